This design comes from an exercise in tuning for small area, a short achievable clock period and few clock cycles on the open sky130 flow, not from production work. The RTL was checked by simulation tests, not by an equivalence proof against the original design. The runs stand in the order in which they began. Some may have run side by side, so a run need not build on the results above it, and the first need not be the original design. Not every run is shown, and edits may drop behaviour that the tests do not exercise. Power figures rest on the tool's default switching activity, not on a simulated workload.

$ cat flow/run.sh
#!/bin/bash
# synth_recipe.tcl (not shown) runs the flow's synth.tcl, then flattens the netlist and writes it again
# the make line also repeats each setting of config.mk as NAME=value (left out here)
make -C /OpenROAD-flow-scripts/flow DESIGN_CONFIG=/design/flow/config.mk WORK_HOME=/design/flow/orfs CLKGATE_MAP_FILE= SYNTH_SCRIPT=/design/flow/synth_recipe.tcl finish
$ cat flow/config.mk
export PLATFORM = sky130hd
export DESIGN_NAME = bfx
export DESIGN_NICKNAME = bfx
export VERILOG_FILES = /design/flow/design.v
export SDC_FILE = /design/flow/constraint.sdc
export NUM_CORES = 4
export LEC_CHECK = 0
export CAP_MARGIN = 20
export CORE_MARGIN = 2
export CORE_UTILIZATION = 40
export PLACE_DENSITY = 0.6
export SLEW_MARGIN = 20
$ cat flow/constraint.sdc
create_clock -name core_clock -period 9.0 [get_ports {clk}]
set_input_delay 1.8000 -clock core_clock [delete_from_list [all_inputs] [get_ports {clk}]]
set_output_delay 1.8000 -clock core_clock [all_outputs]
set_load 0.01 [all_outputs]
$ cat flow/design.v
module bfx (
    input  wire        clk,
    input  wire        rst,           
    input  wire        src_valid,
    input  wire        src_end,
    input  wire [7:0]  src_char,
    output wire        src_ready,
    input  wire        start,
    input  wire        stop_req,
    input  wire        eof_bit,
    input  wire        budget_en,
    input  wire [19:0] step_budget,
    output wire        in_req,
    input  wire        in_ack,
    input  wire        in_eos,
    input  wire [7:0]  in_byte,
    output wire        out_valid,
    output wire [7:0]  out_data,
    input  wire        out_fail,
    output wire [1:0]  ld_status,     
    output wire [1:0]  err_kind,      
    output wire [11:0] err_pos,
    output wire [1:0]  run_state,     
    output wire [2:0]  fault_cause    
);
    localparam IW       = 7;              
    localparam PROG_MAX = 1 << IW;        
    localparam PW       = 9;              
    localparam TAPE     = 1 << PW;        
    localparam [PW-1:0] PTR_ZERO = 1 << (PW - 1);    
    localparam [PW-1:0] PTR_TOP  = {PW{1'b1}};
    localparam OP_TGL = 3'd0, OP_LEFT = 3'd1, OP_RIGHT = 3'd2, OP_IN = 3'd3,
               OP_OUT = 3'd4, OP_JZF  = 3'd5, OP_JNZB  = 3'd6, OP_SELF = 3'd7;
    localparam LD_UNLOADED = 2'd0, LD_LOADING = 2'd1, LD_LOADED = 2'd2, LD_FAILED = 2'd3;
    reg [1:0]    ld_q;
    reg          ld_err_q;         
    reg [1:0]    err_kind_q;
    reg [11:0]   err_pos_q;
    reg [IW:0]   len_q;            
    reg [11:0]   spos_q;           
    reg [IW:0]   sp_q;             
    reg [2:0]    prog   [0:PROG_MAX-1];
    reg [IW-1:0] jt     [0:PROG_MAX-1];
    reg [11:0]   stk_pos[0:63];
    reg [IW:0]   ip_q;             
    function [3:0] decode;         
        input [7:0] c;
        case (c)
            8'h2B, 8'h2D: decode = {1'b1, OP_TGL};
            8'h3C:        decode = {1'b1, OP_LEFT};
            8'h3E:        decode = {1'b1, OP_RIGHT};
            8'h2C:        decode = {1'b1, OP_IN};
            8'h2E:        decode = {1'b1, OP_OUT};
            8'h5B:        decode = {1'b1, OP_JZF};
            8'h5D:        decode = {1'b1, OP_JNZB};
            default:      decode = 4'd0;
        endcase
    endfunction
    assign src_ready = 1'b1;
    wire       beat     = src_valid;
    wire       new_load = (ld_q != LD_LOADING);
    wire [IW:0]  k      = new_load ? {(IW+1){1'b0}} : len_q;
    wire [11:0]  c      = new_load ? 12'd0 : spos_q;
    wire [IW:0]  sp     = new_load ? {(IW+1){1'b0}} : sp_q;
    wire         skip   = new_load ? 1'b0 : ld_err_q;
    wire [3:0]   dc     = decode(src_char);
    wire         is_cmd = dc[3];
    wire [2:0]   sop    = dc[2:0];
    wire [IW:0]  sp_m1  = sp - 1'b1;
    wire [IW-1:0] top   = ip_q[IW-1:0];
    wire [IW-1:0] link  = jt[top];
    wire         self_lp = (top == k[IW-1:0] - 1'b1);
    wire ld_store = beat && !src_end && !skip && is_cmd &&
                    (k != PROG_MAX) && !(sop == OP_JNZB && sp == 0);
    always @(posedge clk) begin
        if (rst) begin
            ld_q       <= LD_UNLOADED;
            ld_err_q   <= 1'b0;
            err_kind_q <= 2'd0;
            err_pos_q  <= 12'd0;
            len_q      <= {(IW+1){1'b0}};
            spos_q     <= 12'd0;
            sp_q       <= {(IW+1){1'b0}};
        end else if (beat) begin
            if (new_load) begin
                err_kind_q <= 2'd0;
                err_pos_q  <= 12'd0;
            end
            if (src_end) begin
                len_q  <= k;
                ld_err_q <= 1'b0;
                if (skip) begin
                    ld_q <= LD_FAILED;
                end else if (sp != 0) begin
                    ld_q       <= LD_FAILED;
                    err_kind_q <= 2'd2;
                    err_pos_q  <= stk_pos[sp_m1[5:0]];
                end else begin
                    ld_q <= LD_LOADED;
                end
            end else begin
                ld_q     <= LD_LOADING;
                spos_q   <= c + 1'b1;
                len_q    <= k;
                sp_q     <= sp;
                ld_err_q <= skip;
                if (!skip && is_cmd) begin
                    if (k == PROG_MAX) begin
                        ld_err_q   <= 1'b1;
                        err_kind_q <= 2'd3;
                        err_pos_q  <= c;
                    end else if (sop == OP_JNZB && sp == 0) begin
                        ld_err_q   <= 1'b1;
                        err_kind_q <= 2'd1;
                        err_pos_q  <= c;
                    end else begin
                        len_q <= k + 1'b1;
                        if (sop == OP_JZF)  sp_q <= sp + 1'b1;
                        if (sop == OP_JNZB) sp_q <= sp - 1'b1;
                    end
                end
            end
        end
    end
    always @(posedge clk) begin
        if (ld_store) begin
            prog[k[IW-1:0]] <= (sop == OP_JNZB && self_lp) ? OP_SELF : sop;
            if (sop == OP_JZF) begin
                jt[k[IW-1:0]]      <= top;
                stk_pos[sp[5:0]]   <= c;
            end
            if (sop == OP_JNZB) begin
                jt[k[IW-1:0]] <= k[IW-1:0] ^ top;
                jt[top]       <= k[IW-1:0] ^ top;
            end
        end
    end
    assign ld_status = ld_q;
    assign err_kind  = err_kind_q;
    assign err_pos   = err_pos_q;
    localparam R_IDLE = 2'd0, R_RUN = 2'd1, R_HALT = 2'd2, R_FAULT = 2'd3;
    reg [1:0]    rs_q;             
    reg          wait_q;           
    reg [2:0]    cause_q;
    reg [PW-1:0] ptr_q;            
    reg [PW-1:0] lo_q, hi_q;       
    reg [TAPE-1:0] ring;           
    reg [19:0]   rem_q;            
    reg          ben_q, eof_q, stop_q;
    reg [7:0]    in_buf_q;         
    reg [2:0]    in_rem_q;
    reg          in_eos_q;
    reg [7:0]    out_buf_q;        
    reg [2:0]    out_cnt_q;
    wire [2:0]    op      = prog[ip_q[IW-1:0]];
    wire [IW-1:0] target  = jt[ip_q[IW-1:0]] ^ ip_q[IW-1:0];
    wire          cur     = ring[0];
    wire [IW:0]   ip_inc  = ip_q + 1'b1;
    wire [IW:0]   ip_jmp  = {1'b0, target} + 1'b1;
    wire running  = (rs_q == R_RUN) && !wait_q;
    wire boundary = !stop_q && !(ben_q && rem_q == 20'd0);
    wire exec     = running && boundary;
    wire in_fetch = (op == OP_IN) && (in_rem_q == 3'd0) && !in_eos_q;
    wire push     = (op == OP_OUT) && (out_cnt_q == 3'd7);
    wire [7:0] out_w = {cur, out_buf_q[7:1]};
    assign in_req    = (exec && in_fetch) || wait_q;
    assign out_valid = exec && push;
    assign out_data  = out_w;
    wire in_ans_bit = in_eos ? eof_q : in_byte[0];
    reg          adv;
    reg [IW:0]   nip;
    always @(posedge clk) begin
        adv = 1'b0;
        nip = ip_inc;
        if (rst) begin
            rs_q      <= R_IDLE;
            wait_q    <= 1'b0;
            cause_q   <= 3'd0;
            ip_q      <= {(IW+1){1'b0}};
            stop_q    <= 1'b0;
        end else if (beat) begin
            rs_q    <= R_IDLE;
            wait_q  <= 1'b0;
            cause_q <= 3'd0;
            if (ld_store && sop == OP_JZF)  ip_q <= {1'b0, k[IW-1:0]};
            if (ld_store && sop == OP_JNZB) ip_q <= {1'b0, link};
        end else if (start && ld_q == LD_LOADED) begin
            rs_q      <= (len_q == 0) ? R_HALT : R_RUN;
            wait_q    <= 1'b0;
            cause_q   <= 3'd0;
            ip_q      <= {(IW+1){1'b0}};
            ptr_q     <= PTR_ZERO;
            lo_q      <= PTR_ZERO;
            hi_q      <= PTR_ZERO;
            ring[0]   <= 1'b0;
            rem_q     <= step_budget;
            ben_q     <= budget_en;
            eof_q     <= eof_bit;
            stop_q    <= 1'b0;
            in_rem_q  <= 3'd0;
            in_eos_q  <= 1'b0;
            out_cnt_q <= 3'd0;
        end else begin
            stop_q <= stop_req;
            if (wait_q) begin
                if (in_ack) begin
                    wait_q  <= 1'b0;
                    ring[0] <= in_ans_bit;
                    if (in_eos) in_eos_q <= 1'b1;
                    else begin
                        in_buf_q <= {1'b0, in_byte[7:1]};
                        in_rem_q <= 3'd7;
                    end
                    adv = 1'b1;
                end
            end else if (running) begin
                if (stop_q) begin
                    rs_q    <= R_FAULT;
                    cause_q <= 3'd3;
                end else if (ben_q && rem_q == 20'd0) begin
                    rs_q    <= R_FAULT;
                    cause_q <= 3'd2;
                end else begin
                    case (op)
                        OP_TGL: begin
                            ring[0] <= ~cur;
                            adv = 1'b1;
                        end
                        OP_LEFT: begin
                            if (ptr_q == {PW{1'b0}}) begin
                                rs_q    <= R_FAULT;
                                cause_q <= 3'd4;
                            end else begin
                                ring <= {ring[TAPE-2:0], ring[TAPE-1]};
                                if (ptr_q == lo_q) begin
                                    ring[0] <= 1'b0;
                                    lo_q    <= lo_q - 1'b1;
                                end
                                ptr_q <= ptr_q - 1'b1;
                                adv = 1'b1;
                            end
                        end
                        OP_RIGHT: begin
                            if (ptr_q == PTR_TOP) begin
                                rs_q    <= R_FAULT;
                                cause_q <= 3'd4;
                            end else begin
                                ring <= {ring[0], ring[TAPE-1:1]};
                                if (ptr_q == hi_q) begin
                                    ring[0] <= 1'b0;
                                    hi_q    <= hi_q + 1'b1;
                                end
                                ptr_q <= ptr_q + 1'b1;
                                adv = 1'b1;
                            end
                        end
                        OP_IN: begin
                            if (in_rem_q != 3'd0) begin
                                ring[0]  <= in_buf_q[0];
                                in_buf_q <= {1'b0, in_buf_q[7:1]};
                                in_rem_q <= in_rem_q - 1'b1;
                                adv = 1'b1;
                            end else if (in_eos_q) begin
                                ring[0] <= eof_q;
                                adv = 1'b1;
                            end else if (in_ack) begin
                                ring[0] <= in_ans_bit;
                                if (in_eos) in_eos_q <= 1'b1;
                                else begin
                                    in_buf_q <= {1'b0, in_byte[7:1]};
                                    in_rem_q <= 3'd7;
                                end
                                adv = 1'b1;
                            end else begin
                                wait_q <= 1'b1;
                            end
                        end
                        OP_OUT: begin
                            if (out_cnt_q != 3'd7) begin
                                out_buf_q <= out_w;
                                out_cnt_q <= out_cnt_q + 1'b1;
                                adv = 1'b1;
                            end else if (out_fail) begin
                                rs_q    <= R_FAULT;
                                cause_q <= 3'd1;
                            end else begin
                                out_cnt_q <= 3'd0;
                                adv = 1'b1;
                            end
                        end
                        OP_JZF: begin
                            adv = 1'b1;
                            nip = cur ? ip_inc : ip_jmp;
                        end
                        OP_JNZB: begin
                            adv = 1'b1;
                            nip = cur ? ip_jmp : ip_inc;
                        end
                        default: begin   
                            if (cur) begin
                                if (ben_q) rem_q <= 20'd0;
                            end else begin
                                adv = 1'b1;
                            end
                        end
                    endcase
                end
            end
            if (adv) begin
                ip_q  <= nip;
                rem_q <= rem_q - 1'b1;
                rs_q  <= (nip == len_q) ? R_HALT : R_RUN;
            end
        end
    end
    assign run_state   = rs_q;
    assign fault_cause = cause_q;
endmodule
==> metrics.md, run 1 <==
| Metric | Value |
|---|---|
| EDFF count, synth | `2,631` |
| Worst Hold Class | `flip-flop to flip-flop` |
| Root Driver | `clkbuf_16` |
| Vias in the first global route | `slightly above 60,000` |
| Post-CTS Setup Bufs | `0` |
| H-tree depth | `5` |
| Placed Area | `around 120,000 um^2` |
| Final setup viols | `0` |
| # resized after CTS | `0` |
| DRC viols | `0` |
| Post-CTS Hold Fix Bufs | `0` |
| Outcome | `timing/DRC/antenna clean` |
| Cts bufs inserted | `292` |
| Core Region | `about 280,000 um^2` |
| Max Cap Viol | `0` |
| P&R area growth vs syn | `13.1%` |
| Design Area, Final | `129,000 um^2` |
| Gr usage total | `0.199` |
| Crit Path Category | `flip-flop to primary output` |
| Initial Util | `0.403` |
| Wire length of the first global-routing pass | `425,000 um` |
| Overflow after GRT | `0` |
| Layout cell share with drive strength beyond 1 | `0.250` |
| Worst skew pair latency | `930 ps` |
| Pre-CTS WS | `1540 ps` |
| Fin nets | `6,622` |
| Gpl congestion | `about 0.91` |
| Worst Path Arrival | `5310 ps` |
| Worst-margin pin slew | `about 1300 ps` |
| IO Pins | `just under 80` |
| Peak Freq | `0.141 GHz` |
| Worst setup SP type | `flip-flop` |
| Commonest non-fill, non-tap cell in the layout | `edfxtp_1` |
| Final period util | `0.790` |
| Final worst setup slack | `1890 ps` |
| Vias | `between 60,000 and 70,000` |
| Post-synth ARST share | `0` |
| DIE HEIGHT | `537 um` |
| Row count | `~200` |
| Final Max Slew Viols | `0` |
| Max-slew headroom | `0.159` |
| WHS | `around 450 ps` |
| CTS tree | `done` |
| Fill cells | `23,900` |
| Synth unique cells | `101` |
| Initial antenna violation count | `9` |
| First-pass DRT Iterations | `6` |
| Min Tclk post-route | `7110 ps` |
| CTS Buffer Depth | `4` |
| Clock sink count | `between 2,000 and 3,000` |
| Post-synth top flop | `edfxtp_1` |
| Placed insts | `9,998` |
| Wire per inst | `27.8 um` |
| Multi-input gate area | `about 32,000 um^2` |
| RSZ-0062 raised after global routing | `no` |
| Largest net degree at the start of global routing | `approximately 160` |
| Final hold vios | `0` |
| Number of port buffers | `77` |
| Fin cells | `10,500` |
| Synth Instances | `between 6,000 and 7,000` |
| Die X | `537 um` |
| Syn_area_per_cell | `17.7 um^2` |
| Starting DRT DRC Count | `7,345` |
| Post-synthesis register bit count | `2,698` |
| Final wirelength | `293,000 um` |
| Register area | `80,400 um^2` |
| Most frequent cells in the layout | `edfxtp_1, mux2_2, mux4_2, nor2_1, mux2i_1` |
| Clock Skew | `87.1 ps` |
| CTS clk-pin slew, worst paths | `~60 ps` |
| Crit end category | `primary output` |
| Antenna viol nets, final | `0` |
| Post-synthesis sequential area ratio | `0.706` |
| Mapped Area | `114,000 um^2` |
| Hpwl dp | `roughly 180,000 um` |
| Required @ worst endpoint | `about 7200 ps` |
| Max Fanout on Critical Path | `22` |
| Syn Nets | `6,516` |
| Routed vias/inst | `roughly 5.8` |
| YS warnings | `1` |
| Full die area | `289,000 um^2` |
-- worst max-delay path, cell delays in order, from the launching register on --
cell	delay, ps
dfxtp_2	930
inv_1	560
buf_4	370
nor2_1	130
buf_4	310
and3_1	260
nor4_1	90
nor4_1	430
buf_4	240
and3_1	200
nand2_1	110
nor2_1	190
clkdlybuf4s50_1	600
-- final timing paths --
kind / from / to / slack, ps / depth (start not counted)
min: out_buf_q[4]$_DFFE_PP_ / out_buf_q[3]$_DFFE_PP_ / 450 / 0
min reg2reg: out_buf_q[4]$_DFFE_PP_ / out_buf_q[3]$_DFFE_PP_ / 450 / 0
max: flip-flop / out_valid / 1890 / 12
max reg2reg: ld_q[0]$_SDFFE_PP0P_ / stk_pos[44][6]$_DFFE_PP_ / 2490 / 13
-- final cells by class --
class / count / area share
antenna: 3 / 0.0000583
clock buffer: 349 / 0.0592
clock inverter: 186 / 0.0156
inverter: 40 / 0.00122
multi-input combinational: 3277 / 0.245
sequential: 2698 / 0.624
tap: 3743 / 0.0364
timing repair buffer: 244 / 0.0182
-- stage by stage --
stage | TNS [ps] | util
6_report | 0 | 0.456
3_5_place_dp | 0 | 0.421
5_1_grt | 0 | 0.456
4_1_cts | 0 | 0.455
2_1_floorplan | -895990 | -
3_3_place_gp | 0 | 0.421
-- synthesized netlist by cell type, types with 7 or more instances --
library cell / count / area share
nor2_1: 383 / 0.013
nand3b_1: 13 / 0.00086
o211ai_1: 10 / 0.00066
xor2_1: 275 / 0.021
nand3_1: 118 / 0.0052
edfxtp_1: 2631 / 0.69
ha_1: 21 / 0.0023
nand4_1: 28 / 0.0015
o21ai_0: 74 / 0.0033
xnor2_1: 83 / 0.0064
or4_1: 7 / 0.00046
mux4_2: 419 / 0.083
nor3_1: 40 / 0.0018
buf_4: 24 / 0.0016
or2_2: 10 / 0.00055
nand2b_1: 23 / 0.0013
or3_1: 25 / 0.0014
a22oi_1: 130 / 0.0086
a21o_1: 7 / 0.00046
a31oi_1: 8 / 0.00044
dfxtp_1: 67 / 0.012
nor4_1: 14 / 0.00077
buf_6: 35 / 0.0035
a211oi_1: 26 / 0.0017
and2_1: 24 / 0.0013
buf_2: 78 / 0.0034
nor2b_1: 22 / 0.0012
buf_1: 36 / 0.0012
mux2i_1: 324 / 0.028
a21oi_1: 85 / 0.0037
o22ai_1: 162 / 0.0089
mux2_2: 550 / 0.054
and3_1: 23 / 0.0013
o31ai_1: 23 / 0.0015
clkbuf_1: 252 / 0.0083
inv_1: 37 / 0.0012
a222oi_1: 15 / 0.0013
nand2_1: 218 / 0.0072
-- logic make-up (layout without fill, tap and decap cells) --
group	Yosys count	count (layout)	synth area share
buf+inv	472	819	0.0203
flops	2698	2698	0.706
compound gates	608	608	0.0362
mux	1297	1297	0.167
simple gates	990	990	0.0407
fa+ha+maj	22	22	0.00248
xor+xnor	359	359	0.0277
other cells	1	4	0.0000329
-- per-layer routing --
| metal | global-route usage | part of all wire |
|---|---|---|
| met1 | 0.277 | 0.42 |
| met2 | 0.309 | 0.46 |
| met3 | 0.0425 | 0.087 |
| met4 | 0.0735 | 0.038 |
| met5 | 0 | 0.00027 |
-- sequential cells by signal, indices dropped and copies added, names as in the netlist, 2 cells and up, named ones only --
name        flops
lo_q            9
ptr_q           9
out_buf_q       7
out_cnt_q       3
prog          384
rem_q          20
in_rem_q        3
jt            896
in_buf_q        8
spos_q         12
ld_q            2
err_pos_q      12
ring          512
sp_q            8
stk_pos       768
hi_q            9
rs_q            2
len_q           8
cause_q         3
err_kind_q      2
ip_q            8
Testbench counts, summed over its fixed seeds: cycles 133,844.
Power of run 1 is not shown: the default activity estimate is doubtful for this run.
==> inputs of run 2 (changes only) <==
==> flow/design.v (replaced) <==
module bfx (
    input  wire        clk,
    input  wire        rst,           
    input  wire        src_valid,
    input  wire        src_end,
    input  wire [7:0]  src_char,
    output wire        src_ready,
    input  wire        start,
    input  wire        stop_req,
    input  wire        eof_bit,
    input  wire        budget_en,
    input  wire [19:0] step_budget,
    output wire        in_req,
    input  wire        in_ack,
    input  wire        in_eos,
    input  wire [7:0]  in_byte,
    output wire        out_valid,
    output wire [7:0]  out_data,
    input  wire        out_fail,
    output wire [1:0]  ld_status,     
    output wire [1:0]  err_kind,      
    output wire [11:0] err_pos,
    output wire [1:0]  run_state,     
    output wire [2:0]  fault_cause    
);
    localparam IW       = 7;              
    localparam PROG_MAX = 1 << IW;        
    localparam PW       = 9;              
    localparam TAPE     = 1 << PW;        
    localparam [PW-1:0] PTR_ZERO = 1 << (PW - 1);    
    localparam [PW-1:0] PTR_TOP  = {PW{1'b1}};
    localparam OP_TGL = 3'd0, OP_LEFT = 3'd1, OP_RIGHT = 3'd2, OP_IN = 3'd3,
               OP_OUT = 3'd4, OP_JZF  = 3'd5, OP_JNZB  = 3'd6, OP_SELF = 3'd7;
    localparam LD_UNLOADED = 2'd0, LD_LOADING = 2'd1, LD_LOADED = 2'd2, LD_FAILED = 2'd3;
    reg [1:0]    ld_q;
    reg          ld_err_q;         
    reg [1:0]    err_kind_q;
    reg [11:0]   err_pos_q;
    reg [IW:0]   len_q;            
    reg [IW:0]   k;                
    reg [11:0]   c;                
    reg [IW:0]   sp;               
    reg [2:0]    prog_e [0:63];
    reg [2:0]    prog_o [0:63];
    reg [IW-1:0] jt_e   [0:63];
    reg [IW-1:0] jt_o   [0:63];
    reg [3:0]    pos_hi [0:63];
    reg [511:0]  ring;             
    reg [IW:0]   ip_q;             
    reg [IW:0]   ip1_q;            
    wire         odd  = ip_q[0];
    wire [2:0]   pe   = prog_e[ip1_q[IW-1:1]];
    wire [2:0]   po   = prog_o[ip_q[IW-1:1]];
    wire [IW-1:0] je  = jt_e[ip1_q[IW-1:1]];
    wire [IW-1:0] jo  = jt_o[ip_q[IW-1:1]];
    wire [2:0]   opA  = odd ? po : pe;
    wire [2:0]   opB  = odd ? pe : po;
    wire [IW-1:0] jA  = odd ? jo : je;
    wire [IW-1:0] jB  = odd ? je : jo;
    function [3:0] decode;         
        input [7:0] c;
        case (c)
            8'h2B, 8'h2D: decode = {1'b1, OP_TGL};
            8'h3C:        decode = {1'b1, OP_LEFT};
            8'h3E:        decode = {1'b1, OP_RIGHT};
            8'h2C:        decode = {1'b1, OP_IN};
            8'h2E:        decode = {1'b1, OP_OUT};
            8'h5B:        decode = {1'b1, OP_JZF};
            8'h5D:        decode = {1'b1, OP_JNZB};
            default:      decode = 4'd0;
        endcase
    endfunction
    assign src_ready = 1'b1;
    wire       beat     = src_valid;
    wire       new_load = (ld_q != LD_LOADING);
    wire         skip   = ld_err_q;
    wire [3:0]   dc     = decode(src_char);
    wire         is_cmd = dc[3];
    wire [2:0]   sop    = dc[2:0];
    wire [IW:0]  sp_m1  = sp - 1'b1;
    wire [IW-1:0] top   = ip_q[IW-1:0];
    wire [IW-1:0] link  = jA;              
    wire [IW-1:0] k7    = k[IW-1:0];
    wire         self_lp = (top == k7 - 1'b1);
    wire ld_store = beat && !src_end && !skip && is_cmd &&
                    (k != PROG_MAX) && !(sop == OP_JNZB && sp == 0);
    always @(posedge clk) begin
        if (rst) begin
            ld_q       <= LD_UNLOADED;
            ld_err_q   <= 1'b0;
            err_kind_q <= 2'd0;
            err_pos_q  <= 12'd0;
            len_q      <= {(IW+1){1'b0}};
            k          <= {(IW+1){1'b0}};
            c          <= 12'd0;
            sp         <= {(IW+1){1'b0}};
        end else if (beat) begin
            if (new_load) begin
                err_kind_q <= 2'd0;
                err_pos_q  <= 12'd0;
            end
            if (src_end) begin
                len_q    <= k;
                k        <= {(IW+1){1'b0}};
                c        <= 12'd0;
                sp       <= {(IW+1){1'b0}};
                ld_err_q <= 1'b0;
                if (skip) begin
                    ld_q <= LD_FAILED;
                end else if (sp != 0) begin
                    ld_q       <= LD_FAILED;
                    err_kind_q <= 2'd2;
                    err_pos_q  <= {pos_hi[sp_m1[5:0]], ring[448], ring[384], ring[320],
                                   ring[256], ring[192], ring[128], ring[64], ring[0]};
                end else begin
                    ld_q <= LD_LOADED;
                end
            end else begin
                ld_q <= LD_LOADING;
                c    <= c + 1'b1;
                if (!skip && is_cmd) begin
                    if (k == PROG_MAX) begin
                        ld_err_q   <= 1'b1;
                        err_kind_q <= 2'd3;
                        err_pos_q  <= c;
                    end else if (sop == OP_JNZB && sp == 0) begin
                        ld_err_q   <= 1'b1;
                        err_kind_q <= 2'd1;
                        err_pos_q  <= c;
                    end else begin
                        k <= k + 1'b1;
                        if (sop == OP_JZF)  sp <= sp + 1'b1;
                        if (sop == OP_JNZB) sp <= sp - 1'b1;
                    end
                end
            end
        end
    end
    wire [2:0]    wop  = (sop == OP_JNZB && self_lp) ? OP_SELF : sop;
    wire [IW-1:0] wjt  = (sop == OP_JNZB) ? (k7 ^ top) : top;
    always @(posedge clk) begin
        if (ld_store) begin
            if (k7[0]) prog_o[k7[IW-1:1]] <= wop;
            else       prog_e[k7[IW-1:1]] <= wop;
            if (sop == OP_JZF || sop == OP_JNZB) begin
                if (k7[0]) jt_o[k7[IW-1:1]] <= wjt;
                else       jt_e[k7[IW-1:1]] <= wjt;
            end
            if (sop == OP_JNZB) begin
                if (top[0]) jt_o[top[IW-1:1]] <= wjt;
                else        jt_e[top[IW-1:1]] <= wjt;
            end
            if (sop == OP_JZF)
                pos_hi[sp[5:0]] <= c[11:8];
        end
    end
    assign ld_status = ld_q;
    assign err_kind  = err_kind_q;
    assign err_pos   = err_pos_q;
    localparam R_IDLE = 2'd0, R_RUN = 2'd1, R_HALT = 2'd2, R_FAULT = 2'd3;
    reg [1:0]    rs_q;             
    reg          wait_q;           
    reg [2:0]    cause_q;
    reg [PW-1:0] ptr_q;            
    reg [PW-1:0] lo_q, hi_q;       
    reg [19:0]   rem_q;            
    reg          ben_q, eof_q, stop_q;
    reg [7:0]    in_buf_q;         
    reg [2:0]    in_rem_q;
    reg          in_eos_q;
    reg [7:0]    out_buf_q;        
    reg [2:0]    out_cnt_q;
    reg          pend_q;           
    wire [IW-1:0] tgtA   = jA ^ ip_q[IW-1:0];
    wire [IW-1:0] tgtB   = jB ^ ip1_q[IW-1:0];
    wire [IW:0]   ip2    = ip1_q + 1'b1;
    wire          a_last = (ip1_q == len_q);      
    wire          b_last = (ip2 == len_q);        
    wire          halt_now = (ip_q == len_q);
    wire c0 = ring[0];
    wire at_hi = (ptr_q == hi_q);
    wire at_lo = (ptr_q == lo_q);
    wire nR = at_hi ? 1'b0 : ring[1];             
    wire nL = at_lo ? 1'b0 : ring[TAPE-1];        
    wire edge_r = (ptr_q == PTR_TOP);
    wire edge_l = (ptr_q == {PW{1'b0}});
    wire rem0 = (rem_q == 20'd0);
    wire rem1 = (rem_q == 20'd1);
    wire running  = (rs_q == R_RUN) && !wait_q;
    wire exec     = running && !halt_now && !stop_q && !(ben_q && rem0);
    wire in_have  = (in_rem_q != 3'd0);
    wire in_nofetch_bit = in_have ? in_buf_q[0] : eof_q;
    wire need_fetch = !in_have && !in_eos_q;
    wire in_ans_bit = in_eos ? eof_q : in_byte[0];
    wire A_tgl  = (opA == OP_TGL);
    wire A_l    = (opA == OP_LEFT);
    wire A_r    = (opA == OP_RIGHT);
    wire A_mv   = A_l | A_r;
    wire A_in   = (opA == OP_IN);
    wire A_out  = (opA == OP_OUT);
    wire A_jz   = (opA == OP_JZF);
    wire A_jnz  = (opA == OP_JNZB);
    wire A_self = (opA == OP_SELF);
    wire A_edge = (A_l & edge_l) | (A_r & edge_r);
    wire A_fetch = A_in & need_fetch;
    wire A_push  = A_out & (out_cnt_q == 3'd7);
    wire A_taken = (A_jz & ~c0) | (A_jnz & c0);
    wire vA = A_tgl ? ~c0 : A_in ? in_nofetch_bit : c0;
    wire nb = A_r ? nR : A_l ? nL : vA;           
    wire B_tgl  = (opB == OP_TGL);
    wire B_l    = (opB == OP_LEFT);
    wire B_r    = (opB == OP_RIGHT);
    wire B_mv   = B_l | B_r;
    wire B_in   = (opB == OP_IN);
    wire B_out  = (opB == OP_OUT);
    wire B_jz   = (opB == OP_JZF);
    wire B_jnz  = (opB == OP_JNZB);
    wire B_self = (opB == OP_SELF);
    wire B_edge = (B_l & edge_l) | (B_r & edge_r);
    wire B_fetch = B_in & need_fetch;
    wire B_push  = B_out & (out_cnt_q == 3'd7);
    wire B_taken = (B_jz & ~nb) | ((B_jnz | B_self) & nb);
    wire dual = !a_last && !A_self && !A_taken && !A_fetch && !A_edge && !A_push &&
                !(A_mv && B_mv) && !(A_in && B_in) && !(A_out && B_out) &&
                !(pend_q && B_fetch) && !(ben_q && rem1);
    wire obit  = A_out ? c0 : nb;
    wire [7:0] out_w = {obit, out_buf_q[7:1]};
    assign in_req    = wait_q;
    assign out_valid = pend_q;
    assign out_data  = out_buf_q;
    wire B_inbit = in_have ? in_buf_q[0] : eof_q;
    wire vB = B_tgl ? ~nb : B_in ? B_inbit : nb;
    reg          adv;
    reg [IW:0]   nip, nip1;
    reg          nhalt;
    reg          rot_r, rot_l;
    reg          v0, vP;
    reg          do_ring0;
    reg          consume_in, fetch_in, shift_out;
    reg          two;
    always @(posedge clk) begin
        adv = 1'b0;
        nip = ip1_q;
        nip1 = ip2;
        nhalt = a_last;
        rot_r = 1'b0; rot_l = 1'b0;
        v0 = c0; vP = c0;
        do_ring0 = 1'b0;
        consume_in = 1'b0; fetch_in = 1'b0; shift_out = 1'b0;
        two = 1'b0;
        if (rst) begin
            rs_q      <= R_IDLE;
            wait_q    <= 1'b0;
            cause_q   <= 3'd0;
            ip_q      <= {(IW+1){1'b0}};
            ip1_q     <= {{IW{1'b0}}, 1'b1};
            stop_q    <= 1'b0;
            pend_q    <= 1'b0;
        end else if (beat) begin
            rs_q    <= R_IDLE;
            wait_q  <= 1'b0;
            pend_q  <= 1'b0;
            cause_q <= 3'd0;
            rot_l = ld_store && sop == OP_JZF;
            rot_r = ld_store && sop == OP_JNZB;
            if (ld_store && sop == OP_JZF) begin
                ip_q  <= {1'b0, k7};
                ip1_q <= {1'b0, k7} + 1'b1;
            end
            if (ld_store && sop == OP_JNZB) begin
                ip_q  <= {1'b0, link};
                ip1_q <= {1'b0, link} + 1'b1;
            end
        end else if (start && ld_q == LD_LOADED) begin
            rs_q      <= (len_q == 0) ? R_HALT : R_RUN;
            wait_q    <= 1'b0;
            cause_q   <= 3'd0;
            ip_q      <= {(IW+1){1'b0}};
            ip1_q     <= {{IW{1'b0}}, 1'b1};
            ptr_q     <= PTR_ZERO;
            lo_q      <= PTR_ZERO;
            hi_q      <= PTR_ZERO;
            ring[0]   <= 1'b0;
            rem_q     <= step_budget;
            ben_q     <= budget_en;
            eof_q     <= eof_bit;
            stop_q    <= 1'b0;
            in_rem_q  <= 3'd0;
            in_eos_q  <= 1'b0;
            out_cnt_q <= 3'd0;
            pend_q    <= 1'b0;
        end else begin
            stop_q <= stop_req;
            pend_q <= 1'b0;
            if (pend_q && out_fail) begin
                rs_q    <= R_FAULT;
                cause_q <= 3'd1;
            end else if (wait_q) begin
                if (in_ack) begin
                    wait_q   <= 1'b0;
                    v0       = in_ans_bit;
                    do_ring0 = 1'b1;
                    fetch_in = 1'b1;
                    adv      = 1'b1;
                end
            end else if (running) begin
                if (halt_now) begin
                    rs_q <= R_HALT;
                end else if (stop_q) begin
                    rs_q    <= R_FAULT;
                    cause_q <= 3'd3;
                end else if (ben_q && rem0) begin
                    rs_q    <= R_FAULT;
                    cause_q <= 3'd2;
                end else if (A_edge) begin
                    rs_q    <= R_FAULT;
                    cause_q <= 3'd4;
                end else if (A_fetch) begin
                    if (!pend_q) wait_q <= 1'b1;
                end else if (A_self) begin
                    if (c0) begin
                        if (ben_q) rem_q <= 20'd0;
                    end else begin
                        adv = 1'b1;
                    end
                end else if (!dual) begin
                    adv = 1'b1;
                    if (A_taken) begin
                        nip   = {1'b0, tgtA} + 1'b1;
                        nip1  = {1'b0, tgtA} + 2'd2;
                        nhalt = 1'b0;
                    end
                    if (A_mv) begin
                        rot_r = A_r; rot_l = A_l;
                        v0 = nb; vP = c0;
                    end else begin
                        v0 = vA;
                    end
                    do_ring0   = 1'b1;
                    consume_in = A_in;
                    shift_out  = A_out;
                    if (A_push) begin
                        pend_q <= 1'b1;
                        nhalt  = 1'b0;
                    end
                end else begin
                    consume_in = A_in;
                    shift_out  = A_out | B_out;
                    do_ring0   = 1'b1;
                    if (A_mv) begin
                        rot_r = A_r; rot_l = A_l;
                        vP = c0;
                    end
                    v0 = vA;
                    if (B_edge) begin
                        rs_q    <= R_FAULT;
                        cause_q <= 3'd4;
                        shift_out = A_out;
                    end else if (B_fetch) begin
                        adv    = 1'b1;
                        wait_q <= 1'b1;
                        nhalt  = 1'b0;
                        if (A_mv) v0 = nb;
                    end else begin
                        adv = 1'b1;
                        two = 1'b1;
                        consume_in = A_in | B_in;
                        if (B_push) pend_q <= 1'b1;
                        if (B_mv) begin
                            rot_r = B_r; rot_l = B_l;
                            vP = vA;
                            v0 = B_r ? nR : nL;
                        end else begin
                            v0 = vB;
                        end
                        nip   = ip2;
                        nip1  = ip2 + 1'b1;
                        nhalt = b_last && !B_push;
                        if (B_taken) begin
                            nhalt = 1'b0;
                            if (B_self) begin
                                nip  = ip1_q;
                                nip1 = ip2;
                            end else begin
                                nip  = {1'b0, tgtB} + 1'b1;
                                nip1 = {1'b0, tgtB} + 2'd2;
                            end
                        end
                    end
                end
            end
            if (rot_r) begin
                ring <= {vP, ring[TAPE-1:1]};
                ptr_q <= ptr_q + 1'b1;
                if (at_hi) hi_q <= hi_q + 1'b1;
            end
            if (rot_l) begin
                ring <= {ring[TAPE-2:1], vP, ring[TAPE-1]};
                ptr_q <= ptr_q - 1'b1;
                if (at_lo) lo_q <= lo_q - 1'b1;
            end
            if (do_ring0) ring[0] <= v0;
        end
        if (beat && !rst) begin
            if (rot_r)
                ring <= {ring[0], ring[TAPE-1:1]};
            if (rot_l) begin
                ring <= {ring[TAPE-2:0], ring[TAPE-1]};
                ring[0]   <= c[0];
                ring[64]  <= c[1];
                ring[128] <= c[2];
                ring[192] <= c[3];
                ring[256] <= c[4];
                ring[320] <= c[5];
                ring[384] <= c[6];
                ring[448] <= c[7];
            end
        end
        if (!beat && !rst) begin
            if (consume_in && in_have) begin
                in_buf_q <= {1'b0, in_buf_q[7:1]};
                in_rem_q <= in_rem_q - 1'b1;
            end
            if (fetch_in) begin
                if (in_eos) in_eos_q <= 1'b1;
                else begin
                    in_buf_q <= {1'b0, in_byte[7:1]};
                    in_rem_q <= 3'd7;
                end
            end
            if (shift_out) begin
                out_buf_q <= out_w;
                out_cnt_q <= out_cnt_q + 1'b1;
            end
            if (adv) begin
                rem_q <= rem_q - (two ? 20'd2 : 20'd1);
                ip_q  <= nip;
                ip1_q <= nip1;
                if (nhalt) rs_q <= R_HALT;
            end
        end
    end
    assign run_state   = rs_q;
    assign fault_cause = cause_q;
endmodule
--- a/flow/config.mk
+++ b/flow/config.mk
@@ -10,3 +10,4 @@
 export CORE_UTILIZATION = 40
 export PLACE_DENSITY = 0.6
+export SETUP_SLACK_MARGIN = 4
 export SLEW_MARGIN = 20
==> metrics.md, run 2 <==
| Metric | Value |
|---|---|
| Syn_area_per_cell | `~13 um^2` |
| Switching pwr | `4.63 mW` |
| Post-synth ARST share | `0` |
| Vias | `74,700` |
| Initial Util | `0.401` |
| CTS tree | `done` |
| Overflow after GRT | `0` |
| Placed insts | `10,500` |
| Largest family of logic cells by synthesized area | `compound AO/OA/AOI/OAI gates` |
| LEAKAGE | `36.0 nW` |
| Syn Nets | `a little under 8,000` |
| Final hold vios | `0` |
| Synth cell count leaders | `edfxtp_1, a221oi_1, dfxtp_1` |
| EDFF count, synth | `between 1,500 and 2,000` |
| Worst Path Arrival | `6170 ps` |
| Most frequent cells in the layout | `edfxtp_1, a221oi_1, dfxtp_1, nor3_1, a21o_1` |
| Min Tclk post-route | `between 5000 and 6000 ps` |
| DIE HEIGHT | `506 um` |
| Internal Power | `16.5 mW` |
| Synth Instances | `7,697` |
| Peak Freq | `between 0.15 and 0.2 GHz` |
| Final Max Slew Viols | `0` |
| Largest net degree at the start of global routing | `250` |
| Mapped Area | `roughly 100,000 um^2` |
| Post-synth top flop | `edfxtp_1` |
| Post-synthesis adder-cell area fraction | `0.00375` |
| Commonest non-fill, non-tap cell in the layout | `edfxtp_1` |
| Crit-path most repeated cell | `buf_4` |
| Core Region | `251,000 um^2` |
| Fin nets | `7,743` |
| Gpl congestion | `around 0.9` |
| WHS | `446 ps` |
| P&R area growth vs syn | `17.5%` |
| Share of the synthesized area in the top cell type | `0.472` |
| Post-route setup TNS | `0 ps` |
| Multiplexer share of the synthesized area | `0.0819` |
| CP peak stage delay | `420 ps` |
| Switch share | `0.219` |
| Max Fanout on Critical Path | `15` |
| Wire length of the first global-routing pass | `468,000 um` |
| Worst Hold Class | `flip-flop to flip-flop` |
| Seq pwr share | `0.512` |
| Number of flip-flops in the largest register | `512` |
| Clock power frac | `0.458` |
| Wire per inst | `slightly below 30 um` |
| First-pass DRT Iterations | `9` |
| Layout cell share with drive strength beyond 1 | `0.204` |
| Crit end category | `flip-flop` |
| Max Cap Viol | `0` |
| Most common cell in the netlist | `edfxtp_1` |
| Final worst setup slack | `3570 ps` |
| Slowest CP cell | `or3_4` |
| Number of port buffers | `77` |
| Top cells by area, synth | `edfxtp_1, dfxtp_1, a221oi_1` |
| Combinational Power Share | `0.030` |
| Root Driver | `clkbuf_16` |
| DRC viols | `0` |
| Fill cells | `21,600` |
| Peak supply drop | `approximately 230 uV` |
| Max-slew headroom | `0.147` |
| Synth unique cells | `98` |
| Register area | `59,800 um^2` |
| Clock sink count | `2,197` |
| Largest Register | `ring` |
| Yosys top cell by area | `edfxtp_1` |
| Worst-margin pin slew | `about 1300 ps` |
| IO Pins | `79` |
| Initial antenna violation count | `11` |
| XOR/XNOR share of the synthesized area | `0.0128` |
| Compound-Gate Fraction of Synth Area | `0.188` |
| Fin cells | `about 11,000` |
| Post-synthesis sequential area ratio | `0.594` |
| Final period util | `0.604` |
| Die X | `506 um` |
| Vias in the first global route | `70,500` |
| Worst setup SP type | `flip-flop` |
| Full die area | `256,000 um^2` |
| Worst skew pair latency | `just over 900 ps` |
| Hpwl dp | `177,000 um` |
| Crit Path Category | `flip-flop to flip-flop` |
| Simple-gate share of the synthesized area | `0.0779` |
| Required @ worst endpoint | `9740 ps` |
| Post-synthesis register bit count | `2,197` |
| Gr usage total | `0.236` |
| Buf/Inv on CP | `7` |
| Pre-CTS WS | `approximately 1400 ps` |
| H-tree depth | `4` |
| Power Density | `178 nW/um^2` |
| Fin util | `0.472` |
| CP top delay family | `simple AND/OR/NAND/NOR gates` |
| Post-CTS Hold Fix Bufs | `0` |
| Clock Skew | `113 ps` |
| Cts bufs inserted | `229` |
| RSZ-0062 raised after global routing | `yes` |
| Row count | `184` |
| Antenna viol nets, final | `0` |
| YS warnings | `1` |
| Starting DRT DRC Count | `around 10,000` |
| CTS Buffer Depth | `3` |
| CTS clk-pin slew, worst paths | `70 ps` |
| Final wirelength | `325,000 um` |
| Final setup viols | `0` |
| Multi-input gate area | `40,300 um^2` |
| Outcome | `timing/DRC/antenna clean` |
| Routed vias/inst | `6.65` |
-- run 2: worst register-to-register path, stage by stage (launching register included) --
cell        delay (ps)
dfxtp_4            400
buf_12             140
clkinvlp_4         110
buf_4              170
buf_4              220
a221o_1            370
a21oi_2            200
o22ai_2            100
buf_4              200
nor4_4             390
o21ai_2            120
a31oi_1            140
nand4_1            150
or3_4              420
nor3_4             250
inv_4              130
ha_4               250
a211oi_4           220
nand2_1            100
or3_4              380
nor3_4             150
nand2b_1           110
buf_4              150
nor2_1             120
o21ai_1             90
nand2_1            100
o21ai_1             70
-- run 2: what timing repair did --
| item | 4_1_cts | 5_1_grt |
|---|---|---|
| cloned | 34 | 34 |
| pin swaps | 78 | 30 |
| resized for setup | 450 | 252 |
| setup endpoints to repair | 2226 | 2028 |
| setup buffers | 133 | 60 |
-- run 2: through the flow --
stage | area, um^2 | total power [mW]
2_1_floorplan | 101000 | 11.4
3_3_place_gp | 104000 | 11.6
3_5_place_dp | 104000 | 11.6
4_1_cts | 116000 | 21.2
5_1_grt | 118000 | 21.7
6_report | 118000 | 21.1
-- run 2: cell type report --
| type | instances | share of cell area |
|---|---|---|
| Clock inverter | 140 | 0.0126 |
| Multi-Input combinational cell | 4706 | 0.341 |
| Inverter | 39 | 0.00139 |
| Tap cell | 3348 | 0.0354 |
| Sequential cell | 2197 | 0.506 |
| Clock buffer | 289 | 0.0523 |
| Timing Repair Buffer | 494 | 0.0517 |
| Antenna cell | 15 | 0.000317 |
-- run 2: metal layers --
metal	up-vias	share of wire	track usage
met5	-	0	0
met4	0	0.046	0.102
met3	671	0.093	0.0468
met2	3925	0.46	0.362
met1	38400	0.41	0.327
li1	31700	-	-
-- run 2: power by group through the flow --
stage / Combinational [mW] / Clock (mW) / Sequential [mW]
floorplan: 0.434 / 0 / 11.0
global placement: 0.555 / 0 / 11.0
detailed placement: 0.576 / 0 / 11.0
CTS: 0.607 / 9.77 / 10.8
global route: 0.694 / 10.2 / 10.8
finish: 0.636 / 9.67 / 10.8
-- run 2: path summary, 6_finish.rpt --
check                         start                     end  slack (ps)  cells past startpoint
max reg2reg         ip_q[3]$_DFF_P_       rem_q[11]$_DFF_P_        3570                     26
min          out_buf_q[6]$_DFFE_PP_  out_buf_q[5]$_DFFE_PP_         450                      0
min reg2reg  out_buf_q[6]$_DFFE_PP_  out_buf_q[5]$_DFFE_PP_         450                      0
max                 ip_q[3]$_DFF_P_       rem_q[11]$_DFF_P_        3570                     26
-- run 2: cells by family after synthesis --
| kind of cell | after synthesis |
|---|---|
| DFF | 2197 |
| AOI/OAI and AO/OA | 2414 |
| other | 1 |
| adders and majority gates | 29 |
| and+or+nand+nor | 1602 |
| xor gates and xnor gates | 147 |
| muxes | 497 |
| buffers and inverters | 810 |
Testbench counts for the RTL of run 2, summed over its fixed seeds: cycles 89,021.
==> inputs of run 3 (changes only) <==
--- a/flow/design.v
+++ b/flow/design.v
@@ -30,6 +30,6 @@
     localparam [PW-1:0] PTR_ZERO = 1 << (PW - 1);    
     localparam [PW-1:0] PTR_TOP  = {PW{1'b1}};
-    localparam OP_TGL = 3'd0, OP_LEFT = 3'd1, OP_RIGHT = 3'd2, OP_IN = 3'd3,
-               OP_OUT = 3'd4, OP_JZF  = 3'd5, OP_JNZB  = 3'd6, OP_SELF = 3'd7;
+    localparam C_TGL = 3'd0, C_LEFT = 3'd1, C_RIGHT = 3'd2, C_IN = 3'd3,
+               C_OUT = 3'd4, C_OPEN = 3'd5, C_CLOSE = 3'd6;
     localparam LD_UNLOADED = 2'd0, LD_LOADING = 2'd1, LD_LOADED = 2'd2, LD_FAILED = 2'd3;
     reg [1:0]    ld_q;
@@ -41,48 +41,59 @@
     reg [11:0]   c;                
     reg [IW:0]   sp;               
-    reg [2:0]    prog_e [0:63];
-    reg [2:0]    prog_o [0:63];
-    reg [IW-1:0] jt_e   [0:63];
-    reg [IW-1:0] jt_o   [0:63];
+    reg          bv_q;             
+    reg          bend_q;           
+    reg          bcmd_q;           
+    reg [2:0]    bop_q;            
+    reg [IW+1:0] ent_e [0:63];
+    reg [IW+1:0] ent_o [0:63];
     reg [3:0]    pos_hi [0:63];
-    reg [511:0]  ring;             
+    reg [511:0]  ring;
+    reg          dr_q, dl_q;
     reg [IW:0]   ip_q;             
     reg [IW:0]   ip1_q;            
     wire         odd  = ip_q[0];
-    wire [2:0]   pe   = prog_e[ip1_q[IW-1:1]];
-    wire [2:0]   po   = prog_o[ip_q[IW-1:1]];
-    wire [IW-1:0] je  = jt_e[ip1_q[IW-1:1]];
-    wire [IW-1:0] jo  = jt_o[ip_q[IW-1:1]];
-    wire [2:0]   opA  = odd ? po : pe;
-    wire [2:0]   opB  = odd ? pe : po;
-    wire [IW-1:0] jA  = odd ? jo : je;
-    wire [IW-1:0] jB  = odd ? je : jo;
+    wire [IW+1:0] ee  = ent_e[ip1_q[IW-1:1]];
+    wire [IW+1:0] eo  = ent_o[ip_q[IW-1:1]];
+    wire [IW+1:0] eA  = odd ? eo : ee;
+    wire [IW+1:0] eB  = odd ? ee : eo;
+    wire [IW-1:0] jA  = eA[IW-1:0];
+    wire [IW-1:0] jB  = eB[IW-1:0];
     function [3:0] decode;         
-        input [7:0] c;
-        case (c)
-            8'h2B, 8'h2D: decode = {1'b1, OP_TGL};
-            8'h3C:        decode = {1'b1, OP_LEFT};
-            8'h3E:        decode = {1'b1, OP_RIGHT};
-            8'h2C:        decode = {1'b1, OP_IN};
-            8'h2E:        decode = {1'b1, OP_OUT};
-            8'h5B:        decode = {1'b1, OP_JZF};
-            8'h5D:        decode = {1'b1, OP_JNZB};
+        input [7:0] ch;
+        case (ch)
+            8'h2B, 8'h2D: decode = {1'b1, C_TGL};
+            8'h3C:        decode = {1'b1, C_LEFT};
+            8'h3E:        decode = {1'b1, C_RIGHT};
+            8'h2C:        decode = {1'b1, C_IN};
+            8'h2E:        decode = {1'b1, C_OUT};
+            8'h5B:        decode = {1'b1, C_OPEN};
+            8'h5D:        decode = {1'b1, C_CLOSE};
             default:      decode = 4'd0;
         endcase
     endfunction
     assign src_ready = 1'b1;
-    wire       beat     = src_valid;
-    wire       new_load = (ld_q != LD_LOADING);
-    wire         skip   = ld_err_q;
-    wire [3:0]   dc     = decode(src_char);
-    wire         is_cmd = dc[3];
-    wire [2:0]   sop    = dc[2:0];
-    wire [IW:0]  sp_m1  = sp - 1'b1;
-    wire [IW-1:0] top   = ip_q[IW-1:0];
-    wire [IW-1:0] link  = jA;              
-    wire [IW-1:0] k7    = k[IW-1:0];
+    wire [3:0]   dc      = decode(src_char);
+    wire         skip    = ld_err_q;
+    wire         is_open  = (bop_q == C_OPEN);
+    wire         is_close = (bop_q == C_CLOSE);
+    wire [IW:0]  sp_m1   = sp - 1'b1;
+    wire [IW-1:0] top    = ip_q[IW-1:0];
+    wire [IW-1:0] link   = jA;             
+    wire [IW-1:0] k7     = k[IW-1:0];
     wire         self_lp = (top == k7 - 1'b1);
-    wire ld_store = beat && !src_end && !skip && is_cmd &&
-                    (k != PROG_MAX) && !(sop == OP_JNZB && sp == 0);
+    wire ld_store = bv_q && !bend_q && !skip && bcmd_q &&
+                    (k != PROG_MAX) && !(is_close && sp == 0);
+    wire push_st  = ld_store && is_open;
+    wire pop_st   = ld_store && is_close;
+    always @(posedge clk) begin
+        if (rst) begin
+            bv_q <= 1'b0;
+        end else begin
+            bv_q   <= src_valid;
+            bend_q <= src_end;
+            bcmd_q <= dc[3];
+            bop_q  <= dc[2:0];
+        end
+    end
     always @(posedge clk) begin
         if (rst) begin
@@ -95,61 +106,66 @@
             c          <= 12'd0;
             sp         <= {(IW+1){1'b0}};
-        end else if (beat) begin
-            if (new_load) begin
-                err_kind_q <= 2'd0;
-                err_pos_q  <= 12'd0;
-            end
-            if (src_end) begin
-                len_q    <= k;
-                k        <= {(IW+1){1'b0}};
-                c        <= 12'd0;
-                sp       <= {(IW+1){1'b0}};
-                ld_err_q <= 1'b0;
-                if (skip) begin
-                    ld_q <= LD_FAILED;
-                end else if (sp != 0) begin
-                    ld_q       <= LD_FAILED;
-                    err_kind_q <= 2'd2;
-                    err_pos_q  <= {pos_hi[sp_m1[5:0]], ring[448], ring[384], ring[320],
-                                   ring[256], ring[192], ring[128], ring[64], ring[0]};
+        end else begin
+            if (bv_q) begin
+                if (bend_q) begin
+                    len_q    <= k;
+                    k        <= {(IW+1){1'b0}};
+                    c        <= 12'd0;
+                    sp       <= {(IW+1){1'b0}};
+                    ld_err_q <= 1'b0;
+                    if (skip) begin
+                        ld_q <= LD_FAILED;
+                    end else if (sp != 0) begin
+                        ld_q       <= LD_FAILED;
+                        err_kind_q <= 2'd2;
+                        err_pos_q  <= {pos_hi[sp_m1[5:0]], ring[448], ring[384], ring[320],
+                                       ring[256], ring[192], ring[128], ring[64], ring[0]};
+                    end else begin
+                        ld_q <= LD_LOADED;
+                    end
                 end else begin
-                    ld_q <= LD_LOADED;
+                    c <= c + 1'b1;
+                    if (!skip && bcmd_q) begin
+                        if (k == PROG_MAX) begin
+                            ld_err_q   <= 1'b1;
+                            err_kind_q <= 2'd3;
+                            err_pos_q  <= c;
+                        end else if (is_close && sp == 0) begin
+                            ld_err_q   <= 1'b1;
+                            err_kind_q <= 2'd1;
+                            err_pos_q  <= c;
+                        end else begin
+                            k <= k + 1'b1;
+                            if (is_open)  sp <= sp + 1'b1;
+                            if (is_close) sp <= sp - 1'b1;
+                        end
+                    end
                 end
-            end else begin
+            end
+            if (src_valid) begin
                 ld_q <= LD_LOADING;
-                c    <= c + 1'b1;
-                if (!skip && is_cmd) begin
-                    if (k == PROG_MAX) begin
-                        ld_err_q   <= 1'b1;
-                        err_kind_q <= 2'd3;
-                        err_pos_q  <= c;
-                    end else if (sop == OP_JNZB && sp == 0) begin
-                        ld_err_q   <= 1'b1;
-                        err_kind_q <= 2'd1;
-                        err_pos_q  <= c;
-                    end else begin
-                        k <= k + 1'b1;
-                        if (sop == OP_JZF)  sp <= sp + 1'b1;
-                        if (sop == OP_JNZB) sp <= sp - 1'b1;
-                    end
+                if (ld_q != LD_LOADING) begin
+                    err_kind_q <= 2'd0;
+                    err_pos_q  <= 12'd0;
                 end
             end
         end
     end
-    wire [2:0]    wop  = (sop == OP_JNZB && self_lp) ? OP_SELF : sop;
-    wire [IW-1:0] wjt  = (sop == OP_JNZB) ? (k7 ^ top) : top;
+    wire          w_self = is_close && self_lp;
+    wire          w_br   = (is_open || is_close) && !w_self;
+    wire [IW-1:0] w_one  = w_self ? 7'b0100000 :
+                           {3'b000, bop_q == C_OUT, bop_q == C_IN, bop_q == C_RIGHT,
+                            bop_q == C_LEFT, bop_q == C_TGL};
+    wire [IW-1:0] wx     = is_close ? (k7 ^ top) : is_open ? top : w_one;
+    wire [IW+1:0] went   = {w_br, is_close, w_self ? w_one : wx};
     always @(posedge clk) begin
         if (ld_store) begin
-            if (k7[0]) prog_o[k7[IW-1:1]] <= wop;
-            else       prog_e[k7[IW-1:1]] <= wop;
-            if (sop == OP_JZF || sop == OP_JNZB) begin
-                if (k7[0]) jt_o[k7[IW-1:1]] <= wjt;
-                else       jt_e[k7[IW-1:1]] <= wjt;
-            end
-            if (sop == OP_JNZB) begin
-                if (top[0]) jt_o[top[IW-1:1]] <= wjt;
-                else        jt_e[top[IW-1:1]] <= wjt;
+            if (k7[0]) ent_o[k7[IW-1:1]] <= went;
+            else       ent_e[k7[IW-1:1]] <= went;
+            if (is_close) begin
+                if (top[0]) ent_o[top[IW-1:1]][IW-1:0] <= wx;
+                else        ent_e[top[IW-1:1]][IW-1:0] <= wx;
             end
-            if (sop == OP_JZF)
+            if (is_open)
                 pos_hi[sp[5:0]] <= c[11:8];
         end
@@ -178,46 +194,57 @@
     wire          b_last = (ip2 == len_q);        
     wire          halt_now = (ip_q == len_q);
-    wire c0 = ring[0];
+    wire c0 = dr_q ? ring[1] : dl_q ? ring[TAPE-1] : ring[0];
+    wire r1 = dr_q ? ring[2] : dl_q ? ring[0]      : ring[1];
+    wire l1 = dr_q ? ring[0] : dl_q ? ring[TAPE-2] : ring[TAPE-1];
     wire at_hi = (ptr_q == hi_q);
     wire at_lo = (ptr_q == lo_q);
-    wire nR = at_hi ? 1'b0 : ring[1];             
-    wire nL = at_lo ? 1'b0 : ring[TAPE-1];        
+    wire nR = at_hi ? 1'b0 : r1;                  
+    wire nL = at_lo ? 1'b0 : l1;                  
     wire edge_r = (ptr_q == PTR_TOP);
     wire edge_l = (ptr_q == {PW{1'b0}});
+    wire [19:0] rem_m1 = rem_q - 20'd1;
+    wire [19:0] rem_m2 = rem_q - 20'd2;
+    wire [IW:0] tgtA1  = {1'b0, tgtA} + 1'b1;
+    wire [IW:0] tgtA2  = {1'b0, tgtA} + 2'd2;
+    wire [IW:0] tgtB1  = {1'b0, tgtB} + 1'b1;
+    wire [IW:0] tgtB2  = {1'b0, tgtB} + 2'd2;
+    wire [IW:0] ip3    = ip1_q + 2'd2;
     wire rem0 = (rem_q == 20'd0);
     wire rem1 = (rem_q == 20'd1);
     wire running  = (rs_q == R_RUN) && !wait_q;
-    wire exec     = running && !halt_now && !stop_q && !(ben_q && rem0);
     wire in_have  = (in_rem_q != 3'd0);
     wire in_nofetch_bit = in_have ? in_buf_q[0] : eof_q;
     wire need_fetch = !in_have && !in_eos_q;
     wire in_ans_bit = in_eos ? eof_q : in_byte[0];
-    wire A_tgl  = (opA == OP_TGL);
-    wire A_l    = (opA == OP_LEFT);
-    wire A_r    = (opA == OP_RIGHT);
+    wire out_full = (out_cnt_q == 3'd7);
+    wire A_br   = eA[IW+1];
+    wire A_jz   = A_br & ~eA[IW];
+    wire A_jnz  = A_br & eA[IW];
+    wire A_tgl  = ~A_br & eA[0];
+    wire A_l    = ~A_br & eA[1];
+    wire A_r    = ~A_br & eA[2];
+    wire A_in   = ~A_br & eA[3];
+    wire A_out  = ~A_br & eA[4];
+    wire A_self = ~A_br & eA[5];
     wire A_mv   = A_l | A_r;
-    wire A_in   = (opA == OP_IN);
-    wire A_out  = (opA == OP_OUT);
-    wire A_jz   = (opA == OP_JZF);
-    wire A_jnz  = (opA == OP_JNZB);
-    wire A_self = (opA == OP_SELF);
     wire A_edge = (A_l & edge_l) | (A_r & edge_r);
     wire A_fetch = A_in & need_fetch;
-    wire A_push  = A_out & (out_cnt_q == 3'd7);
+    wire A_push  = A_out & out_full;
     wire A_taken = (A_jz & ~c0) | (A_jnz & c0);
     wire vA = A_tgl ? ~c0 : A_in ? in_nofetch_bit : c0;
     wire nb = A_r ? nR : A_l ? nL : vA;           
-    wire B_tgl  = (opB == OP_TGL);
-    wire B_l    = (opB == OP_LEFT);
-    wire B_r    = (opB == OP_RIGHT);
+    wire B_br   = eB[IW+1];
+    wire B_jz   = B_br & ~eB[IW];
+    wire B_jnz  = B_br & eB[IW];
+    wire B_tgl  = ~B_br & eB[0];
+    wire B_l    = ~B_br & eB[1];
+    wire B_r    = ~B_br & eB[2];
+    wire B_in   = ~B_br & eB[3];
+    wire B_out  = ~B_br & eB[4];
+    wire B_self = ~B_br & eB[5];
     wire B_mv   = B_l | B_r;
-    wire B_in   = (opB == OP_IN);
-    wire B_out  = (opB == OP_OUT);
-    wire B_jz   = (opB == OP_JZF);
-    wire B_jnz  = (opB == OP_JNZB);
-    wire B_self = (opB == OP_SELF);
     wire B_edge = (B_l & edge_l) | (B_r & edge_r);
     wire B_fetch = B_in & need_fetch;
-    wire B_push  = B_out & (out_cnt_q == 3'd7);
+    wire B_push  = B_out & out_full;
     wire B_taken = (B_jz & ~nb) | ((B_jnz | B_self) & nb);
     wire dual = !a_last && !A_self && !A_taken && !A_fetch && !A_edge && !A_push &&
@@ -257,19 +284,9 @@
             stop_q    <= 1'b0;
             pend_q    <= 1'b0;
-        end else if (beat) begin
+        end else if (src_valid) begin
             rs_q    <= R_IDLE;
             wait_q  <= 1'b0;
-            pend_q  <= 1'b0;
             cause_q <= 3'd0;
-            rot_l = ld_store && sop == OP_JZF;
-            rot_r = ld_store && sop == OP_JNZB;
-            if (ld_store && sop == OP_JZF) begin
-                ip_q  <= {1'b0, k7};
-                ip1_q <= {1'b0, k7} + 1'b1;
-            end
-            if (ld_store && sop == OP_JNZB) begin
-                ip_q  <= {1'b0, link};
-                ip1_q <= {1'b0, link} + 1'b1;
-            end
+            pend_q  <= 1'b0;
         end else if (start && ld_q == LD_LOADED) begin
             rs_q      <= (len_q == 0) ? R_HALT : R_RUN;
@@ -281,5 +298,4 @@
             lo_q      <= PTR_ZERO;
             hi_q      <= PTR_ZERO;
-            ring[0]   <= 1'b0;
             rem_q     <= step_budget;
             ben_q     <= budget_en;
@@ -293,8 +309,5 @@
             stop_q <= stop_req;
             pend_q <= 1'b0;
-            if (pend_q && out_fail) begin
-                rs_q    <= R_FAULT;
-                cause_q <= 3'd1;
-            end else if (wait_q) begin
+            if (wait_q) begin
                 if (in_ack) begin
                     wait_q   <= 1'b0;
@@ -327,6 +340,6 @@
                     adv = 1'b1;
                     if (A_taken) begin
-                        nip   = {1'b0, tgtA} + 1'b1;
-                        nip1  = {1'b0, tgtA} + 2'd2;
+                        nip   = tgtA1;
+                        nip1  = tgtA2;
                         nhalt = 1'b0;
                     end
@@ -375,5 +388,5 @@
                         end
                         nip   = ip2;
-                        nip1  = ip2 + 1'b1;
+                        nip1  = ip3;
                         nhalt = b_last && !B_push;
                         if (B_taken) begin
@@ -383,6 +396,6 @@
                                 nip1 = ip2;
                             end else begin
-                                nip  = {1'b0, tgtB} + 1'b1;
-                                nip1 = {1'b0, tgtB} + 2'd2;
+                                nip  = tgtB1;
+                                nip1 = tgtB2;
                             end
                         end
@@ -391,31 +404,11 @@
             end
             if (rot_r) begin
-                ring <= {vP, ring[TAPE-1:1]};
                 ptr_q <= ptr_q + 1'b1;
                 if (at_hi) hi_q <= hi_q + 1'b1;
             end
             if (rot_l) begin
-                ring <= {ring[TAPE-2:1], vP, ring[TAPE-1]};
                 ptr_q <= ptr_q - 1'b1;
                 if (at_lo) lo_q <= lo_q - 1'b1;
             end
-            if (do_ring0) ring[0] <= v0;
-        end
-        if (beat && !rst) begin
-            if (rot_r)
-                ring <= {ring[0], ring[TAPE-1:1]};
-            if (rot_l) begin
-                ring <= {ring[TAPE-2:0], ring[TAPE-1]};
-                ring[0]   <= c[0];
-                ring[64]  <= c[1];
-                ring[128] <= c[2];
-                ring[192] <= c[3];
-                ring[256] <= c[4];
-                ring[320] <= c[5];
-                ring[384] <= c[6];
-                ring[448] <= c[7];
-            end
-        end
-        if (!beat && !rst) begin
             if (consume_in && in_have) begin
                 in_buf_q <= {1'b0, in_buf_q[7:1]};
@@ -434,9 +427,46 @@
             end
             if (adv) begin
-                rem_q <= rem_q - (two ? 20'd2 : 20'd1);
+                rem_q <= two ? rem_m2 : rem_m1;
                 ip_q  <= nip;
                 ip1_q <= nip1;
                 if (nhalt) rs_q <= R_HALT;
             end
+            if (pend_q && out_fail) begin
+                rs_q    <= R_FAULT;
+                cause_q <= 3'd1;
+            end
+        end
+        if (dr_q || pop_st)
+            ring <= {ring[0], ring[TAPE-1:1]};
+        if (dl_q || push_st)
+            ring <= {ring[TAPE-2:0], ring[TAPE-1]};
+        dr_q <= !rst && rot_r;
+        dl_q <= !rst && rot_l;
+        if (rot_r || rot_l) begin
+            ring[0] <= vP;
+            if (rot_r) ring[1] <= v0;
+            else       ring[TAPE-1] <= v0;
+        end else if (do_ring0) begin
+            ring[0] <= v0;
+        end
+        if (!rst && start && !src_valid && ld_q == LD_LOADED)
+            ring[0] <= 1'b0;
+        if (!rst && bv_q) begin
+            if (push_st) begin
+                ip_q  <= {1'b0, k7};
+                ip1_q <= {1'b0, k7} + 1'b1;
+                ring[0]   <= c[0];
+                ring[64]  <= c[1];
+                ring[128] <= c[2];
+                ring[192] <= c[3];
+                ring[256] <= c[4];
+                ring[320] <= c[5];
+                ring[384] <= c[6];
+                ring[448] <= c[7];
+            end
+            if (pop_st) begin
+                ip_q  <= {1'b0, link};
+                ip1_q <= {1'b0, link} + 1'b1;
+            end
         end
     end
==> metrics.md, run 3 <==
| Metric | Value |
|---|---|
| Outcome | `timing/DRC/antenna clean` |
| Clock sink count | `2,077` |
| Worst skew pair latency | `900 ps` |
| DIE HEIGHT | `~500 um` |
| Clock Skew | `about 73 ps` |
| Post-route setup TNS | `0 ps` |
| Final worst setup slack | `roughly 3200 ps` |
| P&R area growth vs syn | `13.8%` |
| Min Tclk post-route | `5790 ps` |
| EDFF count, synth | `1,987` |
| Cts bufs inserted | `213` |
| Antenna viol nets, final | `0` |
| DRC viols | `0` |
| Final setup viols | `0` |
| Critical path capture point | `ptr_q[8]$_SDFFCE_PP1P_` |
| CTS clk-pin slew, worst paths | `60 ps` |
| CTS Buffer Depth | `3` |
| Power Density | `181 nW/um^2` |
| Number of port buffers | `77` |
| Worst setup SP type | `flip-flop` |
| Gr usage total | `0.244` |
| Initial Util | `0.403` |
| Fill cells | `21,500` |
| Starting DRT DRC Count | `9,165` |
| Vias in the first global route | `64,700` |
| Final period util | `0.643` |
| Fin nets | `8,119` |
| Post-synthesis sequential area ratio | `0.639` |
| Worst-margin pin slew | `around 1200 ps` |
| Mapped Area | `96,100 um^2` |
| YS warnings | `1` |
| H-tree depth | `4` |
| Core Region | `about 240,000 um^2` |
| Final Max Slew Viols | `0` |
| Syn_area_per_cell | `12.0 um^2` |
| Hpwl dp | `197,000 um` |
| Row count | `between 150 and 200` |
| R2R depth | `27` |
| Synth cell count leaders | `edfxtp_1, nand2_1, nor2_1` |
| Share of the synthesized area in the top cell type | `0.621` |
| Post-synth top flop | `edfxtp_1` |
| Worst r2r src | `ip_q[2]$_DFF_P_` |
| Final wirelength | `between 300,000 and 400,000 um` |
| Synth unique cells | `109` |
| Yosys top cell by area | `edfxtp_1` |
| Total Power | `slightly below 20 mW` |
| First-pass DRT Iterations | `9` |
| Crit end category | `flip-flop` |
| RR Endpoint | `ptr_q[8]$_SDFFCE_PP1P_` |
| Syn Nets | `8,116` |
| Max-slew headroom | `0.186` |
| Wire per inst | `26.9 um` |
| Max Cap Viol | `0` |
| Die X | `between 400 and 500 um` |
| Max Fanout on Critical Path | `7` |
| Largest net degree at the start of global routing | `238` |
| Gpl congestion | `approximately 1` |
| Final hold vios | `0` |
| Reg2reg setup slack | `roughly 3200 ps` |
| Overflow after GRT | `0` |
| Full die area | `244,000 um^2` |
| Worst Hold Class | `flip-flop to flip-flop` |
| Layout cell share with drive strength beyond 1 | `0.138` |
| IO Pins | `~80` |
| Most common cell in the netlist | `edfxtp_1` |
| Pre-CTS WS | `1930 ps` |
| Top cells by area, synth | `edfxtp_1, nand2_1, mux4_2` |
| Peak supply drop | `around 180 uV` |
| CP startpoint | `ip_q[2]$_DFF_P_` |
| Peak Freq | `0.173 GHz` |
| Worst Path Arrival | `between 6000 and 7000 ps` |
| Routed vias/inst | `5.93` |
| Required @ worst endpoint | `9610 ps` |
| Crit Path Category | `flip-flop to flip-flop` |
| CTS tree | `done` |
| Post-synth ARST share | `0` |
| Vias | `around 68,000` |
| Initial antenna violation count | `4` |
| Post-synthesis register bit count | `2,077` |
| LEAKAGE | `34.2 nW` |
| Root Driver | `clkbuf_16` |
| Wire length of the first global-routing pass | `443,000 um` |
| Most frequent cells in the layout | `edfxtp_1, nand2_1, nor2_1, mux4_2, buf_4` |
| Synth Instances | `~8,000` |
| Post-CTS Hold Fix Bufs | `0` |
| Commonest non-fill, non-tap cell in the layout | `edfxtp_1` |
| RSZ-0062 raised after global routing | `yes` |
-- run 3: cell families after synthesis --
kind of cell,share of synthesized area
AO/OA/AOI/OAI,0.0791
multiplexers,0.0799
other,0.0000390
adder cells (fa/ha/maj),0.00424
AND/OR/NAND/NOR,0.153
flip-flops,0.639
XOR/XNOR,0.0149
buffers and inverters,0.0292
-- run 3: cell type report --
class,count,area (um^2),area share
flip-flops and latches,2077,61500,0.562
repair buffers,370,3760,0.0344
well taps,3167,3960,0.0362
clock inverters,145,1420,0.0130
inverters,52,211,0.00193
multi-input cells,5326,33100,0.302
clock buffers,254,5480,0.0501
diodes,3,7.51,0.0000686
-- run 3: metrics by stage --
| stage | area, um^2 | hold slack [ps] | utilization | std cells |
|---|---|---|---|---|
| floorplan | 96500 | 441 | - | 8037 |
| detailed placement | 100000 | 435 | 0.419 | 10900 |
| global placement | 100000 | 428 | 0.419 | 10900 |
| finish | 109000 | 452 | 0.459 | 11400 |
| CTS | 109000 | 453 | 0.456 | 11400 |
| global route | 109000 | 465 | 0.459 | 11400 |
-- run 3: how the worst min path moves through the flow --
stage                                      start                     end  depth (start not counted)
final                     out_buf_q[1]$_DFFE_PP_  out_buf_q[0]$_DFFE_PP_                          0
after global routing      out_buf_q[3]$_DFFE_PP_  out_buf_q[2]$_DFFE_PP_                          0
after CTS                 out_buf_q[1]$_DFFE_PP_  out_buf_q[0]$_DFFE_PP_                          0
after detailed placement  out_buf_q[1]$_DFFE_PP_  out_buf_q[0]$_DFFE_PP_                          0
after global placement    out_buf_q[3]$_DFFE_PP_  out_buf_q[2]$_DFFE_PP_                          0
after floorplan                  ip_q[7]$_DFF_P_         ip_q[7]$_DFF_P_                          2
-- run 3: power by group --
part           switching, mW  total [mW]  internal (mW)
combinational          0.275       0.397          0.121
clock                   3.97        8.81           4.85
sequential            0.0411        10.5           10.5
total                   4.28        19.8           15.5
-- run 3: what timing repair did --
item	4_1_cts	5_1_grt
endpoints found under the setup margin	1862	1104
pin swaps	40	17
setup buffers	90	19
resized for setup	184	67
cloned	5	2
-- run 3: routing by layer --
metal  vias to the layer above  share of wire  global-route usage
met2                      3774           0.46               0.380
met3                       772           0.10              0.0581
met1                     33800           0.39               0.323
li1                      29200              -                   -
met4                         0          0.052               0.110
met5                         -              0                   0
-- run 3: worst max-delay path: stages (launching register included) --
cell and delay (ps):
dfxtp_4 360, buf_12 150, buf_16 160, buf_4 200, nand2_1 320, o32ai_1 160, o31ai_2 400, o2111ai_2 260
nor4_4 270, buf_4 210, nor3_1 70, mux2_4 310, a311oi_4 350, nand3_4 110, o31a_1 320, nor2_4 190
inv_2 60, fa_2 360, nor2b_2 130, o21ai_1 90, nand2b_1 120, a21oi_2 70, o21bai_1 240, a21o_1 190
a21oi_2 60, xnor2_1 160, xnor2_1 140, nand2_1 60
Testbench counts for the RTL of run 3, summed over its fixed seeds: cycles 89,341.
==> inputs of run 4 (changes only) <==
--- a/flow/design.v
+++ b/flow/design.v
@@ -47,5 +47,7 @@
     reg [IW+1:0] ent_e [0:63];
     reg [IW+1:0] ent_o [0:63];
-    reg [3:0]    pos_hi [0:63];
+    reg [63:0]   hf;
+    reg [3:0]    hv [0:15];
+    reg [4:0]    hvp;              
     reg [511:0]  ring;
     reg          dr_q, dl_q;
@@ -86,4 +88,7 @@
     wire push_st  = ld_store && is_open;
     wire pop_st   = ld_store && is_close;
+    wire [4:0]   hvp_m1  = hvp - 1'b1;
+    wire [3:0]   top_hi  = hv[hvp_m1[3:0]];
+    wire         new_hi  = (hvp == 5'd0) || (c[11:8] != top_hi);
     always @(posedge clk) begin
         if (rst) begin
@@ -103,4 +108,5 @@
             err_pos_q  <= 12'd0;
             len_q      <= {(IW+1){1'b0}};
+            hvp        <= 5'd0;
             k          <= {(IW+1){1'b0}};
             c          <= 12'd0;
@@ -110,4 +116,5 @@
                 if (bend_q) begin
                     len_q    <= k;
+                    hvp      <= 5'd0;
                     k        <= {(IW+1){1'b0}};
                     c        <= 12'd0;
@@ -119,5 +126,5 @@
                         ld_q       <= LD_FAILED;
                         err_kind_q <= 2'd2;
-                        err_pos_q  <= {pos_hi[sp_m1[5:0]], ring[448], ring[384], ring[320],
+                        err_pos_q  <= {top_hi, ring[448], ring[384], ring[320],
                                        ring[256], ring[192], ring[128], ring[64], ring[0]};
                     end else begin
@@ -137,6 +144,14 @@
                         end else begin
                             k <= k + 1'b1;
-                            if (is_open)  sp <= sp + 1'b1;
-                            if (is_close) sp <= sp - 1'b1;
+                            if (is_open) begin
+                                sp <= sp + 1'b1;
+                                hf <= {hf[62:0], new_hi};
+                                if (new_hi) hvp <= hvp + 1'b1;
+                            end
+                            if (is_close) begin
+                                sp <= sp - 1'b1;
+                                hf <= {1'b0, hf[63:1]};
+                                if (hf[0]) hvp <= hvp_m1;
+                            end
                         end
                     end
@@ -167,6 +182,6 @@
                 else        ent_e[top[IW-1:1]][IW-1:0] <= wx;
             end
-            if (is_open)
-                pos_hi[sp[5:0]] <= c[11:8];
+            if (is_open && new_hi)
+                hv[hvp[3:0]] <= c[11:8];
         end
     end
@@ -179,4 +194,5 @@
     reg [2:0]    cause_q;
     reg [PW-1:0] ptr_q;            
+    reg [PW-1:0] ptrp_q, ptrm_q;   
     reg [PW-1:0] lo_q, hi_q;       
     reg [19:0]   rem_q;            
@@ -296,4 +312,6 @@
             ip1_q     <= {{IW{1'b0}}, 1'b1};
             ptr_q     <= PTR_ZERO;
+            ptrp_q    <= PTR_ZERO + 1'b1;
+            ptrm_q    <= PTR_ZERO - 1'b1;
             lo_q      <= PTR_ZERO;
             hi_q      <= PTR_ZERO;
@@ -404,9 +422,13 @@
             end
             if (rot_r) begin
-                ptr_q <= ptr_q + 1'b1;
+                ptr_q  <= ptrp_q;
+                ptrp_q <= ptrp_q + 1'b1;
+                ptrm_q <= ptr_q;
                 if (at_hi) hi_q <= hi_q + 1'b1;
             end
             if (rot_l) begin
-                ptr_q <= ptr_q - 1'b1;
+                ptr_q  <= ptrm_q;
+                ptrm_q <= ptrm_q - 1'b1;
+                ptrp_q <= ptr_q;
                 if (at_lo) lo_q <= lo_q - 1'b1;
             end
--- a/flow/config.mk
+++ b/flow/config.mk
@@ -9,4 +9,7 @@
 export CORE_MARGIN = 2
 export CORE_UTILIZATION = 40
+export CTS_BUF_LIST = sky130_fd_sc_hd__clkbuf_16
+export CTS_CLUSTER_DIAMETER = 60
+export CTS_CLUSTER_SIZE = 16
 export PLACE_DENSITY = 0.6
 export SETUP_SLACK_MARGIN = 4
==> metrics.md, run 4 <==
| Metric | Value |
|---|---|
| CTS tree | `done` |
| Largest net degree at the start of global routing | `~210` |
| Most frequent cells in the layout | `nand2_1, edfxtp_1, nor2_1, mux2i_1, buf_4` |
| Synth unique cells | `84` |
| Max Cap Viol | `0` |
| Commonest non-fill, non-tap cell in the layout | `nand2_1` |
| Syn Nets | `8,265` |
| Share of the synthesized area in the top cell type | `0.611` |
| Worst Hold Class | `flip-flop to flip-flop` |
| DRC viols | `0` |
| P&R area growth vs syn | `14.1%` |
| Hpwl dp | `178,000 um` |
| Synth Instances | `~8,200` |
| Worst Hold Launch | `out_buf_q[6]$_DFFE_PP_` |
| Peak supply drop | `217 uV` |
| Post-synth top flop | `edfxtp_1` |
| Final setup viols | `0` |
| Initial Util | `0.402` |
| Most common cell in the netlist | `nand2_1` |
| Worst setup SP type | `flip-flop` |
| Max-slew headroom | `0.104` |
| Worst skew pair latency | `between 800 and 900 ps` |
| Peak Freq | `just under 0.2 GHz` |
| Final wirelength | `286,000 um` |
| Gr usage total | `0.233` |
| CP Cell Sequence | `inv_1, ha_1, and3_1, and3_1, nor2_1, nand3_1, nor2_1, buf_4, nand2_1, buf_4, nor2_2, nand2_1, o22ai_2` |
| Root Driver | `clkbuf_16` |
| Core Region | `between 200,000 and 250,000 um^2` |
| Cts bufs inserted | `167` |
| Post-CTS Hold Fix Bufs | `0` |
| CP top delay family | `simple AND/OR/NAND/NOR gates` |
| Worst-margin pin slew | `1340 ps` |
| Total Power | `18.1 mW` |
| Fin nets | `8,236` |
| EDFF count, synth | `1,877` |
| LEAKAGE | `33.5 nW` |
| Post-synthesis sequential area ratio | `0.631` |
| RSZ-0062 raised after global routing | `yes` |
| Starting DRT DRC Count | `9,168` |
| Overflow after GRT | `0` |
| Full die area | `around 230,000 um^2` |
| Min Tclk post-route | `slightly above 5000 ps` |
| Crit end category | `flip-flop` |
| Final hold vios | `0` |
| Vias | `about 67,000` |
| Power Density | `172 nW/um^2` |
| Hold depth | `0` |
| Gpl congestion | `around 0.96` |
| Fill cells | `20,700` |
| Wire length of the first global-routing pass | `417,000 um` |
| Number of port buffers | `between 70 and 80` |
| Initial antenna violation count | `6` |
| Die X | `a little under 500 um` |
| Row count | `176` |
| Post-synth ARST share | `0` |
| RR Endpoint | `ent_o[3][4]$_DFFE_PP_` |
| R2R depth | `13` |
| Top cells by area, synth | `edfxtp_1, nand2_1, nor2_1` |
| First-pass DRT Iterations | `8` |
| Mapped Area | `92,300 um^2` |
| Synth cell count leaders | `nand2_1, edfxtp_1, nor2_1` |
| CP peak stage delay | `about 760 ps` |
| CTS Buffer Depth | `3` |
| Final Max Slew Viols | `0` |
| Pre-CTS WS | `~1600 ps` |
| Outcome | `timing/DRC/antenna clean` |
| Final worst setup slack | `3840 ps` |
| Worst r2r src | `k[1]$_SDFFE_PP0P_` |
| Max Fanout on Critical Path | `18` |
| IO Pins | `slightly below 80` |
| Worst Path Arrival | `between 5000 and 6000 ps` |
| Final period util | `0.573` |
| Post-synthesis register bit count | `1,972` |
| Syn_area_per_cell | `11.3 um^2` |
| DIE HEIGHT | `484 um` |
| H-tree depth | `4` |
| Clock sink count | `1,972` |
| Post-route setup TNS | `0 ps` |
| Buf/Inv on CP | `3` |
| YS warnings | `1` |
| Crit Path Category | `flip-flop to flip-flop` |
| Yosys top cell by area | `edfxtp_1` |
| Wire per inst | `25.3 um` |
| Routed vias/inst | `5.93` |
| Clock Skew | `61.3 ps` |
| Layout cell share with drive strength beyond 1 | `0.133` |
| Antenna viol nets, final | `0` |
| Reg2reg setup slack | `between 3000 and 4000 ps` |
| Required @ worst endpoint | `9490 ps` |
| Vias in the first global route | `63,000` |
| Slowest CP cell | `nand2_1` |
| CTS clk-pin slew, worst paths | `70 ps` |
| Hold Crit Endpoint | `out_buf_q[5]$_DFFE_PP_` |
[run 4: changes by cell type after synthesis, moves of 25 or more]
cell | previous run | this run
mux4_2 | 237 | 160
a21oi_1 | 172 | 209
edfxtp_1 | 1987 | 1877
and2_1 | 89 | 114
buf_6 | 30 | 0
nand2_1 | 1822 | 2065
mux2i_1 | 176 | 227
a22oi_1 | 99 | 137
[run 4: cells by family (layout without fill, tap and decap cells)]
group / count (synthesis) / in the layout / synth area share
simple gates: 3768 / 3771 / 0.167
fa+ha+maj: 34 / 34 / 0.00469
other cells: 1 / 3 / 0.0000406
mux: 436 / 436 / 0.0697
xor+xnor: 173 / 173 / 0.0164
buf+inv: 634 / 710 / 0.0272
compound gates: 1166 / 1167 / 0.0839
flops: 1972 / 1972 / 0.631
[run 4: how the worst max path moves through the flow]
stage / start / to / slack (ps) / depth (start not counted)
4_1_cts: k[3]$_SDFFE_PP0P_ / ent_o[25][6]$_DFFE_PP_ / 3910 / 10
3_3_place_gp: ip_q[3]$_DFF_P_ / ip_q[2]$_DFF_P_ / 1660 / 16
2_1_floorplan: k[0]$_SDFFE_PP0P_ / ring[100]$_DFFE_PP_ / 4010 / 14
3_5_place_dp: ip_q[1]$_DFF_P_ / ip_q[2]$_DFF_P_ / 1610 / 15
6_report: k[1]$_SDFFE_PP0P_ / ent_o[3][4]$_DFFE_PP_ / 3840 / 13
5_1_grt: k[1]$_SDFFE_PP0P_ / ent_o[47][5]$_DFFE_PP_ / 3740 / 11
[run 4: cell type report]
type | instances | area, um^2 | share of cell area
Sequential cell | 1972 | 58300 | 0.554
Multi-Input combinational cell | 5582 | 33400 | 0.318
Clock buffer | 171 | 4280 | 0.0407
Timing Repair Buffer | 384 | 4050 | 0.0385
Tap cell | 3026 | 3790 | 0.0360
Clock inverter | 107 | 1210 | 0.0115
Inverter | 48 | 195 | 0.00185
Antenna cell | 2 | 5.00 | 0.0000475
[run 4: what timing repair did]
item                                   4_1_cts  5_1_grt
setup endpoints to repair                 2038     1900
gates resized for setup                    208      206
cloned                                      10       13
setup buffers                               53       62
endpoints found under the hold margin        0        0
pin swaps                                   18       33
[run 4: power by group]
part | switching (mW) | internal (mW) | total [mW]
Combinational | 0.371 | 0.164 | 0.535
Sequential | 0.0497 | 9.98 | 10.0
Clock | 3.58 | 3.96 | 7.54
Total | 4.00 | 14.1 | 18.1
[run 4: worst register-to-register path: cells and delay by family, from the launching register on]
family / cells / cell delay (ps)
compound gates: 1 / 680
flops: 1 / 510
buf+inv: 3 / 770
fa+ha+maj: 1 / 260
simple gates: 8 / 2570
[run 4: per-layer routing]
metal,GRT usage,up-vias,routed length [um]
li1,-,29300,-
met1,0.334,33500,120000
met2,0.347,3561,125000
met3,0.0488,674,29700
met4,0.0915,6,11400
met5,0,-,39
[run 4: metrics by stage]
| stage | cells | utilization | hold WS [ps] | cell area [um^2] |
|---|---|---|---|---|
| 2_1_floorplan | 8184 | - | 452 | 92300 |
| 4_1_cts | 11200 | 0.450 | 465 | 103000 |
| 5_1_grt | 11300 | 0.458 | 466 | 105000 |
| 3_3_place_gp | 10900 | 0.419 | 443 | 96200 |
| 3_5_place_dp | 10900 | 0.419 | 437 | 96200 |
| 6_report | 11300 | 0.458 | 466 | 105000 |
Testbench counts for the RTL of run 4, summed over its fixed seeds: cycles 89,341.
==> inputs of run 5 (changes only) <==
--- a/flow/config.mk
+++ b/flow/config.mk
@@ -6,10 +6,8 @@
 export NUM_CORES = 4
 export LEC_CHECK = 0
+export ABC_CLOCK_PERIOD_IN_PS = 4000
 export CAP_MARGIN = 20
 export CORE_MARGIN = 2
 export CORE_UTILIZATION = 40
-export CTS_BUF_LIST = sky130_fd_sc_hd__clkbuf_16
-export CTS_CLUSTER_DIAMETER = 60
-export CTS_CLUSTER_SIZE = 16
 export PLACE_DENSITY = 0.6
 export SETUP_SLACK_MARGIN = 4
==> metrics.md, run 5 <==
| Metric | Value |
|---|---|
| Grt peak-use layer | `met2` |
| CTS tree | `done` |
| Starting DRT DRC Count | `about 9,000` |
| Peak supply drop | `215 uV` |
| Fin nets | `8,249` |
| Max Cap Viol | `0` |
| Root Driver | `clkbuf_16` |
| Gpl congestion | `0.956` |
| Final period util | `0.569` |
| Wire per inst | `25.1 um` |
| Worst r2r src | `k[1]$_SDFFE_PP0P_` |
| IO Pins | `79` |
| Seq pwr share | `0.530` |
| Worst setup SP type | `flip-flop` |
| EDFF count, synth | `between 1,500 and 2,000` |
| Internal Power | `between 10 and 15 mW` |
| Placed Area | `96,200 um^2` |
| Clock sink count | `1,972` |
| Synth cell count leaders | `nand2_1, edfxtp_1, nor2_1` |
| Final wirelength | `286,000 um` |
| Switch share | `0.220` |
| P&R area growth vs syn | `15.0%` |
| RR Endpoint | `ent_o[19][0]$_DFFE_PP_` |
| Syn Nets | `8,265` |
| DIE HEIGHT | `484 um` |
| Post-synthesis register bit count | `1,972` |
| Design Area, Final | `between 100,000 and 150,000 um^2` |
| Switching pwr | `4.17 mW` |
| YS warnings | `1` |
| Core Region | `between 200,000 and 250,000 um^2` |
| Final worst setup slack | `3880 ps` |
| Placed insts | `10,900` |
| Most frequent cells in the layout | `nand2_1, edfxtp_1, nor2_1, mux2i_1, clkbuf_16` |
| Pre-CTS WS | `1610 ps` |
| CP Cell Sequence | `inv_1, ha_1, and3_1, and3_1, nor2_1, nand3_1, nor2_1, buf_4, nand2_1, buf_4, nor2_2, nand2_1, o22ai_1` |
| Synth unique cells | `84` |
| Met3 usage | `0.0527` |
| Worst Path Arrival | `5560 ps` |
| Crit end category | `flip-flop` |
| Full die area | `235,000 um^2` |
| Combinational Power Share | `0.028` |
| Overflow after GRT | `0` |
| CTS clk-pin slew, worst paths | `60 ps` |
| Hold depth | `0` |
| CTS Buffer Depth | `3` |
| Share of the synthesized area in the top cell type | `0.611` |
| Cts bufs inserted | `between 200 and 250` |
| Top cells by area, synth | `edfxtp_1, nand2_1, nor2_1` |
| Syn_area_per_cell | `roughly 11 um^2` |
| First-pass DRT Iterations | `7` |
| Fin util | `0.462` |
| Hold Crit Endpoint | `out_buf_q[5]$_DFFE_PP_` |
| Clock power frac | `0.442` |
| Number of port buffers | `77` |
| Largest net degree at the start of global routing | `212` |
| Required @ worst endpoint | `roughly 9400 ps` |
| RSZ-0062 raised after global routing | `yes` |
| H-tree depth | `4` |
| DRC viols | `0` |
| Worst Hold Class | `flip-flop to flip-flop` |
| Min Tclk post-route | `5120 ps` |
| Worst skew pair latency | `around 890 ps` |
| Wire length of the first global-routing pass | `419,000 um` |
| Post-synth top flop | `edfxtp_1` |
| R2R depth | `13` |
| Synth Instances | `around 8,200` |
| Initial Util | `0.402` |
| Met2 Usage GRT | `0.345` |
| WHS | `between 400 and 500 ps` |
| Row count | `~180` |
| Layout cell share with drive strength beyond 1 | `0.135` |
| LEAKAGE | `33.8 nW` |
| Worst-margin pin slew | `1300 ps` |
| Yosys top cell by area | `edfxtp_1` |
| Max Fanout on Critical Path | `18` |
| Gr usage total | `0.234` |
| Commonest non-fill, non-tap cell in the layout | `nand2_1` |
| Fill cells | `20,700` |
| Antenna viol nets, final | `0` |
| Outcome | `timing/DRC/antenna clean` |
| Clock Skew | `between 80 and 90 ps` |
| Post-synth ARST share | `0` |
| Slowest CP cell | `o22ai_1` |
| Peak Freq | `0.195 GHz` |
| Most common cell in the netlist | `nand2_1` |
| Final Max Slew Viols | `0` |
| Reg2reg setup slack | `slightly below 4000 ps` |
| Die X | `484 um` |
| Power Density | `179 nW/um^2` |
| Routed vias/inst | `roughly 6` |
| Hpwl dp | `around 180,000 um` |
| Met1 usage | `0.333` |
| Post-synthesis sequential area ratio | `0.631` |
| Worst Hold Launch | `out_buf_q[6]$_DFFE_PP_` |
| Initial antenna violation count | `4` |
| Post-route setup TNS | `0 ps` |
| Fin cells | `11,400` |
| Final setup viols | `0` |
| Max-slew headroom | `0.133` |
| Mapped Area | `92,300 um^2` |
| Final hold vios | `0` |
| Total Power | `18.9 mW` |
| Vias | `67,100` |
| Crit Path Category | `flip-flop to flip-flop` |
| CP peak stage delay | `790 ps` |
| Vias in the first global route | `roughly 64,000` |
==> run 5: kinds of logic after synthesis <==
group	Yosys count	synth area share
simple gates	3768	0.167
flops	1972	0.631
compound gates	1166	0.0839
buf+inv	634	0.0272
mux	436	0.0697
xor+xnor	173	0.0164
fa+ha+maj	34	0.00469
other cells	1	0.0000406
==> run 5: critical path: cells and delay by family (launching register included) <==
kind / cells / cell delay [ps]
simple gates: 8 / 2320
compound gates: 1 / 790
buf+inv: 3 / 750
flops: 1 / 510
fa+ha+maj: 1 / 260
==> run 5: worst max path at each step <==
| stage | startpoint | slack (ps) | to |
|---|---|---|---|
| after floorplan | k[0]$_SDFFE_PP0P_ | 4010 | ring[100]$_DFFE_PP_ |
| after global placement | ip_q[3]$_DFF_P_ | 1660 | ip_q[2]$_DFF_P_ |
| after detailed placement | ip_q[1]$_DFF_P_ | 1610 | ip_q[2]$_DFF_P_ |
| after CTS | k[3]$_SDFFE_PP0P_ | 3900 | ent_o[56][6]$_DFFE_PP_ |
| after global routing | k[1]$_SDFFE_PP0P_ | 3750 | ent_o[21][0]$_DFFE_PP_ |
| final | k[1]$_SDFFE_PP0P_ | 3880 | ent_o[19][0]$_DFFE_PP_ |
==> run 5: layout make-up <==
cell class | count | area [um^2] | share of cell area
Tap cell | 3026 | 3790 | 0.0357
Multi-Input combinational cell | 5582 | 33500 | 0.315
Timing Repair Buffer | 360 | 3800 | 0.0358
Clock buffer | 247 | 5310 | 0.0500
Antenna cell | 4 | 10.0 | 0.0000943
Sequential cell | 1972 | 58300 | 0.549
Clock inverter | 134 | 1250 | 0.0118
Inverter | 48 | 200 | 0.00189
==> run 5: routing by layer <==
layer  share of wire  vias to the layer above
met1            0.42                    33400
met5        0.000045                        -
met4           0.044                        2
met2            0.43                     3661
li1                -                    29300
met3            0.11                      724
==> run 5: what timing repair did <==
action,in CTS,in global routing
setup buffers,58,38
cloned,9,10
endpoints found under the setup margin,1911,1888
hold buffers,0,0
resized for setup,220,200
pin swaps,21,29
==> run 5: power by group through the flow <==
stage | logic, mW | registers, mW | clock network [mW]
after floorplan | 0.300 | 10.2 | 0
after global placement | 0.484 | 10.2 | 0
after detailed placement | 0.489 | 10.2 | 0
after CTS | 0.516 | 10.0 | 8.48
after global routing | 0.577 | 10.0 | 8.81
final | 0.535 | 10.0 | 8.37
==> inputs of run 6 (changes only) <==
--- a/flow/config.mk
+++ b/flow/config.mk
@@ -6,8 +6,10 @@
 export NUM_CORES = 4
 export LEC_CHECK = 0
-export ABC_CLOCK_PERIOD_IN_PS = 4000
 export CAP_MARGIN = 20
 export CORE_MARGIN = 2
 export CORE_UTILIZATION = 40
+export CTS_BUF_LIST = sky130_fd_sc_hd__clkbuf_16
+export CTS_CLUSTER_DIAMETER = 80
+export CTS_CLUSTER_SIZE = 30
 export PLACE_DENSITY = 0.6
 export SETUP_SLACK_MARGIN = 4
==> metrics.md, run 6 <==
| Metric | Value |
|---|---|
| IO Pins | `slightly below 80` |
| H-tree depth | `3` |
| Combinational Power Share | `0.032` |
| Synth cell count leaders | `nand2_1, edfxtp_1, nor2_1` |
| Share of the synthesized area in the top cell type | `0.611` |
| Yosys top cell by area | `edfxtp_1` |
| Clock Skew | `58.1 ps` |
| Layout cell share with drive strength beyond 1 | `0.126` |
| Clock power frac | `0.366` |
| Worst Path Arrival | `~5600 ps` |
| Gpl congestion | `0.956` |
| Full die area | `235,000 um^2` |
| Placed Area | `96,200 um^2` |
| Min Tclk post-route | `5140 ps` |
| Initial antenna violation count | `3` |
| LEAKAGE | `32.6 nW` |
| Routed vias/inst | `5.91` |
| Gr usage total | `0.231` |
| Final Max Slew Viols | `0` |
| Antenna viol nets, final | `0` |
| Most common cell in the netlist | `nand2_1` |
| Post-synth top flop | `edfxtp_1` |
| CTS Buffer Depth | `3` |
| Final setup viols | `0` |
| Vias | `66,200` |
| Seq pwr share | `0.602` |
| Peak Freq | `0.195 GHz` |
| Design Area, Final | `104,000 um^2` |
| Commonest non-fill, non-tap cell in the layout | `nand2_1` |
| Wire per inst | `~25 um` |
| Syn_area_per_cell | `11.3 um^2` |
| Max-slew headroom | `0.145` |
| Vias in the first global route | `62,500` |
| Pre-CTS WS | `1610 ps` |
| YS warnings | `1` |
| Initial Util | `0.402` |
| Starting DRT DRC Count | `8,901` |
| Power Density | `161 nW/um^2` |
| CTS clk-pin slew, worst paths | `110 ps` |
| Crit end category | `flip-flop` |
| Worst-margin pin slew | `1270 ps` |
| Max Fanout on Critical Path | `18` |
| Max Cap Viol | `0` |
| R2R depth | `13` |
| Mapped Area | `92,300 um^2` |
| DIE HEIGHT | `484 um` |
| WHS | `475 ps` |
| Synth Instances | `8,184` |
| Post-synth ARST share | `0` |
| Synth unique cells | `84` |
| Hpwl dp | `between 150,000 and 200,000 um` |
| EDFF count, synth | `around 1,900` |
| Placed insts | `between 10,000 and 15,000` |
| Most frequent cells in the layout | `nand2_1, edfxtp_1, nor2_1, mux2i_1, buf_4` |
| Required @ worst endpoint | `9450 ps` |
| Worst Hold Class | `flip-flop to flip-flop` |
| Core Region | `around 230,000 um^2` |
| Cts bufs inserted | `106` |
| Worst Hold Launch | `out_buf_q[6]$_DFFE_PP_` |
| Post-synthesis sequential area ratio | `0.631` |
| Syn Nets | `8,265` |
| CTS tree | `done` |
| Clock sink count | `1,972` |
| Row count | `roughly 180` |
| Switching pwr | `3.97 mW` |
| RR Endpoint | `ent_o[22][2]$_DFFE_PP_` |
| Number of port buffers | `between 70 and 80` |
| DRC viols | `0` |
| Hold depth | `0` |
| Peak supply drop | `171 uV` |
| Fin nets | `~8,200` |
| Die X | `484 um` |
| Outcome | `timing/DRC/antenna clean` |
| Post-synthesis register bit count | `~2,000` |
| Crit Path Category | `flip-flop to flip-flop` |
| Overflow after GRT | `0` |
| Final hold vios | `0` |
| Wire length of the first global-routing pass | `413,000 um` |
| Switch share | `0.239` |
| First-pass DRT Iterations | `6` |
| Hold Crit Endpoint | `out_buf_q[5]$_DFFE_PP_` |
| P&R area growth vs syn | `12.2%` |
| Worst r2r src | `k[1]$_SDFFE_PP0P_` |
| Internal Power | `12.7 mW` |
| Largest net degree at the start of global routing | `212` |
| RSZ-0062 raised after global routing | `yes` |
| Final period util | `0.571` |
| Post-route setup TNS | `0 ps` |
| Reg2reg setup slack | `approximately 3900 ps` |
| Final wirelength | `283,000 um` |
| Final worst setup slack | `just under 4000 ps` |
| Root Driver | `clkbuf_16` |
| Worst skew pair latency | `850 ps` |
| Worst setup SP type | `flip-flop` |
| Top cells by area, synth | `edfxtp_1, nand2_1, nor2_1` |
| Fin cells | `11,200` |
## run 6: cell counts after synthesis
No cell type changed its count.
## run 6: logic make-up (layout without fill, tap and decap cells)
family / after synthesis / count (layout) / share of synthesized area
AO/OA/AOI/OAI: 1166 / 1167 / 0.0839
XOR/XNOR: 173 / 173 / 0.0164
adder cells (fa/ha/maj): 34 / 34 / 0.00469
buffers and inverters: 634 / 621 / 0.0272
flip-flops: 1972 / 1972 / 0.631
multiplexers: 436 / 436 / 0.0697
other: 1 / 4 / 0.0000406
AND/OR/NAND/NOR: 3768 / 3771 / 0.167
## run 6: cell type report
cell class | count | area [um^2]
clock buffer | 106 | 2650
clock inverter | 94 | 1350
inverter | 48 | 193
tap | 3026 | 3790
antenna | 3 | 7.51
sequential | 1972 | 58300
multi-input combinational | 5582 | 33400
fill | 20800 | 126000
timing repair buffer | 373 | 3860
## run 6: what timing repair did
action	CTS	global route
setup buffers	55	55
resized for setup	218	199
hold buffers	0	0
endpoints found under the setup margin	1963	1961
pin swaps	21	36
hold endpoints to repair	0	0
gates cloned	9	9
## run 6: worst max path at each step
stage | slack (ps) | start | depth (start not counted) | endpoint
after floorplan | 4010 | k[0]$_SDFFE_PP0P_ | 14 | ring[100]$_DFFE_PP_
after global placement | 1660 | ip_q[3]$_DFF_P_ | 16 | ip_q[2]$_DFF_P_
after detailed placement | 1610 | ip_q[1]$_DFF_P_ | 15 | ip_q[2]$_DFF_P_
after CTS | 3900 | k[3]$_SDFFE_PP0P_ | 10 | ent_o[56][6]$_DFFE_PP_
after global routing | 3760 | k[1]$_SDFFE_PP0P_ | 14 | ent_o[17][5]$_DFFE_PP_
final | 3860 | k[1]$_SDFFE_PP0P_ | 13 | ent_o[22][2]$_DFFE_PP_
## run 6: power by group through the flow
stage	combinational [mW]	clock, mW	sequential (mW)
after detailed placement	0.489	0	10.2
after global placement	0.484	0	10.2
final	0.532	6.09	10.0
after global routing	0.574	6.46	10.0
after CTS	0.511	6.19	10.0
after floorplan	0.300	0	10.2
## run 6: stage by stage
step	utilization	total power [mW]
CTS	0.444	16.7
global route	0.451	17.1
finish	0.451	16.6
global placement	0.419	10.7
floorplan	-	10.5
detailed placement	0.419	10.7
## run 6: worst max-delay path, stage by stage (launching register included)
cell and delay [ps]:
dfxtp_2 520, inv_1 240, ha_1 260, and3_1 180, and3_1 220, nor2_1 280, nand3_1 170, nor2_1 140
buf_4 260, nand2_1 80, buf_4 250, nor2_2 700, nand2_1 580, o22ai_1 840
## run 6: layer usage
metal / vias up / global-route usage / part of all wire
li1: 29100 / - / -
met4: 2 / 0.0914 / 0.045
met1: 33000 / 0.332 / 0.42
met2: 3517 / 0.345 / 0.43
met5: - / 0.000408 / 0.000053
met3: 684 / 0.0443 / 0.10
==> inputs of run 7 (changes only) <==
--- a/flow/design.v
+++ b/flow/design.v
@@ -83,5 +83,6 @@
     wire [IW-1:0] link   = jA;             
     wire [IW-1:0] k7     = k[IW-1:0];
-    wire         self_lp = (top == k7 - 1'b1);
+    reg          last_open_q;      
+    wire         self_lp = last_open_q;    
     wire ld_store = bv_q && !bend_q && !skip && bcmd_q &&
                     (k != PROG_MAX) && !(is_close && sp == 0);
@@ -109,4 +110,5 @@
             len_q      <= {(IW+1){1'b0}};
             hvp        <= 5'd0;
+            last_open_q <= 1'b0;
             k          <= {(IW+1){1'b0}};
             c          <= 12'd0;
@@ -117,4 +119,5 @@
                     len_q    <= k;
                     hvp      <= 5'd0;
+                    last_open_q <= 1'b0;
                     k        <= {(IW+1){1'b0}};
                     c        <= 12'd0;
@@ -144,4 +147,5 @@
                         end else begin
                             k <= k + 1'b1;
+                            last_open_q <= is_open;
                             if (is_open) begin
                                 sp <= sp + 1'b1;
--- a/flow/config.mk
+++ b/flow/config.mk
@@ -6,10 +6,11 @@
 export NUM_CORES = 4
 export LEC_CHECK = 0
+export ABC_CLOCK_PERIOD_IN_PS = 4000
 export CAP_MARGIN = 20
 export CORE_MARGIN = 2
 export CORE_UTILIZATION = 40
 export CTS_BUF_LIST = sky130_fd_sc_hd__clkbuf_16
-export CTS_CLUSTER_DIAMETER = 80
-export CTS_CLUSTER_SIZE = 30
+export CTS_CLUSTER_DIAMETER = 60
+export CTS_CLUSTER_SIZE = 16
 export PLACE_DENSITY = 0.6
 export SETUP_SLACK_MARGIN = 4
==> metrics.md, run 7 <==
| Metric | Value |
|---|---|
| Root Driver | `clkbuf_16` |
| Peak Freq | `0.198 GHz` |
| Top cells by area, synth | `edfxtp_1, nand2_1, nor2_1` |
| Multi-input gate area | `32,900 um^2` |
| Core Region | `230,000 um^2` |
| Synth cell count leaders | `nand2_1, edfxtp_1, nor2_1` |
| Yosys top cell by area | `edfxtp_1` |
| First-pass DRT Iterations | `6` |
| Routed vias/inst | `5.89` |
| Post-route setup TNS | `0 ps` |
| Wire length of the first global-routing pass | `413,000 um` |
| Required @ worst endpoint | `around 9600 ps` |
| Gpl congestion | `roughly 0.95` |
| Worst Path Arrival | `5670 ps` |
| Post-CTS Hold Fix Bufs | `0` |
| Final wirelength | `279,000 um` |
| Max Cap Viol | `0` |
| Register area | `58,300 um^2` |
| Initial antenna violation count | `3` |
| Layout cell share with drive strength beyond 1 | `0.113` |
| Post-synthesis sequential area ratio | `0.629` |
| Number of port buffers | `77` |
| Final period util | `0.561` |
| Vias | `65,700` |
| CTS clk-pin slew, worst paths | `70 ps` |
| Most common cell in the netlist | `nand2_1` |
| Peak supply drop | `185 uV` |
| Full die area | `~240,000 um^2` |
| Gr usage total | `0.231` |
| Pre-CTS WS | `about 2400 ps` |
| Commonest non-fill, non-tap cell in the layout | `nand2_1` |
| Initial Util | `0.403` |
| Overflow after GRT | `0` |
| Crit Path Category | `flip-flop to flip-flop` |
| Share of the synthesized area in the top cell type | `0.608` |
| Max Fanout on Critical Path | `42` |
| Most frequent cells in the layout | `nand2_1, edfxtp_1, nor2_1, a21oi_1, mux2i_1` |
| Clock Skew | `~63 ps` |
| Min Tclk post-route | `5050 ps` |
| Final Max Slew Viols | `0` |
| DRC viols | `0` |
| Clock sink count | `1,973` |
| Vias in the first global route | `roughly 62,000` |
| CTS Buffer Depth | `3` |
| Power Density | `173 nW/um^2` |
| Total Power | `17.9 mW` |
| Worst Hold Class | `flip-flop to flip-flop` |
| Syn_area_per_cell | `11.3 um^2` |
| Final worst setup slack | `slightly below 4000 ps` |
| H-tree depth | `4` |
| P&R area growth vs syn | `11.7%` |
| Fin nets | `8,118` |
| Reg2reg setup slack | `3950 ps` |
| Final setup viols | `0` |
| YS warnings | `1` |
| Final hold vios | `0` |
| IO Pins | `between 70 and 80` |
| Crit end category | `flip-flop` |
| CTS tree | `done` |
| Worst setup SP type | `flip-flop` |
| Max-slew headroom | `0.113` |
| Row count | `176` |
| Mapped Area | `92,700 um^2` |
| LEAKAGE | `32.8 nW` |
| Synth Instances | `between 8,000 and 9,000` |
| Outcome | `timing/DRC/antenna clean` |
| Post-synth ARST share | `0` |
| Die X | `485 um` |
| Cts bufs inserted | `about 160` |
| Wire per inst | `25.0 um` |
| DIE HEIGHT | `485 um` |
| Starting DRT DRC Count | `9,121` |
| Post-synth top flop | `edfxtp_1` |
| Hpwl dp | `176,000 um` |
| Fill cells | `20,900` |
| Synth unique cells | `121` |
| RSZ-0062 raised after global routing | `yes` |
| Worst skew pair latency | `870 ps` |
| Syn Nets | `8,252` |
| Largest net degree at the start of global routing | `230` |
| Post-synthesis register bit count | `between 1,500 and 2,000` |
| EDFF count, synth | `1,877` |
| Antenna viol nets, final | `0` |
| Worst-margin pin slew | `1320 ps` |
## run 7: power by group
group | switching, mW | leakage [nW] | internal [mW]
combinational | 0.442 | 13.8 | 0.210
sequential | 0.0513 | 16.4 | 9.97
clock | 3.55 | 2.62 | 3.71
total | 4.04 | 32.8 | 13.9
## run 7: final cells by class
type,count,share of cell area
antenna,2,0.0000483
clock buffer,164,0.0396
clock inverter,97,0.0109
inverter,55,0.00216
multi-input combinational,5559,0.318
sequential,1973,0.563
tap,3026,0.0365
timing repair buffer,287,0.0299
## run 7: what timing repair did
item,CTS,global route
hold endpoints to repair,0,0
gates resized for setup,156,116
setup buffers,46,28
pin swaps,14,18
setup endpoints to repair,655,1129
gates cloned,8,3
## run 7: worst max-delay path: stages (launching register included)
cell and delay [ps]:
dfxtp_4 420, buf_12 270, nor2b_2 740, a221oi_1 190, nor3_1 470, a21oi_1 170
nand4_1 150, buf_4 170, o21a_1 200, xnor2_2 170, ha_2 260, or3b_1 400
xnor2_1 200, nor2_1 60, o32a_1 340, a211oi_2 250, o211ai_1 320
## run 7: final timing paths
check | startpoint | end | cells after the start
setup reg to reg | ip_q[2]$_DFF_P_ | ip1_q[5]$_DFF_P_ | 16
hold reg to reg | out_buf_q[5]$_DFFE_PP_ | out_buf_q[4]$_DFFE_PP_ | 0
hold / removal | out_buf_q[5]$_DFFE_PP_ | out_buf_q[4]$_DFFE_PP_ | 0
setup / recovery | ip_q[2]$_DFF_P_ | ip1_q[5]$_DFF_P_ | 16
## run 7: cell families after synthesis
| group | Yosys count | share of synthesized area |
|---|---|---|
| xor gates and xnor gates | 166 | 0.0159 |
| buffers and inverters | 641 | 0.0304 |
| DFF | 1973 | 0.629 |
| AOI/OAI and AO/OA | 1133 | 0.0809 |
| and+or+nand+nor | 3787 | 0.168 |
| other | 1 | 0.0000405 |
| adders and majority gates | 33 | 0.00454 |
| muxes | 438 | 0.0711 |
## run 7: per-layer routing
metal | vias to the layer above | part of all wire | track usage
met5 | - | 0.000047 | 0
met4 | 2 | 0.041 | 0.0904
met3 | 641 | 0.099 | 0.0478
met2 | 3470 | 0.44 | 0.345
met1 | 32600 | 0.42 | 0.328
li1 | 29000 | - | -
## run 7: per-stage QoR
| stage | area (um^2) | instances | hold slack, ps | util |
|---|---|---|---|---|
| 6_report | 104000 | 11200 | 466 | 0.450 |
| 5_1_grt | 104000 | 11200 | 488 | 0.450 |
| 4_1_cts | 103000 | 11100 | 469 | 0.446 |
| 3_5_place_dp | 96000 | 10800 | 436 | 0.417 |
| 3_3_place_gp | 96000 | 10800 | 441 | 0.417 |
| 2_1_floorplan | 92700 | 8172 | 445 | - |
Testbench counts for the RTL of run 7, summed over its fixed seeds: cycles 89,341.
==> inputs of run 8 (changes only) <==
--- a/flow/config.mk
+++ b/flow/config.mk
@@ -14,4 +14,4 @@
 export CTS_CLUSTER_SIZE = 16
 export PLACE_DENSITY = 0.6
-export SETUP_SLACK_MARGIN = 4
+export SETUP_SLACK_MARGIN = 5
 export SLEW_MARGIN = 20
==> metrics.md, run 8 <==
| Metric | Value |
|---|---|
| CTS clk-pin slew, worst paths | `70 ps` |
| Cts bufs inserted | `around 160` |
| Final wirelength | `between 200,000 and 300,000 um` |
| Crit end category | `flip-flop` |
| P&R area growth vs syn | `16.8%` |
| DRC viols | `0` |
| Register area | `58,300 um^2` |
| Min Tclk post-route | `4890 ps` |
| Power Density | `roughly 170 nW/um^2` |
| EDFF count, synth | `1,877` |
| Multiplexer share of the synthesized area | `0.0711` |
| Die X | `485 um` |
| YS warnings | `1` |
| Post-CTS Hold Fix Bufs | `0` |
| Final hold vios | `0` |
| Largest family of logic cells by synthesized area | `simple AND/OR/NAND/NOR gates` |
| CP Cell Sequence | `buf_4, and3_1, nand3_1, and3b_2, and4_4, or3_4, a41o_4, buf_6, buf_6, nand3b_1, buf_4, o31a_1, o211ai_4, nor4_2, xor2_1, a22o_1` |
| Wire per inst | `roughly 26 um` |
| Root Driver | `clkbuf_16` |
| Gr usage total | `0.238` |
| Post-synth ARST share | `0` |
| Share of the synthesized area in the top cell type | `0.608` |
| Number of port buffers | `77` |
| XOR/XNOR share of the synthesized area | `0.0159` |
| Hpwl dp | `176,000 um` |
| Synth cell count leaders | `nand2_1, edfxtp_1, nor2_1` |
| Initial Util | `0.403` |
| Vias | `67,500` |
| Synth Instances | `8,172` |
| Top cells by area, synth | `edfxtp_1, nand2_1, nor2_1` |
| CTS Buffer Depth | `3` |
| Most common cell in the netlist | `nand2_1` |
| Outcome | `timing/DRC/antenna clean` |
| Row count | `176` |
| Slowest CP cell | `dfxtp_1` |
| DIE HEIGHT | `roughly 490 um` |
| Commonest non-fill, non-tap cell in the layout | `nand2_1` |
| IO Pins | `between 70 and 80` |
| Routed vias/inst | `5.94` |
| Simple-gate share of the synthesized area | `0.168` |
| Worst Hold Class | `flip-flop to flip-flop` |
| Yosys top cell by area | `edfxtp_1` |
| Full die area | `about 240,000 um^2` |
| Gpl congestion | `0.953` |
| Max Cap Viol | `0` |
| Worst Hold Launch | `out_buf_q[2]$_DFFE_PP_` |
| Starting DRT DRC Count | `9,340` |
| Worst Path Arrival | `5490 ps` |
| Post-synthesis sequential area ratio | `0.629` |
| Largest net degree at the start of global routing | `220` |
| Multi-input gate area | `35,300 um^2` |
| Worst-margin pin slew | `1130 ps` |
| Crit Path Category | `flip-flop to flip-flop` |
| Core Region | `between 200,000 and 250,000 um^2` |
| Max Fanout on Critical Path | `12` |
| Required @ worst endpoint | `9600 ps` |
| H-tree depth | `4` |
| Fin nets | `around 8,300` |
| Compound-Gate Fraction of Synth Area | `0.0809` |
| Clock sink count | `1,973` |
| Hold depth | `0` |
| Vias in the first global route | `63,900` |
| Final period util | `0.543` |
| Max-slew headroom | `0.247` |
| Layout cell share with drive strength beyond 1 | `0.172` |
| Antenna viol nets, final | `0` |
| Worst setup SP type | `flip-flop` |
| R2R depth | `16` |
| Peak Freq | `between 0.2 and 0.25 GHz` |
| Buf/Inv on CP | `4` |
| RSZ-0062 raised after global routing | `yes` |
| Post-synthesis register bit count | `a little under 2,000` |
| Final Max Slew Viols | `0` |
| Worst r2r src | `ip_q[5]$_DFF_P_` |
| Mapped Area | `92,700 um^2` |
| Peak supply drop | `155 uV` |
| Wire length of the first global-routing pass | `424,000 um` |
| Synth unique cells | `121` |
| First-pass DRT Iterations | `10` |
| Post-synthesis adder-cell area fraction | `0.00454` |
| WHS | `458 ps` |
| CP startpoint | `ip_q[5]$_DFF_P_` |
| Initial antenna violation count | `6` |
| Worst skew pair latency | `850 ps` |
| Final setup viols | `0` |
| Most frequent cells in the layout | `nand2_1, edfxtp_1, nor2_1, buf_4, a21oi_1` |
| Critical Path Stages | `16` |
| Fill cells | `about 20,000` |
| CP peak stage delay | `around 580 ps` |
| LEAKAGE | `between 30 and 40 nW` |
| Post-route setup TNS | `0 ps` |
| Overflow after GRT | `0` |
| Clock Skew | `26.7 ps` |
| CP top delay family | `simple AND/OR/NAND/NOR gates` |
| Syn_area_per_cell | `11.3 um^2` |
| CTS tree | `done` |
| Post-synth top flop | `edfxtp_1` |
| Syn Nets | `8,252` |
run 8: cells by family (layout without fill, tap and decap cells):
| group | after synthesis | after routing |
|---|---|---|
| AO/OA/AOI/OAI | 1133 | 1136 |
| buffers and inverters | 641 | 804 |
| adder cells (fa/ha/maj) | 33 | 33 |
| multiplexers | 438 | 438 |
| AND/OR/NAND/NOR | 3787 | 3792 |
| other | 1 | 3 |
| XOR/XNOR | 166 | 166 |
| flip-flops | 1973 | 1973 |
run 8: where the power goes:
group	internal (mW)	leakage, nW	switching (mW)
Combinational	0.304	15.6	0.505
Sequential	9.97	16.4	0.0468
Clock	3.58	2.50	3.46
run 8: timing repair:
item | in CTS | in global routing
pin swaps | 156 | 88
gates resized for setup | 645 | 188
endpoints found under the setup margin | 3193 | 2596
cloned | 28 | 8
setup buffers | 187 | 73
run 8: per-layer routing:
metal	vias up	routed length, um	track usage
met1	33800	120000	0.336
met3	619	30500	0.0536
met4	4	10900	0.0836
met2	3711	129000	0.359
li1	29400	-	-
met5	-	28	0
run 8: layout make-up:
| cell class | instances | area share |
|---|---|---|
| Antenna cell | 2 | 0.0000462 |
| Timing Repair Buffer | 486 | 0.0517 |
| Tap cell | 3026 | 0.0350 |
| Clock inverter | 99 | 0.00857 |
| Clock buffer | 164 | 0.0379 |
| Sequential cell | 1973 | 0.539 |
| Multi-Input combinational cell | 5566 | 0.326 |
| Inverter | 55 | 0.00230 |
run 8: path summary, 6_finish.rpt:
check             slack [ps]                     end
setup / recovery        4110     rem_q[18]$_DFFE_PP_
hold / removal           460  out_buf_q[1]$_DFFE_PP_
setup reg to reg        4110     rem_q[18]$_DFFE_PP_
hold reg to reg          460  out_buf_q[1]$_DFFE_PP_
run 8: stage by stage:
stage	instance area, um^2	utilization	std cells	total power, mW	setup WS, ps
after floorplan	93200	-	8172	10.6	4610
after global placement	96200	0.418	10800	10.8	2260
final	108000	0.471	11400	17.9	4110
after global routing	108000	0.470	11400	18.3	4040
after detailed placement	96200	0.418	10800	10.8	2320
after CTS	107000	0.463	11300	17.9	4260
==> inputs of run 9 (changes only) <==
--- a/flow/config.mk
+++ b/flow/config.mk
@@ -11,7 +11,7 @@
 export CORE_UTILIZATION = 40
 export CTS_BUF_LIST = sky130_fd_sc_hd__clkbuf_16
-export CTS_CLUSTER_DIAMETER = 60
-export CTS_CLUSTER_SIZE = 16
+export CTS_CLUSTER_DIAMETER = 65
+export CTS_CLUSTER_SIZE = 22
 export PLACE_DENSITY = 0.6
-export SETUP_SLACK_MARGIN = 5
+export SETUP_SLACK_MARGIN = 4
 export SLEW_MARGIN = 20
==> metrics.md, run 9 <==
| Metric | Value |
|---|---|
| LEAKAGE | `32.4 nW` |
| Multiplexer share of the synthesized area | `0.0711` |
| Number of port buffers | `just under 80` |
| Syn Nets | `8,252` |
| Peak supply drop | `148 uV` |
| RSZ-0062 raised after global routing | `yes` |
| Wire per inst | `24.9 um` |
| Syn_area_per_cell | `11.3 um^2` |
| Clock Skew | `54.6 ps` |
| Wire length of the first global-routing pass | `411,000 um` |
| Peak Freq | `0.197 GHz` |
| YS warnings | `1` |
| CP Cell Sequence | `buf_4, nor2b_1, buf_4, a22o_1, a222oi_1, a21boi_0, o21ai_0, nand4b_1, mux2i_1, xnor2_1, and3_1, a31oi_1, o21ai_0, a31oi_1, o21ai_0` |
| CTS tree | `done` |
| Gr usage total | `0.229` |
| Most common cell in the netlist | `nand2_1` |
| Max Fanout on Critical Path | `8` |
| Post-synth top flop | `edfxtp_1` |
| Vias | `about 66,000` |
| Layout cell share with drive strength beyond 1 | `0.114` |
| Power Density | `169 nW/um^2` |
| Root Driver | `clkbuf_16` |
| Outcome | `timing/DRC/antenna clean` |
| Clock sink count | `1,973` |
| XOR/XNOR share of the synthesized area | `0.0159` |
| Slowest CP cell | `mux2i_1` |
| Final setup viols | `0` |
| WHS | `~470 ps` |
| Total Power | `17.4 mW` |
| Worst-margin pin slew | `~1300 ps` |
| Post-synthesis register bit count | `1,973` |
| Crit end category | `flip-flop` |
| EDFF count, synth | `1,877` |
| Fin nets | `8,100` |
| Worst Hold Class | `flip-flop to flip-flop` |
| Max-slew headroom | `0.125` |
| Mapped Area | `92,700 um^2` |
| Most frequent cells in the layout | `nand2_1, edfxtp_1, nor2_1, a21oi_1, mux2i_1` |
| CP top delay family | `compound AO/OA/AOI/OAI gates` |
| First-pass DRT Iterations | `12` |
| Synth cell count leaders | `nand2_1, edfxtp_1, nor2_1` |
| Fin util | `0.448` |
| Required @ worst endpoint | `9700 ps` |
| Initial antenna violation count | `5` |
| Final hold vios | `0` |
| Synth Instances | `8,172` |
| Simple-gate share of the synthesized area | `0.168` |
| Post-synthesis adder-cell area fraction | `0.00454` |
| Compound-Gate Fraction of Synth Area | `0.0809` |
| Post-CTS Hold Fix Bufs | `0` |
| IO Pins | `79` |
| DRC viols | `0` |
| Overflow after GRT | `0` |
| Starting DRT DRC Count | `8,872` |
| Antenna viol nets, final | `0` |
| Cts bufs inserted | `approximately 130` |
| Gpl congestion | `0.950` |
| Top cells by area, synth | `edfxtp_1, nand2_1, nor2_1` |
| Post-synth ARST share | `0` |
| DIE HEIGHT | `485 um` |
| Worst Path Arrival | `5770 ps` |
| Yosys top cell by area | `edfxtp_1` |
| Core Region | `230,000 um^2` |
| H-tree depth | `4` |
| Share of the synthesized area in the top cell type | `0.608` |
| Buf/Inv on CP | `2` |
| CTS clk-pin slew, worst paths | `roughly 80 ps` |
| Die X | `485 um` |
| Design Area, Final | `103,000 um^2` |
| Synth unique cells | `around 120` |
| Row count | `between 150 and 200` |
| Largest net degree at the start of global routing | `230` |
| Post-route setup TNS | `0 ps` |
| Min Tclk post-route | `5080 ps` |
| Final Max Slew Viols | `0` |
| Max Cap Viol | `0` |
| Final wirelength | `278,000 um` |
| Final period util | `0.564` |
| Crit Path Category | `flip-flop to flip-flop` |
| P&R area growth vs syn | `11.1%` |
| CTS Buffer Depth | `3` |
| Worst skew pair latency | `850 ps` |
| Hpwl dp | `approximately 180,000 um` |
| Post-synthesis sequential area ratio | `0.629` |
| CP peak stage delay | `approximately 730 ps` |
| Worst setup SP type | `flip-flop` |
| Crit-path most repeated cell | `o21ai_0` |
| Full die area | `236,000 um^2` |
| Commonest non-fill, non-tap cell in the layout | `nand2_1` |
| Initial Util | `0.403` |
| Placed Area | `96,000 um^2` |
| Vias in the first global route | `61,900` |
| Largest family of logic cells by synthesized area | `simple AND/OR/NAND/NOR gates` |
| Routed vias/inst | `between 5 and 6` |
[run 9: where the power goes]
| group | leakage [nW] | internal [mW] | switching [mW] | total [mW] |
|---|---|---|---|---|
| sequential | 16.4 | 9.96 | 0.0519 | 10.0 |
| clock | 2.25 | 3.20 | 3.50 | 6.70 |
| combinational | 13.8 | 0.213 | 0.443 | 0.656 |
[run 9: kinds of logic after synthesis]
logic type               Yosys count
AO/OA/AOI/OAI                   1133
AND/OR/NAND/NOR                 3787
XOR/XNOR                         166
multiplexers                     438
other                              1
adder cells (fa/ha/maj)           33
buffers and inverters            641
flip-flops                      1973
[run 9: through the flow]
| stage | setup slack [ps] | instances |
|---|---|---|
| floorplan | 4120 | 8172 |
| CTS | 3780 | 11100 |
| detailed placement | 2370 | 10800 |
| global route | 3930 | 11200 |
| global placement | 2330 | 10800 |
| finish | 3920 | 11200 |
[run 9: path summary, 6_finish.rpt]
| check | depth (start not counted) | from | slack, ps | to |
|---|---|---|---|---|
| hold reg to reg | 0 | out_buf_q[5]$_DFFE_PP_ | 470 | out_buf_q[4]$_DFFE_PP_ |
| hold / removal | 0 | out_buf_q[5]$_DFFE_PP_ | 470 | out_buf_q[4]$_DFFE_PP_ |
| setup / recovery | 15 | ip_q[3]$_DFF_P_ | 3920 | ip_q[7]$_DFF_P_ |
| setup reg to reg | 15 | ip_q[3]$_DFF_P_ | 3920 | ip_q[7]$_DFF_P_ |
[run 9: area by class of cell]
cell class,instances,area (um^2)
Fill cell,20900,127000
Sequential cell,1973,58300
Multi-Input combinational cell,5559,33000
Tap cell,3026,3790
Clock buffer,140,3500
Timing Repair Buffer,297,3080
Clock inverter,98,1090
Inverter,55,221
Antenna cell,5,12.5
[run 9: timing repair]
action,in CTS,in global routing
endpoints found under the setup margin,735,1317
hold endpoints to repair,0,0
pin swaps,14,22
gates resized for setup,163,126
setup buffers,42,44
gates cloned,6,3
[run 9: routing by layer]
layer  track usage  part of all wire  vias up  routed length [um]
li1              -                 -    28900                   -
met2         0.343              0.44     3468              123000
met4        0.0851             0.039        2               10800
met5             0          0.000043        -                  12
met1         0.327              0.42    32600              117000
met3        0.0483              0.10      607               27800

-- what the ideal ports hide --
No port has a modelled driver above. Below, the same layouts with a new extraction and two added sets of constraints. Step 1: set_driving_cell puts a clkbuf_16 on clk and a buf_2 on each other input, an assumption about the parent block. Step 2 also shifts input and output timing later by t, the mid clock arrival at the registers, as if the neighbouring blocks saw the same clock. Slacks: ideal / step 1 / step 2; pairs: ideal / step 1.
run | t, ns | slack for setup (ns) | worst register clock-pin slew, ns | worst slew at a driven data input, ns
run 1 | 0.993 | 1.887 / 1.781 / 1.424 | 0.07 / 0.07 | 0.21
run 2 | 0.950 | 3.565 / 3.565 / 2.966 | 0.07 / 0.07 | 0.42
run 3 | 0.960 | 3.210 / 3.210 / 3.195 | 0.07 / 0.07 | 0.06
run 4 | 0.935 | 3.844 / 3.844 / 3.389 | 0.08 / 0.08 | 0.13
run 5 | 0.943 | 3.879 / 3.879 / 3.395 | 0.07 / 0.07 | 0.13
run 6 | 0.912 | 3.861 / 3.861 / 3.555 | 0.12 / 0.12 | 0.13
run 7 | 0.934 | 3.954 / 3.954 / 3.954 | 0.08 / 0.08 | 0.10
run 8 | 0.929 | 4.109 / 4.109 / 3.859 | 0.08 / 0.08 | 0.11
run 9 | 0.918 | 3.925 / 3.925 / 3.887 | 0.09 / 0.09 | 0.10
After both steps every run listed still meets setup and hold. For run 2, which loses most, drivers alone change the setup slack by 0.000 ns; drivers and shift together by -0.599 ns.
